This is an optimization exercise on Yosys and OpenROAD, whose aim is small area, a short achievable clock period and few clock cycles, not a production implementation. Only simulation tests tie the RTL to the original design; equivalence was not proved. Runs are listed by start time; runs that overlapped did not see each other's results, and the first one shown may already differ from the original design. Some runs may be left out. An edit can pass the tests and still lose a function that they never use. Power figures rest on the tool's default switching activity, not on a simulated workload.

==> flow/constraint.sdc <==
create_clock -name core_clock -period 16.0 [get_ports {clk}]
set_input_delay 3.2000 -clock core_clock [delete_from_list [all_inputs] [get_ports {clk}]]
set_output_delay 3.2000 -clock core_clock [all_outputs]
set_load 0.01 [all_outputs]
==> flow/design.v <==
module oberon_fpu_add (
    input  wire [31:0] x,
    input  wire [31:0] y,
    input  wire        u,
    input  wire        v,
    output reg  [31:0] z
);
    wire        xs = x[31];
    wire        ys = y[31];
    wire [7:0]  xe = u ? 8'd150 : x[30:23];
    wire [7:0]  ye = y[30:23];
    wire [31:0] xm = {7'b0, 1'b1, x[22:0], 1'b0};
    wire [31:0] x0 = u ? {{7{x[23]}}, x[23:0], 1'b0}
                       : (xs ? (32'b0 - xm) : xm);
    wire [31:0] ym = {7'b0, (~u & ~v), y[22:0], 1'b0};
    wire [31:0] y0 = ys ? (32'b0 - ym) : ym;
    wire        ybig = (ye > xe);
    wire [7:0]  d    = ybig ? (ye - xe) : (xe - ye);
    wire [4:0]  dsat = (d > 8'd31) ? 5'd31 : d[4:0];
    wire [7:0]  e0   = ybig ? ye : xe;
    wire [31:0] x0sh = $signed(x0) >>> dsat;
    wire [31:0] y0sh = $signed(y0) >>> dsat;
    wire [31:0] x3   = ybig ? x0sh : x0;
    wire [31:0] y3   = ybig ? y0 : y0sh;
    wire [31:0] sum  = {5'b0, xs, xs, x3[24:0]} + {5'b0, ys, ys, y3[24:0]};
    wire [31:0] sabs = sum[26] ? (32'b0 - sum) : sum;
    wire [31:0] s    = (sabs + 32'd1) & 32'h07FFFFFF;
    wire [31:0] t3a  = s >> 1;
    reg  [4:0]  lz;
    integer k;
    always @(*) begin
        lz = 5'd0;
        for (k = 0; k <= 24; k = k + 1)
            if (t3a[k]) lz = 5'd24 - k[4:0];
    end
    wire        big  = (s & 32'h03FFFFFC) != 32'b0;
    wire [31:0] e1   = {24'b0, e0} + 32'd1 - (big ? {27'b0, lz} : 32'd24);
    wire [31:0] t3   = big ? (t3a << lz) : (t3a << 24);
    wire [31:0] flr  = $signed(sum << 5) >>> 6;
    always @(*) begin
        if (v)
            z = flr;
        else if (x[30:0] == 31'b0)
            z = (u || y[30:0] == 31'b0) ? 32'b0 : y;
        else if (y[30:0] == 31'b0)
            z = x;
        else if (t3[24:0] == 25'b0 || e1[8])
            z = 32'b0;
        else
            z = {sum[26], e1[7:0], t3[23:1]};
    end
endmodule
module oberon_fpu (
    input  wire        clk,
    input  wire        rst,           
    input  wire        in_valid,
    output wire        in_ready,
    input  wire [2:0]  in_op,         
    input  wire        in_u,
    input  wire        in_v,
    input  wire [31:0] in_x,
    input  wire [31:0] in_y,
    output reg         out_valid,
    output reg  [31:0] out_result,
    output reg  [31:0] out_h
);
    localparam [2:0] OP_FSB = 3'd1, OP_FML = 3'd2,
                     OP_FDV = 3'd3, OP_MUL = 3'd4, OP_DIV = 3'd5;
    localparam [1:0] S_IDLE = 2'd0, S_RUN = 2'd1, S_DONE = 2'd2;
    reg [1:0]  state;
    reg [2:0]  op;
    reg        opu, opv;
    reg [31:0] opb;       
    reg [31:0] opn;       
    reg [5:0]  count;
    reg [32:0] acc_hi;
    reg [31:0] acc_lo;
    reg        dneg;
    assign in_ready = (state == S_IDLE);
    wire [31:0] fad_out;
    oberon_fpu_add u_add (
        .x (opb),
        .y ((op == OP_FSB) ? (opn ^ 32'h80000000) : opn),
        .u (opu),
        .v (opv),
        .z (fad_out)
    );
    wire [32:0] mul_sum  = acc_lo[0] ? (acc_hi + {1'b0, opb}) : acc_hi;
    wire [31:0] mul_hi_u = acc_hi[31:0];
    wire [31:0] mul_hi_s = acc_hi[31:0] - (opb[31] ? opn : 32'b0) - (opn[31] ? opb : 32'b0);
    wire [31:0] div_w0 = {acc_hi[30:0], acc_lo[31]};
    wire [31:0] div_w1 = div_w0 - opn;
    wire [31:0] div_q  = acc_lo;
    wire [31:0] div_r  = acc_hi[31:0];
    wire [31:0] div_q_out = !dneg ? div_q : ((div_r != 0) ? ~div_q : (~div_q + 32'd1));
    wire [31:0] div_r_out = (dneg && div_r != 0) ? (opn - div_r) : div_r;
    wire [23:0] fxm = {1'b1, opb[22:0]};
    wire [23:0] fym = {1'b1, opn[22:0]};
    wire [24:0] fml_sum = acc_lo[0] ? ({1'b0, acc_hi[23:0]} + {1'b0, fxm}) : {1'b0, acc_hi[23:0]};
    wire [47:0] fml_m   = {acc_hi[23:0], acc_lo[23:0]};
    wire [7:0]  fxe = opb[30:23];
    wire [7:0]  fye = opn[30:23];
    wire [31:0] fsign = (opb ^ opn) & 32'h80000000;
    wire [31:0] fml_e0 = {24'b0, fxe} + {24'b0, fye} - 32'd127;
    wire [31:0] fml_e1 = fml_m[47] ? fml_e0 + 32'd1 : fml_e0;
    wire [23:0] fml_z0 = fml_m[47] ? (fml_m[46:23] + 24'd1) : (fml_m[45:22] + 24'd1);
    reg  [31:0] fml_out;
    always @(*) begin
        if (fxe == 8'd0 || fye == 8'd0) fml_out = 32'b0;
        else if (!fml_e1[8])            fml_out = fsign | {1'b0, fml_e1[7:0], fml_z0[23:1]};
        else if (!fml_e1[7])            fml_out = fsign | {1'b0, 8'hFF, fml_z0[23:1]};
        else                            fml_out = 32'b0;
    end
    wire [24:0] fdv_r   = acc_hi[24:0];
    wire        fdv_ge  = ({1'b0, fdv_r} >= {2'b0, fym});
    wire [24:0] fdv_sub = fdv_ge ? (fdv_r - {1'b0, fym}) : fdv_r;
    wire [25:0] fdv_q1  = acc_lo[25:0];
    wire [31:0] fdv_e0  = {24'b0, fxe} - {24'b0, fye} + 32'd126;
    wire [31:0] fdv_e1  = fdv_q1[25] ? fdv_e0 + 32'd1 : fdv_e0;
    wire [23:0] fdv_q2  = fdv_q1[25] ? fdv_q1[24:1] : fdv_q1[23:0];
    wire [23:0] fdv_q3  = fdv_q2 + 24'd1;
    reg  [31:0] fdv_out;
    always @(*) begin
        if (fxe == 8'd0)         fdv_out = 32'b0;
        else if (fye == 8'd0)    fdv_out = fsign | 32'h7F800000;
        else if (!fdv_e1[8])     fdv_out = fsign | {1'b0, fdv_e1[7:0], fdv_q3[23:1]};
        else if (!fdv_e1[7])     fdv_out = fsign | {1'b0, 8'hFF, fdv_q2[23:1]};
        else                     fdv_out = 32'b0;
    end
    always @(posedge clk) begin
        if (rst) begin
            state      <= S_IDLE;
            op         <= 3'd0;
            opu        <= 1'b0;
            opv        <= 1'b0;
            opb        <= 32'b0;
            opn        <= 32'b0;
            count      <= 6'd0;
            acc_hi     <= 33'b0;
            acc_lo     <= 32'b0;
            dneg       <= 1'b0;
            out_valid  <= 1'b0;
            out_result <= 32'b0;
            out_h      <= 32'b0;
        end else begin
            out_valid <= 1'b0;
            case (state)
                S_IDLE: begin
                    if (in_valid) begin
                        op    <= in_op;
                        opu   <= in_u;
                        opv   <= in_v;
                        opb   <= in_x;
                        opn   <= in_y;
                        state <= S_RUN;
                        case (in_op)
                            OP_MUL: begin
                                acc_hi <= 33'b0;
                                acc_lo <= in_y;
                                count  <= 6'd32;
                            end
                            OP_DIV: begin
                                dneg   <= ~in_u & in_x[31];
                                acc_hi <= 33'b0;
                                acc_lo <= (~in_u & in_x[31]) ? (32'b0 - in_x) : in_x;
                                count  <= 6'd32;
                            end
                            OP_FML: begin
                                acc_hi <= 33'b0;
                                acc_lo <= {8'b0, 1'b1, in_y[22:0]};
                                count  <= 6'd24;
                            end
                            OP_FDV: begin
                                acc_hi <= {9'b0, 1'b1, in_x[22:0]};
                                acc_lo <= 32'b0;
                                count  <= 6'd26;
                            end
                            default: begin           
                                count  <= 6'd1;
                            end
                        endcase
                    end
                end
                S_RUN: begin
                    case (op)
                        OP_MUL: begin
                            acc_hi <= {1'b0, mul_sum[32:1]};
                            acc_lo <= {mul_sum[0], acc_lo[31:1]};
                        end
                        OP_DIV: begin
                            if (div_w1[31]) begin
                                acc_hi <= {1'b0, div_w0};
                                acc_lo <= {acc_lo[30:0], 1'b0};
                            end else begin
                                acc_hi <= {1'b0, div_w1};
                                acc_lo <= {acc_lo[30:0], 1'b1};
                            end
                        end
                        OP_FML: begin
                            acc_hi <= {9'b0, fml_sum[24:1]};
                            acc_lo <= {8'b0, fml_sum[0], acc_lo[23:1]};
                        end
                        OP_FDV: begin
                            acc_hi <= {7'b0, fdv_sub, 1'b0};
                            acc_lo <= {acc_lo[30:0], fdv_ge};
                        end
                        default: begin
                            acc_lo <= fad_out;
                        end
                    endcase
                    count <= count - 6'd1;
                    if (count == 6'd1) state <= S_DONE;
                end
                default: begin                
                    out_valid <= 1'b1;
                    out_h     <= 32'b0;
                    case (op)
                        OP_MUL: begin
                            out_result <= acc_lo;
                            out_h      <= opu ? mul_hi_u : mul_hi_s;
                        end
                        OP_DIV: begin
                            out_result <= div_q_out;
                            out_h      <= div_r_out;
                        end
                        OP_FML:  out_result <= fml_out;
                        OP_FDV:  out_result <= fdv_out;
                        default: out_result <= acc_lo;
                    endcase
                    state <= S_IDLE;
                end
            endcase
        end
    end
endmodule
==> flow/config.mk <==
export PLATFORM = sky130hd
export DESIGN_NAME = oberon_fpu
export DESIGN_NICKNAME = oberon_fpu
export VERILOG_FILES = /design/flow/design.v
export SDC_FILE = /design/flow/constraint.sdc
export NUM_CORES = 4
export LEC_CHECK = 0
export CAP_MARGIN = 20
export CORE_MARGIN = 2
export CORE_UTILIZATION = 40
export SLEW_MARGIN = 20
==> flow/run.sh <==
#!/bin/bash
# synth_recipe.tcl (not shown) runs the flow's synth.tcl, then flattens the netlist and writes it again
# the make line also repeats each setting of config.mk as NAME=value (left out here)
make -C /OpenROAD-flow-scripts/flow DESIGN_CONFIG=/design/flow/config.mk WORK_HOME=/design/flow/orfs CLKGATE_MAP_FILE= SYNTH_SCRIPT=/design/flow/synth_recipe.tcl finish
==> results.yml, run 1 <==
synth:
  synth_fa_ha_area_share_pct: 11.1
  ys_async_sr_fraction_pct: 0
  ys.flop_type: "dfxtp_1"
  synth_xor_area_share_pct: 7.90
  synth_edf_count: 0
  syn_inst: 5202
  synth-simple-area-share_pct: 23.5
  synth_comb_area_leader: "compound AO/OA/AOI/OAI gates"
  synth_compound_area_share_pct: 33.9
  yosys-mux-area-fraction_pct: 4.89
  yosysWarnings: 2
  synth-seq-cells: 207
  synthesis.nets: 5561
  avgSynthCellArea_um2: 6.74
  ys_seq_area_share_pct: 11.8
  yosysUniqueCellTypes: 117
  synth_area_um2: 35000
sta:
  period_minus_slack_ns: 15.08
  tns_ns: 0
  tightest_slew_ns: 1.37
  drv_slew: 0
  maxSlewHeadroom_pct: 7.38
  finalSetupViolations: 0
  finalHoldViolCount: 0
  rsz0062_at_grt: "false"
  skew_ns: 0.0177
  finalCritPeriodShare_pct: 94.2
  clock.fmax_mhz: 66.3
floorplanning:
  coreArea_um2: 86800
  row_count: 108
  die-height_um: 300
  num_io_pins: 138
  initial_utilization_pct: 40.4
  die_w_um: 300
  dieArea_um2: 90000
route:
  antenna_left: 0
  firstDrtPassIters: 7
  vias_per_cell: 6.58
  routedWlPerCell_um: 27.6
  drc_errors: 0
  vias: 41505
  drt_iter0_markers: 4785
  wl_mm: 174
clock_network:
  ctsResizeCount: 0
  cts_setup_buffers: 0
  clkTransAtPathRegs_ns: 0.07
  clk_latency_ns: 0.62
  cts.sinks: 207
  htree_levels: 1
  numCtsBuffers: 29
  max-clock-path-buffers: 3
  clockRootBuffer: "clkbuf_16"
  tritoncts: "built"
  hold_buffers: 0
cells_and_area:
  instances_no_fill: 6306
  final_core_util_pct: 44.6
  nNetsFinal: 5490
  drive_gt1_share_pct: 6.50
  synthToLayoutAreaGrowth_pct: 10.3
  num_antenna_cells: 0
  nFillCells: 9191
power:
  netSwitchingPower_uw: 4240
  p_int_uw: 2900
  p_comb_share_pct: 80.4
  ir_drop_mv: 0.176
  seqPwrFrac_pct: 9.7
  finalPower_uw: 7140
  powerDensity_nw_per_um2: 185
  cellLeakagePower_uw: 0.0149
  netSwitchingFraction_pct: 59.4
  power_frac_clock_pct: 9.9
setup_path:
  crit_path_start_kind: "flip-flop"
  critPathArrivalTime_ns: 15.61
  cpPeakStageDelay_ns: 0.82
  crit_top_cell: "a21oi_1"
  crit_required_ns: 16.53
  end_kind: "flip-flop"
  path_max_fanout: 35
  cp_slowest_cell: "nor3_1"
  crit_type: "reg -> reg"
global_route:
  grt_max_degree: 170
  antenna_found_initial: 7
  grt_pass1_wl_mm: 254
  grt_usage_pct: 37.1
  grt_pass1_vias: 38314
  gr-total-overflow: 0
worst_hold_path:
  hp-class: "reg -> reg"
run_status:
  status: "complete, no violations"
placed_design:
  dpl.cell_count: 6255
  hpwl_mm: 137
  gp_congestion: 1.02
  io_buffer_count: 137
job:
  drv_cap: 0
worst paths after layout:
path | startpoint | end | slack (ns) | cells after the start
worst max-delay path | opb[23]$_SDFFE_PP0P_ | acc_lo[9]$_SDFFE_PP0P_ | 0.92 | 59
worst min-delay path | out_result[27]$_SDFFE_PP0P_ | out_result[27]$_SDFFE_PP0P_ | 0.47 | 2
worst max register to register | opb[23]$_SDFFE_PP0P_ | acc_lo[9]$_SDFFE_PP0P_ | 0.92 | 59
worst min register to register | out_result[27]$_SDFFE_PP0P_ | out_result[27]$_SDFFE_PP0P_ | 0.47 | 2
power by group through the flow:
| stage | logic, uW | registers, uW | clock network (uW) |
|---|---|---|---|
| after CTS | 5550 | 681 | 713 |
| after floorplan | 3800 | 619 | 0 |
| after detailed placement | 5520 | 693 | 0 |
| after global routing | 6060 | 691 | 733 |
| final | 5740 | 690 | 710 |
| after global placement | 5570 | 692 | 0 |
layer usage:
layer,global-route usage [%],up-vias,wire length (um)
li1,-,18883,-
met1,48.2,19801,70600
met2,58.2,2330,75400
met3,6.45,487,17000
met4,20.3,4,11100
met5,0,-,28
sequential cells by signal, summed over array words and instances, names as in the netlist:
signal      flops
op              3
opn            32
opb            32
out_h          32
acc_hi         32
acc_lo         32
opu             1
state           2
opv             1
count           6
dneg            1
out_result     32
out_valid       1
logic make-up (layout without fill, tap and decap cells):
logic type | count (synthesis) | in the layout
AOI/OAI and AO/OA | 1808 | 1808
muxes | 165 | 165
and+or+nand+nor | 1803 | 1803
xor gates and xnor gates | 312 | 312
adders and majority gates | 287 | 287
buffers and inverters | 620 | 569
DFF | 207 | 207
cells in the final DEF (no fill, tap or decap), types with 23 or more instances in the layout:
cell               n
nand2_1          636
mux2i_1          129
clkbuf_16         30
inv_1            227
o21a_1            30
nor2_1           482
nand3_1          110
nor3_1           166
o21ai_0          325
o21ai_1           23
ha_1             246
nand2b_1          54
a221o_1           28
or3_1             43
xnor2_1          196
o31ai_1           36
nand4_1           43
a311oi_1          27
xor2_1           107
nor4_1            37
o22ai_1           56
a31oi_1           64
a221oi_1         107
a211oi_1          90
dfxtp_1          202
and2_1            34
a22oi_1           49
o211ai_1          74
and3_1            55
clkdlybuf4s50_1  136
a21oi_1          548
mux2_2            32
nor2b_1           46
buf_4            146
fa_1              41
o21bai_1          40
a21o_1            78
o221ai_1          26
synthesized netlist by cell type, drive strengths merged (16+ instances only):
| library cell | number | area share, % |
|---|---|---|
| o41ai | 16 | 0.44 |
| nand4 | 43 | 0.77 |
| and3 | 56 | 1.0 |
| o22ai | 58 | 1.1 |
| nor2b | 46 | 0.82 |
| a221o | 28 | 0.80 |
| buf | 67 | 0.91 |
| a22oi | 50 | 1.1 |
| inv | 231 | 2.5 |
| a21oi | 551 | 7.9 |
| a21o | 79 | 1.7 |
| clkbuf | 320 | 3.4 |
| xnor2 | 202 | 5.1 |
| nor4 | 38 | 0.72 |
| ha | 246 | 8.8 |
| o21ai | 353 | 5.1 |
| dfxtp | 207 | 12 |
| nand3 | 110 | 1.6 |
| or2 | 19 | 0.35 |
| o21a | 31 | 0.67 |
| nand2 | 638 | 6.8 |
| nor2 | 495 | 5.3 |
| xor2 | 109 | 2.7 |
| o31ai | 38 | 0.87 |
| mux2i | 131 | 3.8 |
| a31oi | 66 | 1.2 |
| a221oi | 109 | 2.7 |
| o21bai | 40 | 0.86 |
| mux2 | 33 | 1.1 |
| a311oi | 27 | 0.67 |
| nand2b | 55 | 0.98 |
| or3 | 43 | 0.77 |
| and2 | 39 | 0.70 |
| o211ai | 74 | 1.6 |
| fa | 41 | 2.3 |
| a211oi | 93 | 2.1 |
| nor3 | 171 | 2.5 |
| o221ai | 27 | 0.69 |
cell type report:
cell class	count	area [um^2]	area share, %
clock buffers	37	817	2.11
clock inverters	14	190	0.492
inverters	233	877	2.27
multi-input cells	4375	28700	74.2
flip-flops and latches	207	4150	10.7
well taps	1155	1450	3.74
repair buffers	285	2510	6.49
per-stage QoR:
step / cell area [um^2] / worst slack, ns / hold WS [ns]
floorplan: 35000 / 1.36 / 0.467
global placement: 37600 / 0.816 / 0.463
global route: 38700 / 0.0341 / 0.496
finish: 38700 / 0.922 / 0.471
detailed placement: 37600 / 0.691 / 0.464
CTS: 38600 / 0.606 / 0.474
critical path, delay by kind of cell, from the launching register on:
family | cells | cell delay (ns)
compound gates | 33 | 7.18
flops | 1 | 0.50
buf+inv | 5 | 1.14
fa+ha+maj | 6 | 1.86
mux | 2 | 0.66
xor+xnor | 1 | 0.13
simple gates | 12 | 3.47
Testbench counts, summed over its fixed seeds: cycles 119,610.
==> run 2, diff against run 1 <==
==> flow/design.v (replaced) <==
module oberon_fpu_add_a (
    input  wire [31:0] x,
    input  wire [31:0] y,
    input  wire        u,
    input  wire        v,
    output wire [26:0] sum,       
    output wire [7:0]  e0,        
    output wire [31:0] sp,        
    output wire        use_sp     
);
    wire        xs = x[31];
    wire        ys = y[31];
    wire [7:0]  xe = u ? 8'd150 : x[30:23];
    wire [7:0]  ye = y[30:23];
    wire [31:0] xm = {7'b0, 1'b1, x[22:0], 1'b0};
    wire [31:0] x0 = u ? {{7{x[23]}}, x[23:0], 1'b0}
                       : (xs ? (32'b0 - xm) : xm);
    wire [31:0] ym = {7'b0, (~u & ~v), y[22:0], 1'b0};
    wire [31:0] y0 = ys ? (32'b0 - ym) : ym;
    wire        ybig = (ye > xe);
    wire [7:0]  d    = ybig ? (ye - xe) : (xe - ye);
    wire [4:0]  dsat = (d > 8'd31) ? 5'd31 : d[4:0];
    assign      e0   = ybig ? ye : xe;
    wire [31:0] sh   = $signed(ybig ? x0 : y0) >>> dsat;
    wire [24:0] x3   = ybig ? sh[24:0] : x0[24:0];
    wire [24:0] y3   = ybig ? y0[24:0] : sh[24:0];
    assign sum = {xs, xs, x3} + {ys, ys, y3};
    wire xz = (x[30:0] == 31'b0);
    wire yz = (y[30:0] == 31'b0);
    assign use_sp = ~v & (xz | yz);
    assign sp     = xz ? ((u | yz) ? 32'b0 : y) : x;
endmodule
module oberon_fpu_add_b (
    input  wire [26:0] sum,
    input  wire [7:0]  e0,
    input  wire [31:0] sp,
    input  wire        use_sp,
    input  wire        v,
    output reg  [31:0] z
);
    wire        neg  = sum[26];
    wire [26:0] s    = (sum ^ {27{neg}}) + (neg ? 27'd2 : 27'd1);
    wire [25:0] t3a  = s[26:1];
    reg  [4:0]  lz;
    integer k;
    always @(*) begin
        lz = 5'd0;
        for (k = 0; k <= 24; k = k + 1)
            if (t3a[k]) lz = 5'd24 - k[4:0];
    end
    wire        big  = (s[25:2] != 24'b0);
    wire [9:0]  e1   = {2'b0, e0} + 10'd1 - (big ? {5'b0, lz} : 10'd24);
    wire [24:0] t3   = big ? (t3a[24:0] << lz) : {t3a[0], 24'b0};
    wire [31:0] flr  = {{6{sum[26]}}, sum[26:1]};
    always @(*) begin
        if (v)
            z = flr;
        else if (use_sp)
            z = sp;
        else if (t3 == 25'b0 || e1[8])
            z = 32'b0;
        else
            z = {sum[26], e1[7:0], t3[23:1]};
    end
endmodule
module oberon_fpu (
    input  wire        clk,
    input  wire        rst,           
    input  wire        in_valid,
    output wire        in_ready,
    input  wire [2:0]  in_op,         
    input  wire        in_u,
    input  wire        in_v,
    input  wire [31:0] in_x,
    input  wire [31:0] in_y,
    output reg         out_valid,
    output reg  [31:0] out_result,
    output reg  [31:0] out_h
);
    localparam [2:0] OP_FSB = 3'd1, OP_FML = 3'd2,
                     OP_FDV = 3'd3, OP_MUL = 3'd4, OP_DIV = 3'd5;
    reg        rv;            
    reg [2:0]  op;
    reg        opu, opv;
    reg [31:0] X, Y;
    reg [3:0]  cnt;           
    reg        first;         
    reg        dneg;          
    reg        pre;           
    reg        fixph;         
    wire is_mul = (op == OP_MUL);
    wire is_fml = (op == OP_FML);
    wire is_div = (op == OP_DIV);
    wire is_fdv = (op == OP_FDV);
    wire is_mm  = is_mul | is_fml;
    wire is_dd  = is_div | is_fdv;
    wire is_fad = ~(is_mm | is_dd);
    reg last;
    always @(*) begin
        if (is_mul)      last = (cnt == 4'd3);
        else if (is_fml) last = (cnt == 4'd2);
        else if (is_div) last = (cnt == 4'd15);
        else if (is_fdv) last = (cnt == 4'd12);
        else             last = 1'b1;
    end
    wire run  = rv & ~pre & ~fixph;                  
    wire done = rv & ~pre & (fixph | (last & ~dneg));  
    assign in_ready = ~rv | done;
    wire accept = in_valid & in_ready;
    reg [32:0] HI;
    reg [31:0] LO;
    wire [32:0] mM  = is_fml ? {9'b0, 1'b1, X[22:0]} : {~opu & X[31], X};
    wire [31:0] mb  = first ? (is_fml ? {8'b0, 1'b1, Y[22:0]} : Y) : LO;
    wire [32:0] mH  = first ? 33'b0 : HI;
    wire        mneg = is_mul & ~opu & (cnt == 4'd3);    
    wire [41:0] mMe = {{9{mM[32]}}, mM};
    reg  [41:0] mS;
    integer j;
    always @(*) begin
        mS = {{9{mH[32]}}, mH};
        for (j = 0; j < 7; j = j + 1)
            mS = mS + ((mb[j] ? mMe : 42'b0) << j);
        mS = mS + ((mb[7] ? (mneg ? ~mMe : mMe) : 42'b0) << 7) + ({41'b0, mb[7] & mneg} << 7);
    end
    wire [31:0] dD  = is_fdv ? {8'b0, 1'b1, Y[22:0]} : Y;
    wire [31:0] dR0 = first ? (is_fdv ? {9'b0, 1'b1, X[22:1]} : 32'b0) : HI[31:0];
    wire [31:0] dQ0 = first ? (is_fdv ? {X[0], 31'b0} : X) : LO;
    wire [31:0] dwa = {dR0[30:0], dQ0[31]};
    wire [31:0] dva = dwa - dD;
    wire [31:0] dR1 = dva[31] ? dwa : dva;
    wire [31:0] dwb = {dR1[30:0], dQ0[30]};
    wire [31:0] dvb = dwb - dD;
    wire [31:0] dR2 = dvb[31] ? dwb : dvb;
    wire [31:0] dQ2 = {dQ0[29:0], ~dva[31], ~dvb[31]};
    wire [26:0] fa_sum;
    wire [7:0]  fa_e0;
    wire [31:0] fa_sp;
    wire        fa_use_sp;
    oberon_fpu_add_a u_add_a (
        .x      (X),
        .y      ((op == OP_FSB) ? (Y ^ 32'h80000000) : Y),
        .u      (opu),
        .v      (opv),
        .sum    (fa_sum),
        .e0     (fa_e0),
        .sp     (fa_sp),
        .use_sp (fa_use_sp)
    );
    wire [7:0] xe = X[30:23];
    wire [7:0] ye = Y[30:23];
    reg  [2:0] pop;
    reg        pvalid, psign, pz1, pz2, pneg;
    reg  [9:0] pE;
    reg  [9:0] nE;
    reg        nz1, nz2;
    always @(*) begin
        if (is_fml) begin
            nE  = {2'b0, xe} + {2'b0, ye} - 10'd127;
            nz1 = (xe == 8'd0) | (ye == 8'd0);
            nz2 = 1'b0;
        end else if (is_fdv) begin
            nE  = {2'b0, xe} - {2'b0, ye} + 10'd126;
            nz1 = (xe == 8'd0);
            nz2 = (ye == 8'd0);
        end else begin
            nE  = {2'b0, fa_e0};
            nz1 = fa_use_sp;
            nz2 = opv;
        end
    end
    always @(posedge clk) begin
        if (is_mm) begin
            HI <= mS[40:8];
            LO <= {mS[7:0], mb[31:8]};
        end else if (is_dd) begin
            HI <= {1'b0, dR2};
            LO <= dQ2;
        end else begin
            HI <= {1'b0, fa_sp};
            LO <= {5'b0, fa_sum};
        end
        pop   <= op;
        pE    <= nE;
        psign <= X[31] ^ Y[31];
        pz1   <= nz1;
        pz2   <= nz2;
        pneg  <= dneg;
        if (accept) begin
            op    <= in_op;
            opu   <= in_u;
            opv   <= in_v;
            X     <= in_x;
            Y     <= in_y;
            dneg  <= (in_op == OP_DIV) & ~in_u & in_x[31];
            pre   <= (in_op == OP_DIV) & ~in_u & in_x[31];
        end else begin
            if (pre) X <= 32'b0 - X;
            pre <= 1'b0;
        end
        if (accept) begin
            cnt   <= 4'd0;
            first <= 1'b1;
        end else if (run) begin
            cnt   <= cnt + 4'd1;
            first <= 1'b0;
        end
        if (rst) begin
            rv     <= 1'b0;
            fixph  <= 1'b0;
            pvalid <= 1'b0;
        end else begin
            if (accept)    rv <= 1'b1;
            else if (done) rv <= 1'b0;
            fixph  <= ~accept & run & last & dneg;
            pvalid <= run & last;
        end
    end
    wire [31:0] fad_z;
    oberon_fpu_add_b u_add_b (
        .sum    (LO[26:0]),
        .e0     (pE[7:0]),
        .sp     (HI[31:0]),
        .use_sp (pz1),
        .v      (pz2),
        .z      (fad_z)
    );
    wire [31:0] sgn = {psign, 31'b0};
    wire        fm47 = HI[23];
    wire [23:0] fz0  = (fm47 ? {HI[22:0], LO[31]} : {HI[21:0], LO[31:30]}) + 24'd1;
    wire [9:0]  fe1  = pE + {9'b0, fm47};
    reg  [31:0] fml_out;
    always @(*) begin
        if (pz1)            fml_out = 32'b0;
        else if (!fe1[8])   fml_out = sgn | {1'b0, fe1[7:0], fz0[23:1]};
        else if (!fe1[7])   fml_out = sgn | {1'b0, 8'hFF, fz0[23:1]};
        else                fml_out = 32'b0;
    end
    wire [23:0] dq2 = LO[25] ? LO[24:1] : LO[23:0];
    wire [23:0] dq3 = dq2 + 24'd1;
    wire [9:0]  de1 = pE + {9'b0, LO[25]};
    reg  [31:0] fdv_out;
    always @(*) begin
        if (pz1)            fdv_out = 32'b0;
        else if (pz2)       fdv_out = sgn | 32'h7F800000;
        else if (!de1[8])   fdv_out = sgn | {1'b0, de1[7:0], dq3[23:1]};
        else if (!de1[7])   fdv_out = sgn | {1'b0, 8'hFF, dq2[23:1]};
        else                fdv_out = 32'b0;
    end
    wire        rz    = (HI[31:0] == 32'b0);
    wire [31:0] q_fix = ~LO + {31'b0, rz};
    wire [31:0] r_fix = rz ? 32'b0 : (Y - HI[31:0]);
    always @(posedge clk) begin
        case (pop)
            OP_MUL: out_result <= LO;
            OP_DIV: out_result <= pneg ? q_fix : LO;
            OP_FML: out_result <= fml_out;
            OP_FDV: out_result <= fdv_out;
            default: out_result <= fad_z;
        endcase
        out_h <= (pop == OP_DIV && pneg) ? r_fix : HI[31:0];
        if (rst) out_valid <= 1'b0;
        else     out_valid <= pvalid;
    end
endmodule
--- a/flow/config.mk
+++ b/flow/config.mk
@@ -6,4 +6,5 @@
 export NUM_CORES = 4
 export LEC_CHECK = 0
+export ABC_AREA = 1
 export CAP_MARGIN = 20
 export CORE_MARGIN = 2
==> results.yml, run 2 <==
run_status:
  status: "complete, no violations"
setup_path:
  cp_num_buf_inv: 8
  path_max_fanout: 25
  r2r-start: "op[2]$_DFFE_PP_"
  regToRegEndpoint: "HI[1]$_DFF_P_"
  startpoint: "op[2]$_DFFE_PP_"
  end_kind: "flip-flop"
  crit_path_start_kind: "flip-flop"
  crit_path_end: "HI[1]$_DFF_P_"
  crit_cells: 49
  crit_top_cell: "nand2_1"
  cpPeakStageDelay_ns: 0.76
  reg2reg_depth: 49
  crit_type: "reg -> reg"
  crit_required_ns: 16.58
  reg2reg_slack_ns: 5.18
  critPathArrivalTime_ns: 11.41
  cp_slowest_cell: "xor2_1"
  critPathTopFamily: "compound AO/OA/AOI/OAI gates"
synth:
  ys.flop_type: "dfxtp_1"
  synth_fa_ha_area_share_pct: 23.6
  yosys-top-cells-count: "nand2_1 (1310), inv_1 (808), o21ai_0 (465)"
  yosys-mux-area-fraction_pct: 0.139
  synth-simple-area-share_pct: 26.1
  avgSynthCellArea_um2: 6.54
  synthesis.nets: 6093
  synth_comb_area_leader: "simple AND/OR/NAND/NOR gates"
  synth.top_cell.area_share_pct: 14.0
  synth_area_um2: 35900
  ys_seq_area_share_pct: 14.5
  yosysUniqueCellTypes: 72
  synth_edf_count: 70
  netlist_top_cells_area: "fa_1 (14%), nand2_1 (14%), ha_1 (9.6%)"
  synth_top_cell_by_area: "fa_1"
  yosysWarnings: 2
  synth_compound_area_share_pct: 18.2
  synth-seq-cells: 225
  syn_inst: 5494
  yosysMostFrequentCell: "nand2_1"
  synth_xor_area_share_pct: 6.00
  ys_async_sr_fraction_pct: 0
sta:
  finalHoldViolCount: 0
  finalSetupViolations: 0
  rsz0062_at_grt: "false"
  tns_ns: 0
  layout_setup_ws_ns: 5.18
  finalCritPeriodShare_pct: 67.6
  hold_ws_ns: 0.428
  clock.fmax_mhz: 92.4
  maxSlewHeadroom_pct: 24.9
  period_minus_slack_ns: 10.82
  skew_ns: 0.0215
  drv_slew: 0
  tightest_slew_ns: 1.12
cells_and_area:
  largest-register: "HI"
  synthToLayoutAreaGrowth_pct: 9.83
  num_antenna_cells: 0
  largest_reg_flops: 33
  drive_gt1_share_pct: 3.62
  layout_commonest_cell: "nand2_1"
  final_core_util_pct: 44.5
  final_cell_mix: "nand2_1 (1309), inv_1 (806), o21ai_0 (464)"
  nNetsFinal: 6103
clock_network:
  tritoncts: "built"
  clockRootBuffer: "clkbuf_16"
  ctsResizeCount: 0
  cts.sinks: 225
  clkTransAtPathRegs_ns: 0.06
  htree_levels: 1
  clk_latency_ns: 0.64
  hold_buffers: 0
  numCtsBuffers: 30
  cts_setup_buffers: 0
  max-clock-path-buffers: 3
global_route:
  grt_pass1_vias: 36867
  gr-total-overflow: 0
  grt_usage_pct: 35.2
  grt_max_degree: 87
  grt_pass1_wl_mm: 244
  antenna_found_initial: 5
floorplanning:
  die_w_um: 304
  row_count: 109
  num_io_pins: 138
  coreArea_um2: 88600
  dieArea_um2: 92200
  initial_utilization_pct: 40.5
  die-height_um: 304
route:
  wl_mm: 167
  drt_iter0_markers: 4724
  firstDrtPassIters: 10
  antenna_left: 0
  drc_errors: 0
  routedWlPerCell_um: 25.0
  vias_per_cell: 5.84
  vias: 39099
placed_design:
  place_ws_ns: 5.54
  hpwl_mm: 134
  io_buffer_count: 137
  gp_congestion: 1.04
worst_hold_path:
  worstHoldStart: "pvalid$_SDFF_PP0_"
  hp-class: "reg -> reg"
job:
  drv_cap: 0
==> run 2: cell type report <==
type / count / area, um^2
fill: 9399 / 49200
multi-input combinational: 4197 / 26600
timing repair buffer: 216 / 1980
sequential: 225 / 5210
inverter: 834 / 3130
clock buffer: 39 / 881
clock inverter: 17 / 136
tap: 1165 / 1460
==> run 2: worst reg2reg max path: cells and delay by family, from the launching register on <==
family                     cells  cell delay [ns]
muxes                          1             0.48
and+or+nand+nor               18             2.42
xor gates and xnor gates       2             1.00
AOI/OAI and AO/OA             18             4.20
adders and majority gates      2             0.71
DFF                            1             0.43
buffers and inverters          8             1.53
==> run 2: through the flow <==
step	std cells	area, um^2
finish	6693	39400
global route	6693	39400
CTS	6693	39400
detailed placement	6637	38400
global placement	6635	38400
floorplan	5494	35900
==> run 2: cell families after synthesis <==
family                   count (synthesis)
buffers and inverters                 1072
flip-flops                             225
adder cells (fa/ha/maj)                527
multiplexers                             5
XOR/XNOR                               245
AND/OR/NAND/NOR                       2263
AO/OA/AOI/OAI                         1157
==> run 2: worst min-delay path by stage <==
stage	endpoint	slack [ns]	cells after the start
after floorplan	pneg$_DFF_P_	0.36	0
after global placement	pop[2]$_DFF_P_	0.40	0
after detailed placement	out_valid$_SDFF_PP0_	0.40	2
after CTS	out_valid$_SDFF_PP0_	0.42	2
after global routing	out_valid$_SDFF_PP0_	0.44	2
final	out_valid$_SDFF_PP0_	0.43	2
==> run 2: layer usage <==
layer | global-route usage (%) | wire length [um] | part of all wire [%]
met1 | 47.1 | 68800 | 41
met2 | 55.0 | 72900 | 44
met3 | 5.61 | 15600 | 9.3
met4 | 17.5 | 10000 | 6.0
met5 | 0 | 35 | 0.021
Testbench counts for the RTL of run 2, summed over its fixed seeds: cycles 28,286.
Power of run 2 is not shown: the default activity estimate is doubtful for this run.
==> run 3, diff against run 2 <==
--- a/flow/design.v
+++ b/flow/design.v
@@ -87,6 +87,9 @@
     reg        first;         
     reg        dneg;          
+    reg        ini;           
     reg        pre;           
-    reg        fixph;         
+    reg        fix1;          
+    reg        fix2;          
+    reg        rzr;           
     wire is_mul = (op == OP_MUL);
     wire is_fml = (op == OP_FML);
@@ -100,16 +103,16 @@
         if (is_mul)      last = (cnt == 4'd3);
         else if (is_fml) last = (cnt == 4'd2);
-        else if (is_div) last = (cnt == 4'd15);
-        else if (is_fdv) last = (cnt == 4'd12);
+        else if (is_div) last = (cnt == 4'd10);
+        else if (is_fdv) last = (cnt == 4'd8);
         else             last = 1'b1;
     end
-    wire run  = rv & ~pre & ~fixph;                  
-    wire done = rv & ~pre & (fixph | (last & ~dneg));  
+    wire run  = rv & ~pre & ~fix1 & ~fix2;           
+    wire done = rv & (fix2 | (run & last & ~dneg));  
     assign in_ready = ~rv | done;
     wire accept = in_valid & in_ready;
     reg [32:0] HI;
-    reg [31:0] LO;
+    reg [32:0] LO;
     wire [32:0] mM  = is_fml ? {9'b0, 1'b1, X[22:0]} : {~opu & X[31], X};
-    wire [31:0] mb  = first ? (is_fml ? {8'b0, 1'b1, Y[22:0]} : Y) : LO;
+    wire [31:0] mb  = first ? (is_fml ? {8'b0, 1'b1, Y[22:0]} : Y) : LO[31:0];
     wire [32:0] mH  = first ? 33'b0 : HI;
     wire        mneg = is_mul & ~opu & (cnt == 4'd3);    
@@ -123,14 +126,29 @@
         mS = mS + ((mb[7] ? (mneg ? ~mMe : mMe) : 42'b0) << 7) + ({41'b0, mb[7] & mneg} << 7);
     end
-    wire [31:0] dD  = is_fdv ? {8'b0, 1'b1, Y[22:0]} : Y;
-    wire [31:0] dR0 = first ? (is_fdv ? {9'b0, 1'b1, X[22:1]} : 32'b0) : HI[31:0];
-    wire [31:0] dQ0 = first ? (is_fdv ? {X[0], 31'b0} : X) : LO;
-    wire [31:0] dwa = {dR0[30:0], dQ0[31]};
+    reg  [31:0] dD, dRi;
+    reg  [32:0] dQi;
+    always @(*) begin
+        if (pre)         dD = X;
+        else if (fix1)   dD = HI[31:0];
+        else if (is_fdv) dD = {8'b0, 1'b1, Y[22:0]};
+        else             dD = Y;
+        if (fix1)        begin dRi = {1'b0, Y[31:1]};  dQi = {Y[0], X}; end
+        else if (fix2)   begin dRi = {32{~rzr}};      dQi = {~rzr, X}; end
+        else if (is_fdv) begin dRi = {10'b0, 1'b1, X[22:2]}; dQi = {X[1:0], 31'b0}; end
+        else             begin dRi = 32'b0;           dQi = {1'b0, X}; end
+    end
+    wire [31:0] dR0 = ini ? dRi : HI[31:0];
+    wire [32:0] dQ0 = ini ? dQi : LO;
+    wire [31:0] dwa = {dR0[30:0], dQ0[32]};
     wire [31:0] dva = dwa - dD;
-    wire [31:0] dR1 = dva[31] ? dwa : dva;
-    wire [31:0] dwb = {dR1[30:0], dQ0[30]};
+    wire        dta = ~dva[31] & ~first;
+    wire [31:0] dR1 = dta ? dva : dwa;
+    wire [31:0] dwb = {dR1[30:0], dQ0[31]};
     wire [31:0] dvb = dwb - dD;
     wire [31:0] dR2 = dvb[31] ? dwb : dvb;
-    wire [31:0] dQ2 = {dQ0[29:0], ~dva[31], ~dvb[31]};
+    wire [31:0] dwc = {dR2[30:0], dQ0[30]};
+    wire [31:0] dvc = dwc - dD;
+    wire [31:0] dR3 = dvc[31] ? dwc : dvc;
+    wire [32:0] dQ3 = {dQ0[29:0], dta, ~dvb[31], ~dvc[31]};
     wire [26:0] fa_sum;
     wire [7:0]  fa_e0;
@@ -150,5 +168,5 @@
     wire [7:0] ye = Y[30:23];
     reg  [2:0] pop;
-    reg        pvalid, psign, pz1, pz2, pneg;
+    reg        pvalid, psign, pz1, pz2, pmask;
     reg  [9:0] pE;
     reg  [9:0] nE;
@@ -172,11 +190,11 @@
         if (is_mm) begin
             HI <= mS[40:8];
-            LO <= {mS[7:0], mb[31:8]};
+            LO <= {1'b0, mS[7:0], mb[31:8]};
         end else if (is_dd) begin
-            HI <= {1'b0, dR2};
-            LO <= dQ2;
+            HI <= fix2 ? {1'b0, X} : {1'b0, dR3};
+            LO <= fix2 ? {1'b0, dva} : dQ3;
         end else begin
             HI <= {1'b0, fa_sp};
-            LO <= {5'b0, fa_sum};
+            LO <= {6'b0, fa_sum};
         end
         pop   <= op;
@@ -185,5 +203,6 @@
         pz1   <= nz1;
         pz2   <= nz2;
-        pneg  <= dneg;
+        pmask <= fix2 & rzr;
+        if (fix1) rzr <= (HI[31:0] == 32'b0);
         if (accept) begin
             op    <= in_op;
@@ -195,5 +214,6 @@
             pre   <= (in_op == OP_DIV) & ~in_u & in_x[31];
         end else begin
-            if (pre) X <= 32'b0 - X;
+            if (pre | fix1) X <= dva;
+            if (fix1)       Y <= LO[31:0];
             pre <= 1'b0;
         end
@@ -201,17 +221,23 @@
             cnt   <= 4'd0;
             first <= 1'b1;
+            ini   <= 1'b1;
         end else if (run) begin
             cnt   <= cnt + 4'd1;
             first <= 1'b0;
+            ini   <= last & dneg;
+        end else if (fix1) begin
+            ini   <= 1'b1;
         end
         if (rst) begin
             rv     <= 1'b0;
-            fixph  <= 1'b0;
+            fix1   <= 1'b0;
+            fix2   <= 1'b0;
             pvalid <= 1'b0;
         end else begin
             if (accept)    rv <= 1'b1;
             else if (done) rv <= 1'b0;
-            fixph  <= ~accept & run & last & dneg;
-            pvalid <= run & last;
+            fix1   <= run & last & dneg;
+            fix2   <= fix1;
+            pvalid <= (run & last & ~dneg) | fix2;
         end
     end
@@ -247,16 +273,12 @@
         else                fdv_out = 32'b0;
     end
-    wire        rz    = (HI[31:0] == 32'b0);
-    wire [31:0] q_fix = ~LO + {31'b0, rz};
-    wire [31:0] r_fix = rz ? 32'b0 : (Y - HI[31:0]);
     always @(posedge clk) begin
         case (pop)
-            OP_MUL: out_result <= LO;
-            OP_DIV: out_result <= pneg ? q_fix : LO;
+            OP_MUL, OP_DIV: out_result <= LO[31:0];
             OP_FML: out_result <= fml_out;
             OP_FDV: out_result <= fdv_out;
             default: out_result <= fad_z;
         endcase
-        out_h <= (pop == OP_DIV && pneg) ? r_fix : HI[31:0];
+        out_h <= pmask ? 32'b0 : HI[31:0];
         if (rst) out_valid <= 1'b0;
         else     out_valid <= pvalid;
--- a/flow/config.mk
+++ b/flow/config.mk
@@ -9,4 +9,5 @@
 export CAP_MARGIN = 20
 export CORE_MARGIN = 2
-export CORE_UTILIZATION = 40
+export CORE_UTILIZATION = 50
+export SETUP_SLACK_MARGIN = 5
 export SLEW_MARGIN = 20
==> results.yml, run 3 <==
clock_network:
  max-clock-path-buffers: 3
  tritoncts: "built"
  clkTransAtPathRegs_ns: 0.07
  clk_latency_ns: 0.61
  cts.sinks: 229
  numCtsBuffers: 34
  htree_levels: 2
  clockRootBuffer: "clkbuf_16"
floorplanning:
  dieArea_um2: 76300
  initial_utilization_pct: 50.7
  die-height_um: 276
  num_io_pins: 138
  row_count: 99
  die_w_um: 276
  coreArea_um2: 73100
synth:
  netlist_top_cells_area: "fa_1 (14%), nand2_1 (13%), ha_1 (9.4%)"
  yosysMostFrequentCell: "nand2_1"
  synth-seq-cells: 229
  yosysUniqueCellTypes: 68
  syn_inst: 5691
  yosysWarnings: 2
  synth_top_cell_by_area: "fa_1"
  ys.flop_type: "dfxtp_1"
  synth_edf_count: 71
  synth_area_um2: 37000
  synth.top_cell.area_share_pct: 13.6
  synthesis.nets: 6292
  ys_seq_area_share_pct: 14.3
  avgSynthCellArea_um2: 6.51
  ys_async_sr_fraction_pct: 0
  yosys-top-cells-count: "nand2_1 (1307), inv_1 (744), o21ai_0 (590)"
sta:
  finalCritPeriodShare_pct: 65.4
  finalSetupViolations: 0
  finalHoldViolCount: 0
  rsz0062_at_grt: "false"
  layout_setup_ws_ns: 5.53
  maxSlewHeadroom_pct: 16.8
  tns_ns: 0
  tightest_slew_ns: 1.24
  drv_slew: 0
  skew_ns: 0.0277
  period_minus_slack_ns: 10.47
  clock.fmax_mhz: 95.5
worst_hold_path:
  hold_depth: 0
  hp-class: "reg -> reg"
  worstHoldStart: "op[1]$_DFFE_PP_"
  min_to: "pop[1]$_DFF_P_"
cells_and_area:
  reg.largest.list: "HI: 33 flops, LO: 33 flops"
  final_cell_mix: "nand2_1 (1304), inv_1 (740), o21ai_0 (577)"
  synthToLayoutAreaGrowth_pct: 9.66
  drive_gt1_share_pct: 4.77
  nNetsFinal: 6278
  instances_no_fill: 6665
  final_core_util_pct: 55.6
  layout_commonest_cell: "nand2_1"
setup_path:
  crit_top_cell: "nand2_1"
  path_max_fanout: 41
  cp_slowest_cell: "ha_1"
  critPathArrivalTime_ns: 10.94
  end_kind: "flip-flop"
  regToRegEndpoint: "HI[29]$_DFF_P_"
  crit_required_ns: 16.47
  reg2reg_depth: 66
  r2r-start: "fix2$_SDFF_PP0_"
  crit_type: "reg -> reg"
  reg2reg_slack_ns: 5.53
  cpPeakStageDelay_ns: 0.40
  crit_path_start_kind: "flip-flop"
route:
  vias_per_cell: 6.32
  drc_errors: 0
  firstDrtPassIters: 10
  antenna_left: 0
  drt_iter0_markers: 6280
  wl_mm: 177
  vias: 42140
  routedWlPerCell_um: 26.6
placed_design:
  hpwl_mm: 139
  dpl.cell_count: 6589
  io_buffer_count: 137
  gp_congestion: 1.07
  place_ws_ns: 3.87
global_route:
  gr-total-overflow: 0
  grt_max_degree: 97
  antenna_found_initial: 11
  grt_usage_pct: 45.2
  grt_pass1_vias: 39085
  grt_pass1_wl_mm: 257
job:
  drv_cap: 0
run_status:
  status: "complete, no violations"
==> run 3: logic make-up (layout without fill, tap and decap cells) <==
kind of cell               after synthesis  in the layout  synth area share (%)
xor gates and xnor gates               222            222                  5.44
and+or+nand+nor                       2245           2246                  25.2
other                                    0              3                     0
adders and majority gates              529            529                  23.0
muxes                                    2              2                0.0541
DFF                                    229            229                  14.3
AOI/OAI and AO/OA                     1409           1409                  21.1
buffers and inverters                 1055           1066                  10.9
==> run 3: metal layers <==
layer  GRT usage [%]  share of wire (%)
met1            59.8                 38
met4            27.3                7.4
met5               0              0.032
met2            65.6                 41
met3            12.5                 13
==> run 3: layout make-up <==
type                       instances  area (um^2)
tap                              959         1200
inverter                         773         2920
timing repair buffer             230         2110
antenna                            3         7.51
multi-input combinational       4408        27900
sequential                       229         5300
timing repair inverter             1         5.00
fill                            7499        32500
clock buffer                      43          926
clock inverter                    19          240
==> run 3: timing repair <==
| action | CTS | global route |
|---|---|---|
| setup buffers | 0 | 9 |
| gates resized for setup | 19 | 34 |
| hold buffers | 0 | 0 |
| gates cloned | 0 | 2 |
| hold endpoints to repair | 0 | 0 |
| pin swaps | 0 | 3 |
| endpoints found under the setup margin | 33 | 33 |
==> run 3: through the flow <==
stage                     hold WS (ns)  cell area, um^2
after global placement           0.387            39200
after CTS                        0.424            40400
final                            0.425            40600
after global routing             0.439            40600
after detailed placement         0.410            39200
after floorplan                  0.371            37000
==> run 3: worst max path at each step <==
stage	end	startpoint	slack, ns
after floorplan	HI[29]$_DFF_P_	fix2$_SDFF_PP0_	6.31
after global placement	HI[29]$_DFF_P_	pre$_SDFF_PN0_	3.99
after detailed placement	HI[29]$_DFF_P_	pre$_SDFF_PN0_	3.87
after CTS	HI[2]$_DFF_P_	fix2$_SDFF_PP0_	5.10
after global routing	HI[2]$_DFF_P_	fix2$_SDFF_PP0_	4.94
final	HI[29]$_DFF_P_	fix2$_SDFF_PP0_	5.53
==> run 3: critical path: cells and delay by family, from the launching register on <==
kind	cells	cell delay [ns]
xor gates and xnor gates	1	0.24
AOI/OAI and AO/OA	26	4.19
adders and majority gates	3	1.05
DFF	1	0.33
and+or+nand+nor	25	2.83
buffers and inverters	11	1.64
Testbench counts for the RTL of run 3, summed over its fixed seeds: cycles 23,294.
Power of run 3 is left out: the tool's default activity adds up to more than one toggle a clock period on the data nets, which glitch-free logic cannot reach.
==> run 4, diff against run 3 <==
--- a/flow/design.v
+++ b/flow/design.v
@@ -64,4 +64,31 @@
     end
 endmodule
+module oberon_fpu_bkadd #(
+    parameter W  = 32,
+    parameter LG = 5           
+) (
+    input  wire [W-1:0] a,
+    input  wire [W-1:0] b,
+    output wire [W-1:0] s
+);
+    reg [W-1:0] p, G, P;
+    integer i, l;
+    always @(*) begin
+        p = a ^ b;
+        G = a & b;
+        P = p;
+        for (l = 0; l < LG; l = l + 1)
+            for (i = (2 << l) - 1; i < W; i = i + (2 << l)) begin
+                G[i] = G[i] | (P[i] & G[i - (1 << l)]);
+                P[i] = P[i] & P[i - (1 << l)];
+            end
+        for (l = LG - 2; l >= 0; l = l - 1)
+            for (i = 3 * (1 << l) - 1; i < W; i = i + (2 << l)) begin
+                G[i] = G[i] | (P[i] & G[i - (1 << l)]);
+                P[i] = P[i] & P[i - (1 << l)];
+            end
+    end
+    assign s = p ^ {G[W-2:0], 1'b0};
+endmodule
 module oberon_fpu (
     input  wire        clk,
@@ -87,4 +114,5 @@
     reg        first;         
     reg        dneg;          
+    reg        fdvr;          
     reg        ini;           
     reg        pre;           
@@ -92,15 +120,13 @@
     reg        fix2;          
     reg        rzr;           
+    reg  is_mm, is_dd;    
     wire is_mul = (op == OP_MUL);
     wire is_fml = (op == OP_FML);
     wire is_div = (op == OP_DIV);
     wire is_fdv = (op == OP_FDV);
-    wire is_mm  = is_mul | is_fml;
-    wire is_dd  = is_div | is_fdv;
-    wire is_fad = ~(is_mm | is_dd);
     reg last;
     always @(*) begin
-        if (is_mul)      last = (cnt == 4'd3);
-        else if (is_fml) last = (cnt == 4'd2);
+        if (is_mul)      last = (cnt == 4'd2);
+        else if (is_fml) last = (cnt == 4'd1);
         else if (is_div) last = (cnt == 4'd10);
         else if (is_fdv) last = (cnt == 4'd8);
@@ -111,35 +137,67 @@
     assign in_ready = ~rv | done;
     wire accept = in_valid & in_ready;
-    reg [32:0] HI;
+    reg [36:0] HI;    
     reg [32:0] LO;
     wire [32:0] mM  = is_fml ? {9'b0, 1'b1, X[22:0]} : {~opu & X[31], X};
-    wire [31:0] mb  = first ? (is_fml ? {8'b0, 1'b1, Y[22:0]} : Y) : LO[31:0];
-    wire [32:0] mH  = first ? 33'b0 : HI;
-    wire        mneg = is_mul & ~opu & (cnt == 4'd3);    
-    wire [41:0] mMe = {{9{mM[32]}}, mM};
-    reg  [41:0] mS;
+    wire [31:0] mYv = is_fml ? {8'b0, 1'b1, Y[22:0]} : Y;
+    wire        mSx = is_mul & ~opu & Y[31];
+    wire [36:0] mYe = {{4{mSx}}, mYv, 1'b0};
+    reg  [12:0] mc;
+    always @(*) begin
+        if (pre)                 mc = 13'h1FFE;       
+        else case (cnt[1:0])
+            2'd0:    mc = mYe[12:0];
+            2'd1:    mc = mYe[24:12];
+            default: mc = mYe[36:24];
+        endcase
+    end
+    wire [49:0] mH  = first ? (is_fml ? {2'b0, mM[23:0], 24'b0} : 50'b0) : {{13{HI[36]}}, HI};
+    reg  [299:0] mR;      
+    reg  [49:0] mN;
+    reg  [34:0] row;
+    reg         bneg, bone, btwo;
     integer j;
     always @(*) begin
-        mS = {{9{mH[32]}}, mH};
-        for (j = 0; j < 7; j = j + 1)
-            mS = mS + ((mb[j] ? mMe : 42'b0) << j);
-        mS = mS + ((mb[7] ? (mneg ? ~mMe : mMe) : 42'b0) << 7) + ({41'b0, mb[7] & mneg} << 7);
-    end
-    reg  [31:0] dD, dRi;
-    reg  [32:0] dQi;
-    always @(*) begin
-        if (pre)         dD = X;
-        else if (fix1)   dD = HI[31:0];
-        else if (is_fdv) dD = {8'b0, 1'b1, Y[22:0]};
-        else             dD = Y;
-        if (fix1)        begin dRi = {1'b0, Y[31:1]};  dQi = {Y[0], X}; end
-        else if (fix2)   begin dRi = {32{~rzr}};      dQi = {~rzr, X}; end
-        else if (is_fdv) begin dRi = {10'b0, 1'b1, X[22:2]}; dQi = {X[1:0], 31'b0}; end
-        else             begin dRi = 32'b0;           dQi = {1'b0, X}; end
+        mN = 50'b0;
+        for (j = 0; j < 6; j = j + 1) begin
+            bneg = mc[2*j+2];
+            bone = mc[2*j+1] ^ mc[2*j];
+            btwo = (mc[2*j+2] & ~mc[2*j+1] & ~mc[2*j]) | (~mc[2*j+2] & mc[2*j+1] & mc[2*j]);
+            row  = ((bone ? {{2{mM[32]}}, mM} : 35'b0) | (btwo ? {mM[32], mM, 1'b0} : 35'b0)) ^ {35{bneg}};
+            mR[50*j +: 50] = {15'b0, ~row[34], row[33:0]} << (2*j);
+            mN[2*j] = bneg;
+        end
     end
+    localparam [49:0] mK = 50'h0 - 50'h2_0000_0000_0000
+                         - 50'h0_0004_0000_0000 - 50'h0_0010_0000_0000 - 50'h0_0040_0000_0000
+                         - 50'h0_0100_0000_0000 - 50'h0_0400_0000_0000 - 50'h0_1000_0000_0000;
+    wire [49:0] mA = {~mH[49], mH[48:0]};
+    wire [49:0] s1 = mA ^ mR[49:0] ^ mR[99:50];
+    wire [49:0] c1 = ((mA & mR[49:0]) | (mA & mR[99:50]) | (mR[49:0] & mR[99:50])) << 1;
+    wire [49:0] s2 = mR[149:100] ^ mR[199:150] ^ mR[249:200];
+    wire [49:0] c2 = ((mR[149:100] & mR[199:150]) | (mR[149:100] & mR[249:200]) | (mR[199:150] & mR[249:200])) << 1;
+    wire [49:0] s3 = mR[299:250] ^ mN ^ mK;
+    wire [49:0] c3 = ((mR[299:250] & mN) | (mR[299:250] & mK) | (mN & mK)) << 1;
+    wire [49:0] s4 = s1 ^ c1 ^ s2;
+    wire [49:0] c4 = ((s1 & c1) | (s1 & s2) | (c1 & s2)) << 1;
+    wire [49:0] s5 = c2 ^ s3 ^ c3;
+    wire [49:0] c5 = ((c2 & s3) | (c2 & c3) | (s3 & c3)) << 1;
+    wire [49:0] s6 = s4 ^ c4 ^ s5;
+    wire [49:0] c6 = ((s4 & c4) | (s4 & s5) | (c4 & s5)) << 1;
+    wire [49:0] s7 = s6 ^ c6 ^ c5;
+    wire [49:0] c7 = ((s6 & c6) | (s6 & c5) | (c6 & c5)) << 1;
+    wire [49:0] mS;
+    oberon_fpu_bkadd #(.W(50), .LG(6)) u_madd (.a(s7), .b(c7), .s(mS));
+    reg  [2:0]  EXT;
+    wire [31:0] dD = fdvr ? {8'b0, 1'b1, Y[22:0]} : Y;
+    wire [31:0] dRi = ({1'b0, HI[31:1]} & {32{fix1}})
+                    | {32{fix2 & ~rzr}}
+                    | ({10'b0, 1'b1, X[22:2]} & {32{fdvr}});
+    wire [32:0] dQi = fdvr ? {X[1:0], 31'b0}
+                           : {(fix1 & HI[0]) | (fix2 & ~rzr), X};
     wire [31:0] dR0 = ini ? dRi : HI[31:0];
     wire [32:0] dQ0 = ini ? dQi : LO;
     wire [31:0] dwa = {dR0[30:0], dQ0[32]};
-    wire [31:0] dva = dwa - dD;
+    wire [31:0] dva = dwa + ~dD + {31'b0, ~fix1};
     wire        dta = ~dva[31] & ~first;
     wire [31:0] dR1 = dta ? dva : dwa;
@@ -151,4 +209,7 @@
     wire [31:0] dR3 = dvc[31] ? dwc : dvc;
     wire [32:0] dQ3 = {dQ0[29:0], dta, ~dvb[31], ~dvc[31]};
+    wire dskip_ok = is_div & first & ~Y[31] & (Y != 32'b0);
+    wire dskip8   = dskip_ok & (X[31:9] == 23'b0);
+    wire dskip5   = dskip_ok & (X[31:18] == 14'b0);
     wire [26:0] fa_sum;
     wire [7:0]  fa_e0;
@@ -189,13 +250,14 @@
     always @(posedge clk) begin
         if (is_mm) begin
-            HI <= mS[40:8];
-            LO <= {1'b0, mS[7:0], mb[31:8]};
+            HI <= mS[48:12];
+            LO <= {mS[11:0], LO[32:12]};
         end else if (is_dd) begin
-            HI <= fix2 ? {1'b0, X} : {1'b0, dR3};
-            LO <= fix2 ? {1'b0, dva} : dQ3;
+            HI <= fix2 ? {5'b0, X} : {5'b0, dR3};
+            LO <= fix2 ? {1'b0, dva} : dskip8 ? {X[8:0], 24'b0} : dskip5 ? {X[17:0], 15'b0} : dQ3;
         end else begin
-            HI <= {1'b0, fa_sp};
+            HI <= {5'b0, fa_sp};
             LO <= {6'b0, fa_sum};
         end
+        EXT   <= LO[11:9];
         pop   <= op;
         pE    <= nE;
@@ -212,7 +274,11 @@
             Y     <= in_y;
             dneg  <= (in_op == OP_DIV) & ~in_u & in_x[31];
+            fdvr  <= (in_op == OP_FDV);
+            is_mm <= (in_op == OP_MUL) | (in_op == OP_FML);
+            is_dd <= (in_op == OP_DIV) | (in_op == OP_FDV);
             pre   <= (in_op == OP_DIV) & ~in_u & in_x[31];
         end else begin
-            if (pre | fix1) X <= dva;
+            if (pre)  X <= mS[31:0];
+            if (fix1) X <= ~dva;
             if (fix1)       Y <= LO[31:0];
             pre <= 1'b0;
@@ -223,5 +289,5 @@
             ini   <= 1'b1;
         end else if (run) begin
-            cnt   <= cnt + 4'd1;
+            cnt   <= dskip8 ? 4'd8 : dskip5 ? 4'd5 : cnt + 4'd1;
             first <= 1'b0;
             ini   <= last & dneg;
@@ -253,5 +319,5 @@
     wire [31:0] sgn = {psign, 31'b0};
     wire        fm47 = HI[23];
-    wire [23:0] fz0  = (fm47 ? {HI[22:0], LO[31]} : {HI[21:0], LO[31:30]}) + 24'd1;
+    wire [23:0] fz0  = (fm47 ? {HI[22:0], LO[32]} : {HI[21:0], LO[32:31]}) + 24'd1;
     wire [9:0]  fe1  = pE + {9'b0, fm47};
     reg  [31:0] fml_out;
@@ -275,10 +341,12 @@
     always @(posedge clk) begin
         case (pop)
-            OP_MUL, OP_DIV: out_result <= LO[31:0];
+            OP_MUL:  out_result <= {LO[28:0], EXT};
+            OP_DIV:  out_result <= LO[31:0];
             OP_FML: out_result <= fml_out;
             OP_FDV: out_result <= fdv_out;
             default: out_result <= fad_z;
         endcase
-        out_h <= pmask ? 32'b0 : HI[31:0];
+        if (pop == OP_MUL) out_h <= {HI[27:0], LO[32:29]};
+        else               out_h <= pmask ? 32'b0 : HI[31:0];
         if (rst) out_valid <= 1'b0;
         else     out_valid <= pvalid;
==> flow/flow/run.sh (new file) <==
#!/bin/bash
set -euo pipefail
export SETUP_SLACK_MARGIN=8
bash standard.sh > standard_flow.log 2>&1
==> flow/standard.sh (new file) <==
#!/bin/bash
# synth_recipe.tcl (not shown) runs the flow's synth.tcl, then flattens the netlist and writes it again
# the make line also repeats each setting of config.mk as NAME=value (left out here)
make -C /OpenROAD-flow-scripts/flow DESIGN_CONFIG=/design/flow/config.mk WORK_HOME=/design/flow/orfs CLKGATE_MAP_FILE= SYNTH_SCRIPT=/design/flow/synth_recipe.tcl "${@:-finish}"
--- a/flow/config.mk
+++ b/flow/config.mk
@@ -9,5 +9,4 @@
 export CAP_MARGIN = 20
 export CORE_MARGIN = 2
-export CORE_UTILIZATION = 50
-export SETUP_SLACK_MARGIN = 5
+export CORE_UTILIZATION = 40
 export SLEW_MARGIN = 20
removed: flow/run.sh
==> results.yml, run 4 <==
setup_path:
  cp_slowest_cell: "edfxtp_1"
  crit_path_start_kind: "flip-flop"
  crit_type: "reg -> reg"
  reg2reg_slack_ns: 6.69
  startpoint: "Y[6]$_DFFE_PP_"
  path_max_fanout: 8
  reg2reg_depth: 50
  critPathTopFamily: "simple AND/OR/NAND/NOR gates"
  cpPeakStageDelay_ns: 0.83
  cp_num_buf_inv: 4
  end_kind: "flip-flop"
  regToRegEndpoint: "HI[4]$_DFF_P_"
  crit_required_ns: 16.50
  r2r-start: "Y[6]$_DFFE_PP_"
  critPathArrivalTime_ns: 9.81
cells_and_area:
  largest_reg_flops: 37
  drive_gt1_share_pct: 15.8
  nFillCells: 9630
  multi_input_area_um2: 31600
  largest-register: "HI"
  final_cell_mix: "nand2_1 (1110), inv_1 (599), o21ai_0 (405)"
  layout_commonest_cell: "nand2_1"
  synthToLayoutAreaGrowth_pct: 24.8
  regArea_um2: 5550
  reg.largest.list: "HI: 37 flops, LO: 33 flops"
  nNetsFinal: 6612
synth:
  avgSynthCellArea_um2: 6.72
  yosysUniqueCellTypes: 69
  synth.top_cell.area_share_pct: 11.5
  yosys-top-cells-count: "nand2_1 (1185), inv_1 (637), o21ai_0 (483)"
  ys.flop_type: "dfxtp_1"
  syn_inst: 5739
  ys_async_sr_fraction_pct: 0
  synthesis.nets: 6317
  synth_edf_count: 74
  ys_seq_area_share_pct: 14.3
  netlist_top_cells_area: "nand2_1 (12%), fa_1 (11%), ha_1 (9.6%)"
  yosysWarnings: 3
  yosysMostFrequentCell: "nand2_1"
  synth_top_cell_by_area: "nand2_1"
  synth-seq-cells: 239
  synth_area_um2: 38500
floorplanning:
  dieArea_um2: 98900
  num_io_pins: 138
  die-height_um: 314
  coreArea_um2: 95300
  row_count: 113
  die_w_um: 314
  initial_utilization_pct: 40.4
worst_hold_path:
  worstHoldStart: "pvalid$_SDFF_PP0_"
  min_to: "out_valid$_SDFF_PP0_"
  hp-class: "reg -> reg"
  hold_depth: 2
sta:
  rsz0062_at_grt: "true"
  finalCritPeriodShare_pct: 58.2
  clock.fmax_mhz: 107
  period_minus_slack_ns: 9.31
  finalSetupViolations: 0
  drv_slew: 0
  tns_ns: 0
  finalHoldViolCount: 0
  maxSlewHeadroom_pct: 21.5
  skew_ns: 0.0308
  tightest_slew_ns: 1.17
global_route:
  gr-total-overflow: 0
  grt_max_degree: 76
  grt_usage_pct: 45.4
  antenna_found_initial: 21
  grt_pass1_vias: 43171
  grt_pass1_wl_mm: 320
clock_network:
  tritoncts: "built"
  numCtsBuffers: 36
  cts.sinks: 239
  clk_latency_ns: 0.64
  max-clock-path-buffers: 3
  clkTransAtPathRegs_ns: 0.06
  clockRootBuffer: "clkbuf_16"
  htree_levels: 2
  hold_buffers: 0
route:
  met2_length_mm: 93.4
  drt_iter0_markers: 6959
  antenna_left: 0
  vias: 46339
  firstDrtPassIters: 7
  met3WireLength_mm: 29.8
  vias_per_cell: 6.31
  wl_met1_mm: 85.8
  routedWlPerCell_um: 31.6
  drc_errors: 0
  wl_mm: 232
  dr.max_layer_used: "met5"
placed_design:
  hpwl_mm: 171
  io_buffer_count: 137
  gp_congestion: 1.12
job:
  drv_cap: 0
run_status:
  status: "complete, no violations"
run 4: cell types whose count changed after synthesis, sizes merged, moves of 19 or more:
cell	before	now
buf	48	70
a221oi	2	34
nor2	419	333
fa	251	209
ha	278	297
a21oi	465	375
xor2	138	370
o22ai	46	261
inv	761	655
nand2	1318	1201
nand3	333	396
o21ai	641	523
run 4: cell type report:
cell class                      instances  area share, %
Tap cell                             1265           3.29
Sequential cell                       239           11.5
Multi-Input combinational cell       4522           65.7
Antenna cell                           17         0.0884
Clock buffer                           42           1.94
Clock inverter                         24          0.668
Timing Repair inverter                  9          0.156
Inverter                              680           5.72
Timing Repair Buffer                  546           10.9
run 4: kinds of logic (layout without fill, tap and decap cells):
family,count (synthesis),after routing,synth area share [%]
adders and majority gates,506,506,20.5
AOI/OAI and AO/OA,1446,1446,21.7
DFF,239,239,14.3
xor gates and xnor gates,443,443,10.1
muxes,12,12,0.312
other,0,17,0
buffers and inverters,992,1301,9.95
and+or+nand+nor,2101,2115,23.1
run 4: tightest hold or removal path, cell delays in order (launching register included):
cell and delay [ns]:
dfxtp_1 0.30, inv_1 0.04, nor2_1 0.03
run 4: worst max path at each step:
stage | to | slack [ns] | cells after the start
3_5_place_dp | HI[2]$_DFF_P_ | 3.28 | 63
2_1_floorplan | LO[0]$_DFF_P_ | 7.81 | 61
6_report | HI[4]$_DFF_P_ | 6.69 | 50
4_1_cts | HI[12]$_DFF_P_ | 6.98 | 68
5_1_grt | HI[17]$_DFF_P_ | 6.58 | 60
3_3_place_gp | HI[2]$_DFF_P_ | 3.40 | 63
run 4: per-layer routing:
layer  vias to the layer above  global-route usage (%)
met2                      3276                    64.9
met3                       887                    14.3
met5                         -                   0.290
li1                      20097                       -
met1                     22071                    55.9
met4                         8                    36.6
run 4: stage by stage:
step	std cells	hold WS (ns)	worst slack (ns)	util (%)	area, um^2
after floorplan	5739	0.388	7.81	-	38800
after global placement	6953	0.400	3.40	43.5	41400
after detailed placement	6953	0.399	3.28	43.5	41400
after CTS	7234	0.409	6.98	48.6	46300
after global routing	7328	0.447	6.58	50.4	48100
final	7344	0.407	6.69	50.5	48100
run 4: what timing repair did:
item	in CTS	in global routing
setup buffers	182	85
pin swaps	103	126
endpoints found under the setup margin	88	90
endpoints found under the hold margin	0	0
cloned	33	7
resized for setup	374	262
Testbench counts for the RTL of run 4, summed over its fixed seeds: cycles 19,494.
Power of run 4 is left out for the same reason.
==> run 5, diff against run 4 <==
--- a/flow/design.v
+++ b/flow/design.v
@@ -101,5 +101,5 @@
     input  wire [31:0] in_x,
     input  wire [31:0] in_y,
-    output reg         out_valid,
+    output wire        out_valid,
     output reg  [31:0] out_result,
     output reg  [31:0] out_h
@@ -110,13 +110,13 @@
     reg [2:0]  op;
     reg        opu, opv;
-    reg [31:0] X, Y;
+    reg [31:0] X, Y;      
+    reg [8:0]  YSE;       
     reg [3:0]  cnt;           
     reg        first;         
     reg        dneg;          
     reg        fdvr;          
-    reg        ini;           
-    reg        pre;           
-    reg        fix1;          
-    reg        fix2;          
+    reg        pre;
+    reg        fix1;
+    reg        fix2;
     reg        rzr;           
     reg  is_mm, is_dd;    
@@ -145,5 +145,6 @@
     reg  [12:0] mc;
     always @(*) begin
-        if (pre)                 mc = 13'h1FFE;       
+        if (pre | fix2)          mc = 13'h1FFE;       
+        else if (fix1)           mc = 13'h0002;       
         else case (cnt[1:0])
             2'd0:    mc = mYe[12:0];
@@ -152,5 +153,5 @@
         endcase
     end
-    wire [49:0] mH  = first ? (is_fml ? {2'b0, mM[23:0], 24'b0} : 50'b0) : {{13{HI[36]}}, HI};
+    wire [49:0] mH  = (first | fix2) ? (is_fml ? {2'b0, mM[23:0], 24'b0} : 50'b0) : {{13{HI[36]}}, HI};
     reg  [299:0] mR;      
     reg  [49:0] mN;
@@ -168,4 +169,5 @@
             mN[2*j] = bneg;
         end
+        mN[0] = mN[0] & ~(fix2 & ~rzr);       
     end
     localparam [49:0] mK = 50'h0 - 50'h2_0000_0000_0000
@@ -190,14 +192,11 @@
     oberon_fpu_bkadd #(.W(50), .LG(6)) u_madd (.a(s7), .b(c7), .s(mS));
     reg  [2:0]  EXT;
-    wire [31:0] dD = fdvr ? {8'b0, 1'b1, Y[22:0]} : Y;
-    wire [31:0] dRi = ({1'b0, HI[31:1]} & {32{fix1}})
-                    | {32{fix2 & ~rzr}}
-                    | ({10'b0, 1'b1, X[22:2]} & {32{fdvr}});
-    wire [32:0] dQi = fdvr ? {X[1:0], 31'b0}
-                           : {(fix1 & HI[0]) | (fix2 & ~rzr), X};
-    wire [31:0] dR0 = ini ? dRi : HI[31:0];
-    wire [32:0] dQ0 = ini ? dQi : LO;
+    wire [31:0] dD  = Y;
+    wire [31:0] dRi = {10'b0, 1'b1, X[22:2]} & {32{fdvr}};
+    wire [32:0] dQi = fdvr ? {X[1:0], 31'b0} : {1'b0, X};
+    wire [31:0] dR0 = first ? dRi : HI[31:0];
+    wire [32:0] dQ0 = first ? dQi : LO;
     wire [31:0] dwa = {dR0[30:0], dQ0[32]};
-    wire [31:0] dva = dwa + ~dD + {31'b0, ~fix1};
+    wire [31:0] dva = dwa - dD;
     wire        dta = ~dva[31] & ~first;
     wire [31:0] dR1 = dta ? dva : dwa;
@@ -227,5 +226,5 @@
     );
     wire [7:0] xe = X[30:23];
-    wire [7:0] ye = Y[30:23];
+    wire [7:0] ye = YSE[7:0];
     reg  [2:0] pop;
     reg        pvalid, psign, pz1, pz2, pmask;
@@ -253,6 +252,6 @@
             LO <= {mS[11:0], LO[32:12]};
         end else if (is_dd) begin
-            HI <= fix2 ? {5'b0, X} : {5'b0, dR3};
-            LO <= fix2 ? {1'b0, dva} : dskip8 ? {X[8:0], 24'b0} : dskip5 ? {X[17:0], 15'b0} : dQ3;
+            HI <= fix2 ? {5'b0, Y} : {5'b0, dR3};
+            LO <= fix2 ? {1'b0, mS[31:0]} : dskip8 ? {X[8:0], 24'b0} : dskip5 ? {X[17:0], 15'b0} : dQ3;
         end else begin
             HI <= {5'b0, fa_sp};
@@ -262,5 +261,5 @@
         pop   <= op;
         pE    <= nE;
-        psign <= X[31] ^ Y[31];
+        psign <= X[31] ^ YSE[8];
         pz1   <= nz1;
         pz2   <= nz2;
@@ -272,5 +271,6 @@
             opv   <= in_v;
             X     <= in_x;
-            Y     <= in_y;
+            Y     <= (in_op == OP_FDV) ? {8'b0, 1'b1, in_y[22:0]} : in_y;
+            YSE   <= in_y[31:23];
             dneg  <= (in_op == OP_DIV) & ~in_u & in_x[31];
             fdvr  <= (in_op == OP_FDV);
@@ -279,7 +279,8 @@
             pre   <= (in_op == OP_DIV) & ~in_u & in_x[31];
         end else begin
-            if (pre)  X <= mS[31:0];
-            if (fix1) X <= ~dva;
-            if (fix1)       Y <= LO[31:0];
+            if (pre)                   X <= mS[31:0];
+            if (is_div & run & ~first) X <= ~Y;
+            if (fix1)                  X <= LO[31:0];
+            if (fix1)                  Y <= ~mS[31:0];
             pre <= 1'b0;
         end
@@ -287,11 +288,7 @@
             cnt   <= 4'd0;
             first <= 1'b1;
-            ini   <= 1'b1;
         end else if (run) begin
             cnt   <= dskip8 ? 4'd8 : dskip5 ? 4'd5 : cnt + 4'd1;
             first <= 1'b0;
-            ini   <= last & dneg;
-        end else if (fix1) begin
-            ini   <= 1'b1;
         end
         if (rst) begin
@@ -339,16 +336,15 @@
         else                fdv_out = 32'b0;
     end
-    always @(posedge clk) begin
+    always @(*) begin
         case (pop)
-            OP_MUL:  out_result <= {LO[28:0], EXT};
-            OP_DIV:  out_result <= LO[31:0];
-            OP_FML: out_result <= fml_out;
-            OP_FDV: out_result <= fdv_out;
-            default: out_result <= fad_z;
+            OP_MUL:  out_result = {LO[28:0], EXT};
+            OP_DIV:  out_result = LO[31:0];
+            OP_FML:  out_result = fml_out;
+            OP_FDV:  out_result = fdv_out;
+            default: out_result = fad_z;
         endcase
-        if (pop == OP_MUL) out_h <= {HI[27:0], LO[32:29]};
-        else               out_h <= pmask ? 32'b0 : HI[31:0];
-        if (rst) out_valid <= 1'b0;
-        else     out_valid <= pvalid;
+        if (pop == OP_MUL) out_h = {HI[27:0], LO[32:29]};
+        else               out_h = pmask ? 32'b0 : HI[31:0];
     end
+    assign out_valid = pvalid;
 endmodule
==> results.yml, run 5 <==
global_route:
  grt_max_degree: 80
  antenna_found_initial: 21
  grt_pass1_wl_mm: 302
  grt_pass1_vias: 43085
  gr-total-overflow: 0
  grt_usage_pct: 42.4
sta:
  tns_ns: 0
  finalHoldViolCount: 0
  maxSlewHeadroom_pct: 4.75
  drv_slew: 0
  finalCritPeriodShare_pct: 58.1
  clock.fmax_mhz: 108
  finalSetupViolations: 0
  tightest_slew_ns: 1.41
  rsz0062_at_grt: "true"
  skew_ns: 0.0247
  period_minus_slack_ns: 9.29
floorplanning:
  row_count: 112
  die_w_um: 311
  coreArea_um2: 93500
  die-height_um: 311
  num_io_pins: 138
  initial_utilization_pct: 40.4
  dieArea_um2: 96900
placed_design:
  io_buffer_count: 137
  hpwl_mm: 154
  gp_congestion: 1.04
cells_and_area:
  reg.largest.list: "HI: 37 flops, LO: 33 flops"
  nFillCells: 9245
  layout_commonest_cell: "nand2_1"
  drive_gt1_share_pct: 19.6
  largest_reg_flops: 37
  nNetsFinal: 6640
  largest-register: "HI"
  synthToLayoutAreaGrowth_pct: 28.4
  final_cell_mix: "nand2_1 (939), inv_1 (613), o21ai_0 (551)"
run_status:
  status: "complete, no violations"
synth:
  ys.flop_type: "dfxtp_1"
  synth_edf_count: 83
  synth_top_cell_by_area: "fa_1"
  synthesis.nets: 6304
  synth_area_um2: 37800
  synth-seq-cells: 182
  avgSynthCellArea_um2: 6.60
  synth.top_cell.area_share_pct: 11.0
  yosys-top-cells-count: "nand2_1 (1039), inv_1 (674), o21ai_0 (641)"
  netlist_top_cells_area: "fa_1 (11%), nand2_1 (10%), ha_1 (9.9%)"
  ys_async_sr_fraction_pct: 0
  yosysMostFrequentCell: "nand2_1"
  yosysWarnings: 3
  ys_seq_area_share_pct: 11.8
  yosysUniqueCellTypes: 72
  syn_inst: 5726
route:
  firstDrtPassIters: 8
  wl_mm: 216
  drt_iter0_markers: 6842
  vias_per_cell: 6.35
  routedWlPerCell_um: 29.5
  vias: 46673
  antenna_left: 0
  drc_errors: 0
setup_path:
  crit_required_ns: 12.80
  cp_slowest_cell: "dfxtp_4"
  startpoint: "LO[26]$_DFF_P_"
  regToRegEndpoint: "HI[23]$_DFF_P_"
  critPathArrivalTime_ns: 6.09
  path_max_fanout: 15
  crit_top_cell: "a21oi_2"
  reg2reg_slack_ns: 7.17
  r2r-start: "X[5]$_DFFE_PP_"
  end_kind: "primary output"
  crit_type: "reg -> out"
  reg2reg_depth: 62
  cpPeakStageDelay_ns: 0.44
  crit_path_start_kind: "flip-flop"
job:
  drv_cap: 0
clock_network:
  clkTransAtPathRegs_ns: 0.09
  numCtsBuffers: 17
  cts.sinks: 182
  clk_latency_ns: 0.54
  htree_levels: 4
  tritoncts: "built"
  max-clock-path-buffers: 2
  clockRootBuffer: "clkbuf_16"
worst_hold_path:
  hold_depth: 0
  min_to: "EXT[1]$_DFF_P_"
  hp-class: "reg -> reg"
  worstHoldStart: "LO[10]$_DFF_P_"
-- run 5: cell count changes after synthesis, sizes merged, moves of 26 or more --
cell	previous run	this run
a21oi	375	412
clkbuf	242	268
dfxtp	165	99
inv	655	689
nand2	1201	1046
nand3	396	363
o21ai	523	667
-- run 5: cell families (layout without fill, tap and decap cells) --
logic type	after synthesis	after routing	share of synthesized area (%)
simple gates	1935	1949	21.8
compound gates	1607	1610	24.2
buf+inv	1039	1371	10.5
fa+ha+maj	506	506	20.9
xor+xnor	449	449	10.5
flops	182	182	11.8
mux	8	8	0.212
other cells	0	18	0
-- run 5: how the worst max path moves through the flow --
stage / end / slack [ns]
global route: out_result[0] / 6.56
finish: out_result[0] / 6.71
detailed placement: HI[6]$_DFF_P_ / 3.73
floorplan: HI[30]$_DFF_P_ / 7.63
CTS: out_result[0] / 6.76
global placement: HI[6]$_DFF_P_ / 3.83
-- run 5: routing by layer --
metal,part of all wire (%),GRT usage (%)
met1,36,51.4
met2,40,61.6
met3,14,15.2
met4,9.7,30.8
met5,0.15,1.68
-- run 5: layout make-up --
| class | instances | area (um^2) | share of cell area [%] |
|---|---|---|---|
| Timing Repair inverter | 4 | 42.5 | 0.0877 |
| Clock buffer | 20 | 468 | 0.965 |
| Antenna cell | 18 | 45.0 | 0.0929 |
| Sequential cell | 182 | 4520 | 9.31 |
| Multi-Input combinational cell | 4522 | 32600 | 67.1 |
| Clock inverter | 12 | 159 | 0.328 |
| Tap cell | 1254 | 1570 | 3.24 |
| Timing Repair Buffer | 621 | 6260 | 12.9 |
| Inverter | 714 | 2890 | 5.96 |
-- run 5: stage by stage --
step | area (um^2) | instances | util, % | hold WS (ns) | setup slack (ns)
after global routing | 48500 | 7331 | 51.8 | 0.479 | 6.56
after detailed placement | 40600 | 6912 | 43.4 | 0.451 | 3.73
after CTS | 46000 | 7217 | 49.2 | 0.467 | 6.76
after floorplan | 38100 | 5726 | - | 0.371 | 7.63
final | 48500 | 7347 | 51.9 | 0.472 | 6.71
after global placement | 40600 | 6912 | 43.4 | 0.445 | 3.83
-- run 5: worst max-delay path, delay by kind of cell (launching register included) --
kind                       cells  cell delay, ns
adders and majority gates      2            0.48
DFF                            1            0.44
AOI/OAI and AO/OA              9            1.20
buffers and inverters          7            1.22
and+or+nand+nor               12            1.57
xor gates and xnor gates       3            0.57
-- run 5: repair_timing --
item                       4_1_cts  5_1_grt
setup endpoints to repair      148      108
resized for setup              669      377
gates cloned                    38        7
hold buffers                     0        0
pin swaps                      160      221
setup buffers                  235      105
Testbench counts for the RTL of run 5, summed over its fixed seeds: cycles 19,486.
Power of run 5 is left out for the same reason.
==> run 6, diff against run 5 <==
==> flow/run.sh (new file) <==
#!/bin/bash
# synth_recipe.tcl (not shown) runs the flow's synth.tcl, then flattens the netlist and writes it again
# the make line also repeats each setting of config.mk as NAME=value (left out here)
make -C /OpenROAD-flow-scripts/flow DESIGN_CONFIG=/design/flow/config.mk WORK_HOME=/design/flow/orfs CLKGATE_MAP_FILE= SYNTH_SCRIPT=/design/flow/synth_recipe.tcl finish
--- a/flow/config.mk
+++ b/flow/config.mk
@@ -10,3 +10,4 @@
 export CORE_MARGIN = 2
 export CORE_UTILIZATION = 40
+export SETUP_SLACK_MARGIN = 5
 export SLEW_MARGIN = 20
removed: flow/flow/run.sh
removed: flow/standard.sh
==> results.yml, run 6 <==
sta:
  finalHoldViolCount: 0
  tightest_slew_ns: 1.35
  finalSetupViolations: 0
  drv_slew: 0
  maxSlewHeadroom_pct: 8.83
  tns_ns: 0
  rsz0062_at_grt: "true"
  skew_ns: 0.0174
  clock.fmax_mhz: 95.7
  finalCritPeriodShare_pct: 65.3
  period_minus_slack_ns: 10.45
cells_and_area:
  largest-register: "HI"
  synthToLayoutAreaGrowth_pct: 10.0
  nNetsFinal: 6275
  drive_gt1_share_pct: 5.43
  largest_reg_flops: 37
  nFillCells: 9952
  final_core_util_pct: 44.5
  layout_commonest_cell: "nand2_1"
  instances_no_fill: 6974
  final_cell_mix: "nand2_1 (1033), inv_1 (664), o21ai_0 (630)"
  reg.largest.list: "HI: 37 flops, LO: 33 flops"
route:
  routedWlPerCell_um: 28.0
  drc_errors: 0
  vias: 43250
  antenna_left: 0
  vias_per_cell: 6.20
  wl_mm: 195
  drt_iter0_markers: 6570
  firstDrtPassIters: 8
global_route:
  grt_usage_pct: 38.7
  gr-total-overflow: 0
  grt_pass1_wl_mm: 277
  grt_max_degree: 96
  grt_pass1_vias: 40232
  antenna_found_initial: 17
setup_path:
  reg2reg_depth: 61
  critPathArrivalTime_ns: 10.85
  crit_cells: 61
  cp_slowest_cell: "edfxtp_1"
  critPathTopFamily: "compound AO/OA/AOI/OAI gates"
  cpPeakStageDelay_ns: 0.52
  crit_top_cell: "nand2_1"
  regToRegEndpoint: "HI[2]$_DFF_P_"
  crit_type: "reg -> reg"
  cp_num_buf_inv: 10
  crit_required_ns: 16.40
  r2r-start: "fdvr$_DFFE_PP_"
  crit_path_start_kind: "flip-flop"
  path_max_fanout: 34
  reg2reg_slack_ns: 5.55
  end_kind: "flip-flop"
worst_hold_path:
  hold_depth: 2
  worstHoldStart: "rzr$_DFFE_PP_"
  hp-class: "reg -> reg"
  min_to: "pmask$_DFF_P_"
floorplanning:
  dieArea_um2: 96900
  row_count: 112
  die_w_um: 311
  coreArea_um2: 93500
  initial_utilization_pct: 40.4
  num_io_pins: 138
  die-height_um: 311
synth:
  ys.flop_type: "dfxtp_1"
  yosysUniqueCellTypes: 72
  yosysMostFrequentCell: "nand2_1"
  ys_async_sr_fraction_pct: 0
  synth.top_cell.area_share_pct: 11.0
  ys_seq_area_share_pct: 11.8
  synth_top_cell_by_area: "fa_1"
  synthesis.nets: 6304
  yosysWarnings: 3
  syn_inst: 5726
  avgSynthCellArea_um2: 6.60
  synth_area_um2: 37800
  yosys-top-cells-count: "nand2_1 (1039), inv_1 (674), o21ai_0 (641)"
  synth-seq-cells: 182
  synth_edf_count: 83
  netlist_top_cells_area: "fa_1 (11%), nand2_1 (10%), ha_1 (9.9%)"
clock_network:
  htree_levels: 4
  cts.sinks: 182
  tritoncts: "built"
  numCtsBuffers: 17
  max-clock-path-buffers: 2
  clkTransAtPathRegs_ns: 0.09
  hold_buffers: 0
  clk_latency_ns: 0.54
  clockRootBuffer: "clkbuf_16"
placed_design:
  gp_congestion: 1.06
  io_buffer_count: 137
  dpl.cell_count: 6907
  hpwl_mm: 150
job:
  drv_cap: 0
run_status:
  status: "complete, no violations"
-- run 6: cell counts after synthesis --
Identical to the previous run, type by type.
-- run 6: what timing repair did --
item                                    CTS  global route
setup buffers                            11             8
gates resized for setup                  29            63
pin swaps                                 2             4
endpoints found under the setup margin   66            80
cloned                                    2             4
-- run 6: metal layers --
layer	track usage (%)	share of wire (%)	vias to the layer above
li1	-	-	19401
met1	48.1	38	20291
met2	57.7	42	2829
met3	12.5	13	719
met4	24.5	7.8	10
met5	0	0.041	-
-- run 6: cells by family (layout without fill, tap and decap cells) --
| logic type | after synthesis | after routing | share of synthesized area (%) |
|---|---|---|---|
| simple gates | 1935 | 1937 | 21.8 |
| other cells | 0 | 10 | 0 |
| flops | 182 | 182 | 11.8 |
| buf+inv | 1039 | 1020 | 10.5 |
| fa+ha+maj | 506 | 506 | 20.9 |
| compound gates | 1607 | 1608 | 24.2 |
| xor+xnor | 449 | 449 | 10.5 |
| mux | 8 | 8 | 0.212 |
-- run 6: how the worst max path moves through the flow --
| stage | slack [ns] | endpoint | startpoint |
|---|---|---|---|
| after floorplan | 6.62 | HI[11]$_DFF_P_ | HI[23]$_DFF_P_ |
| after global placement | 2.97 | HI[1]$_DFF_P_ | first$_SDFFE_PP1P_ |
| after detailed placement | 3.20 | HI[2]$_DFF_P_ | first$_SDFFE_PP1P_ |
| after CTS | 5.00 | HI[2]$_DFF_P_ | fdvr$_DFFE_PP_ |
| after global routing | 4.91 | HI[2]$_DFF_P_ | fdvr$_DFFE_PP_ |
| final | 5.55 | HI[2]$_DFF_P_ | fdvr$_DFFE_PP_ |
-- run 6: layout make-up --
type / instances / area [um^2] / share of cell area [%]
Clock inverter: 15 / 173 / 0.416
Inverter: 714 / 2720 / 6.55
Clock buffer: 17 / 425 / 1.02
Multi-Input combinational cell: 4508 / 29700 / 71.4
Timing Repair Buffer: 274 / 2490 / 6.00
Antenna cell: 10 / 25.0 / 0.0602
Tap cell: 1254 / 1570 / 3.78
Sequential cell: 182 / 4490 / 10.8
-- run 6: worst min-delay path, delay by kind of cell (launching register included) --
kind          cells  cell delay (ns)
flops             1             0.35
simple gates      1             0.06
buf+inv           1             0.05
-- run 6: through the flow --
stage | setup WS [ns] | hold WS, ns | cell area (um^2)
after floorplan | 6.62 | 0.371 | 37800
after global placement | 2.97 | 0.457 | 40400
after detailed placement | 3.20 | 0.457 | 40400
after CTS | 5.00 | 0.483 | 41200
after global routing | 4.91 | 0.511 | 41500
final | 5.55 | 0.491 | 41600
Power of run 6 is left out for the same reason.
==> run 7, diff against run 6 <==
==> flow/flow/run.sh (new file) <==
#!/bin/bash
set -euo pipefail
export SETUP_SLACK_MARGIN=6.5
bash standard.sh > standard_flow.log 2>&1
==> flow/standard.sh (new file) <==
#!/bin/bash
# synth_recipe.tcl (not shown) runs the flow's synth.tcl, then flattens the netlist and writes it again
# the make line also repeats each setting of config.mk as NAME=value (left out here)
make -C /OpenROAD-flow-scripts/flow DESIGN_CONFIG=/design/flow/config.mk WORK_HOME=/design/flow/orfs CLKGATE_MAP_FILE= SYNTH_SCRIPT=/design/flow/synth_recipe.tcl "${@:-finish}"
--- a/flow/config.mk
+++ b/flow/config.mk
@@ -10,4 +10,3 @@
 export CORE_MARGIN = 2
 export CORE_UTILIZATION = 40
-export SETUP_SLACK_MARGIN = 5
 export SLEW_MARGIN = 20
removed: flow/run.sh
==> results.yml, run 7 <==
floorplanning:
  die-height_um: 311
  coreArea_um2: 93500
  die_w_um: 311
  row_count: 112
  num_io_pins: 138
  dieArea_um2: 96900
  initial_utilization_pct: 40.4
setup_path:
  end_kind: "primary output"
  crit_required_ns: 12.80
  reg2reg_depth: 43
  critPathTopFamily: "simple AND/OR/NAND/NOR gates"
  r2r-start: "op[1]$_DFFE_PP_"
  path_max_fanout: 7
  cpPeakStageDelay_ns: 0.37
  regToRegEndpoint: "X[29]$_DFFE_PP_"
  critPathArrivalTime_ns: 6.15
  cp_num_buf_inv: 12
  crit_path_start_kind: "flip-flop"
  crit_type: "reg -> out"
  crit_top_cell: "buf_12"
  reg2reg_slack_ns: 6.75
  cp_slowest_cell: "dfxtp_4"
cells_and_area:
  synthToLayoutAreaGrowth_pct: 16.8
  nFillCells: 9759
  final_cell_mix: "nand2_1 (1010), inv_1 (643), o21ai_0 (607)"
  layout_commonest_cell: "nand2_1"
  reg.largest.list: "HI: 37 flops, LO: 33 flops"
  nNetsFinal: 6430
  largest-register: "HI"
  largest_reg_flops: 37
  drive_gt1_share_pct: 10.9
sta:
  clock.fmax_mhz: 107
  tns_ns: 0
  hold_ws_ns: 0.487
  layout_setup_ws_ns: 6.65
  finalCritPeriodShare_pct: 58.4
  tightest_slew_ns: 1.33
  finalHoldViolCount: 0
  maxSlewHeadroom_pct: 10.6
  finalSetupViolations: 0
  skew_ns: 0.0250
  rsz0062_at_grt: "true"
  drv_slew: 0
  period_minus_slack_ns: 9.35
route:
  vias: 44511
  firstDrtPassIters: 7
  vias_per_cell: 6.24
  wl_mm: 200
  drt_iter0_markers: 6516
  drc_errors: 0
  routedWlPerCell_um: 28.0
  antenna_left: 0
placed_design:
  hpwl_mm: 150
  place_ws_ns: 3.20
  io_buffer_count: 137
  gp_congestion: 1.06
worst_hold_path:
  hold_depth: 2
  hp-class: "reg -> reg"
  min_to: "pmask$_DFF_P_"
  worstHoldStart: "rzr$_DFFE_PP_"
clock_network:
  hold_buffers: 0
  clockRootBuffer: "clkbuf_16"
  tritoncts: "built"
  max-clock-path-buffers: 2
  clkTransAtPathRegs_ns: 0.09
  clk_latency_ns: 0.55
  numCtsBuffers: 17
  cts.sinks: 182
  htree_levels: 4
synth:
  yosysUniqueCellTypes: 72
  ys.flop_type: "dfxtp_1"
  yosysWarnings: 3
  netlist_top_cells_area: "fa_1 (11%), nand2_1 (10%), ha_1 (9.9%)"
  syn_inst: 5726
  synthesis.nets: 6304
  avgSynthCellArea_um2: 6.60
  synth_top_cell_by_area: "fa_1"
  synth_area_um2: 37800
  synth.top_cell.area_share_pct: 11.0
  synth-seq-cells: 182
  yosys-top-cells-count: "nand2_1 (1039), inv_1 (674), o21ai_0 (641)"
  yosysMostFrequentCell: "nand2_1"
  ys_async_sr_fraction_pct: 0
  synth_edf_count: 83
  ys_seq_area_share_pct: 11.8
global_route:
  grt_pass1_vias: 40946
  gr-total-overflow: 0
  antenna_found_initial: 18
  grt_usage_pct: 39.3
  grt_max_degree: 96
  grt_pass1_wl_mm: 282
job:
  drv_cap: 0
run_status:
  status: "complete, no violations"
run 7: cell counts after synthesis:
Identical to the previous run, type by type.
run 7: cell type report:
class	instances	area (um^2)	share of cell area (%)
repair inverters	2	15.0	0.0340
flip-flops and latches	182	4500	10.2
repair buffers	424	3990	9.04
multi-input cells	4511	30600	69.4
diodes	11	27.5	0.0624
well taps	1254	1570	3.56
inverters	714	2810	6.37
clock buffers	17	425	0.965
clock inverters	15	173	0.392
run 7: routing by layer:
layer | part of all wire (%) | track usage [%] | vias to the layer above
li1 | - | - | 19706
met4 | 8.1 | 25.6 | 16
met1 | 37 | 48.6 | 20905
met3 | 13 | 13.0 | 811
met2 | 42 | 58.3 | 3073
met5 | 0.052 | 0 | -
run 7: repair_timing:
item,CTS,global route
endpoints found under the setup margin,113,103
setup buffers,66,95
endpoints found under the hold margin,0,0
cloned,14,5
pin swaps,34,73
gates resized for setup,211,265
run 7: worst min-delay path: stages, from the launching register on:
cell and delay, ns:
edfxtp_1 0.35, nand2_1 0.06, inv_1 0.04
run 7: how the worst max path moves through the flow:
stage / startpoint / endpoint / cells after the start
global route: LO[26]$_DFF_P_ / out_result[0] / 36
global placement: first$_SDFFE_PP1P_ / HI[1]$_DFF_P_ / 59
finish: LO[26]$_DFF_P_ / out_result[0] / 39
floorplan: HI[23]$_DFF_P_ / HI[11]$_DFF_P_ / 64
CTS: LO[26]$_DFF_P_ / out_result[21] / 40
detailed placement: first$_SDFFE_PP1P_ / HI[2]$_DFF_P_ / 60
run 7: cells by family (layout without fill, tap and decap cells):
group / Yosys count / after routing / share of synthesized area [%]
and+or+nand+nor: 1935 / 1939 / 21.8
AOI/OAI and AO/OA: 1607 / 1609 / 24.2
buffers and inverters: 1039 / 1172 / 10.5
adders and majority gates: 506 / 506 / 20.9
xor gates and xnor gates: 449 / 449 / 10.5
DFF: 182 / 182 / 11.8
muxes: 8 / 8 / 0.212
other: 0 / 11 / 0
run 7: through the flow:
stage               std cells  utilization (%)  cell area, um^2
floorplan                5726                -            37800
global placement         6906             43.2            40400
detailed placement       6907             43.2            40400
CTS                      7019             45.3            42300
global route             7119             47.2            44100
finish                   7130             47.2            44100
Power of run 7 is left out for the same reason.
==> run 8, diff against run 7 <==
--- a/flow/config.mk
+++ b/flow/config.mk
@@ -9,4 +9,4 @@
 export CAP_MARGIN = 20
 export CORE_MARGIN = 2
-export CORE_UTILIZATION = 40
+export CORE_UTILIZATION = 50
 export SLEW_MARGIN = 20
==> results.yml, run 8 <==
global_route:
  gr-total-overflow: 0
  grt_pass1_wl_mm: 277
  grt_pass1_vias: 40660
  grt_usage_pct: 48.2
  antenna_found_initial: 22
  grt_max_degree: 96
floorplanning:
  coreArea_um2: 74600
  num_io_pins: 138
  die_w_um: 279
  dieArea_um2: 77700
  row_count: 100
  die-height_um: 279
  initial_utilization_pct: 50.6
route:
  drt_iter0_markers: 7559
  wl_mm: 195
  routedWlPerCell_um: 28.4
  vias_per_cell: 6.60
  drc_errors: 0
  vias: 45197
  firstDrtPassIters: 8
  antenna_left: 0
cells_and_area:
  drive_gt1_share_pct: 10.5
  largest_reg_flops: 37
  multi_input_area_um2: 30500
  layout_commonest_cell: "nand2_1"
  nNetsFinal: 6433
  reg.largest.list: "HI: 37 flops, LO: 33 flops"
  final_cell_mix: "nand2_1 (1013), inv_1 (650), o21ai_0 (613)"
  regArea_um2: 4500
  synthToLayoutAreaGrowth_pct: 15.3
  largest-register: "HI"
  nFillCells: 7456
sta:
  finalHoldViolCount: 0
  clock.fmax_mhz: 107
  drv_slew: 0
  tns_ns: 0
  skew_ns: 0.0185
  finalSetupViolations: 0
  rsz0062_at_grt: "false"
  maxSlewHeadroom_pct: 16.8
  period_minus_slack_ns: 9.34
  finalCritPeriodShare_pct: 58.4
  tightest_slew_ns: 1.23
clock_network:
  max-clock-path-buffers: 2
  clockRootBuffer: "clkbuf_16"
  tritoncts: "built"
  clk_latency_ns: 0.49
  clkTransAtPathRegs_ns: 0.09
  numCtsBuffers: 17
  hold_buffers: 0
  cts.sinks: 182
  htree_levels: 4
worst_hold_path:
  hold_depth: 1
  min_to: "psign$_DFF_P_"
  worstHoldStart: "YSE[8]$_DFFE_PP_"
  hp-class: "reg -> reg"
synth:
  yosysUniqueCellTypes: 72
  yosys-top-cells-count: "nand2_1 (1039), inv_1 (674), o21ai_0 (641)"
  synth-seq-cells: 182
  synthesis.nets: 6304
  yosysWarnings: 3
  ys.flop_type: "dfxtp_1"
  yosysMostFrequentCell: "nand2_1"
  synth_area_um2: 37800
  syn_inst: 5726
  ys_async_sr_fraction_pct: 0
  netlist_top_cells_area: "fa_1 (11%), nand2_1 (10%), ha_1 (9.9%)"
  ys_seq_area_share_pct: 11.8
  synth.top_cell.area_share_pct: 11.0
  synth_top_cell_by_area: "fa_1"
  synth_edf_count: 83
  avgSynthCellArea_um2: 6.60
run_status:
  status: "complete, no violations"
setup_path:
  cp_slowest_cell: "dfxtp_4"
  path_max_fanout: 18
  critPathArrivalTime_ns: 6.14
  end_kind: "primary output"
  regToRegEndpoint: "X[31]$_DFFE_PP_"
  crit_path_start_kind: "flip-flop"
  cpPeakStageDelay_ns: 0.39
  reg2reg_depth: 42
  crit_type: "reg -> out"
  startpoint: "LO[26]$_DFF_P_"
  reg2reg_slack_ns: 6.68
  crit_required_ns: 12.80
  r2r-start: "op[1]$_DFFE_PP_"
placed_design:
  io_buffer_count: 137
  hpwl_mm: 145
  gp_congestion: 1.09
job:
  drv_cap: 0
run 8: how the worst max path moves through the flow:
stage / endpoint / slack (ns) / depth (start not counted)
floorplan: HI[11]$_DFF_P_ / 6.62 / 64
global placement: HI[2]$_DFF_P_ / 3.07 / 57
detailed placement: HI[1]$_DFF_P_ / 3.32 / 58
CTS: out_result[16] / 6.51 / 38
global route: HI[0]$_DFF_P_ / 6.34 / 61
finish: out_result[22] / 6.66 / 36
run 8: repair_timing:
| action | 4_1_cts | 5_1_grt |
|---|---|---|
| cloned | 16 | 5 |
| pin swaps | 35 | 61 |
| setup buffers | 60 | 108 |
| gates resized for setup | 197 | 199 |
| endpoints found under the setup margin | 133 | 96 |
run 8: logic make-up after synthesis:
family	Yosys count	synth area share, %
DFF	182	11.8
and+or+nand+nor	1935	21.8
adders and majority gates	506	20.9
AOI/OAI and AO/OA	1607	24.2
xor gates and xnor gates	449	10.5
muxes	8	0.212
buffers and inverters	1039	10.5
run 8: stage by stage:
stage / setup WS (ns) / hold WS [ns] / utilization [%] / instance area, um^2 / instances
6_report: 6.66 / 0.444 / 58.4 / 43600 / 6852
2_1_floorplan: 6.62 / 0.371 / - / 37800 / 5726
3_5_place_dp: 3.32 / 0.429 / 53.6 / 40000 / 6616
3_3_place_gp: 3.07 / 0.428 / 53.6 / 39900 / 6614
4_1_cts: 6.51 / 0.443 / 56.0 / 41800 / 6724
5_1_grt: 6.34 / 0.483 / 58.4 / 43500 / 6837
run 8: layout make-up:
type                    count  share of cell area, %
well taps                 969                   2.78
repair buffers            422                   8.87
inverters                 714                   6.42
multi-input cells        4515                   70.1
clock inverters            11                  0.261
diodes                     15                 0.0862
flip-flops and latches    182                   10.3
repair inverters            3                 0.0603
clock buffers              21                   1.06
run 8: critical path, delay by kind of cell, from the launching register on:
kind,cells,cell delay (ns)
AOI/OAI and AO/OA,4,0.63
xor gates and xnor gates,2,0.37
adders and majority gates,3,0.88
buffers and inverters,10,1.35
DFF,1,0.39
and+or+nand+nor,17,1.99
run 8: per-layer routing:
| metal | up-vias | track usage, % | part of all wire (%) |
|---|---|---|---|
| met5 | - | 0.625 | 0.043 |
| li1 | 19713 | - | - |
| met2 | 3534 | 69.5 | 40 |
| met1 | 21002 | 59.3 | 36 |
| met3 | 940 | 17.3 | 14 |
| met4 | 8 | 34.5 | 9.2 |
Power of run 8 is left out for the same reason.

afterwards: timing with drivers on the ports:
Ports are ideal in the flow. The routed layouts listed here were re-timed in OpenROAD. Step 1: set_driving_cell puts a clkbuf_16 on clk and a buf_2 on each other input, an assumption about the parent block. Step 2 times the ports against the registers' clock, not the clock port: input delays grow and output delays shrink by t, the midpoint of the rising clock arrivals with the driver on. Slacks: ideal ports / drivers / drivers and shift; pairs: ideal ports / drivers.
run	shift t [ns]	setup WS [ns]	worst setup path at the end
run 1	0.674	0.922 / 0.922 / 0.922	register to register
run 2	0.698	5.177 / 5.177 / 5.177	register to register
run 3	0.665	5.532 / 5.532 / 5.532	register to register
run 4	0.688	6.690 / 6.690 / 6.690	register to register
run 5	0.603	6.707 / 6.631 / 7.167	register to register
run 6	0.599	5.546 / 5.525 / 5.546	register to register
run 7	0.606	6.650 / 6.580 / 6.751	register to register
run 8	0.553	6.656 / 6.588 / 6.680	register to register
After both steps setup and hold are still met in every run listed.
